This is an optimization exercise on Yosys and OpenROAD, whose aim is a short achievable clock period and few clock cycles, not a production implementation. At most, simulation tests tie the RTL to the original design; equivalence was not proved. Runs are listed by start time; runs that overlapped did not see each other's results, and the first one shown may already differ from the original design. Some runs may be left out. An edit can pass the tests and still lose a function that they never use. No functional check of the RTL was part of runs 2 and 3. Power and IR drop assume default switching activity.

==> flow/design.v <==
module frame_rx (
    input  wire        clk,
    input  wire        rst,
    input  wire        cmd_valid,
    output wire        cmd_ready,
    input  wire [15:0] cmd_word,
    input  wire [7:0]  rx_avail,
    input  wire        rx_err,
    input  wire        rx_valid,
    input  wire [7:0]  rx_data,
    output wire        rx_ready,
    output reg         rsp_valid,
    output reg  [1:0]  rsp_status,
    output reg  [31:0] rsp_data,
    output reg         ev_valid,
    output reg         ev_hdr,
    output reg  [7:0]  ev_port,
    output reg  [7:0]  ev_data
);
    localparam [7:0] HM0 = 8'hA5, HM1 = 8'h5A;
    localparam [7:0] TM0 = 8'hC3, TM1 = 8'h3C;
    localparam [7:0] MAX_PAYLOAD = 8'd56;
    localparam       BUF_CAP = 64;
    localparam [1:0] ST_OK = 2'd0, ST_IO_ERROR = 2'd1, ST_ILLEGAL = 2'd2;
    localparam [2:0] S_IDLE = 3'd0, S_READ = 3'd1, S_STEP = 3'd2,
                     S_CRC  = 3'd3, S_DISP = 3'd4;
    localparam [1:0] R_SYNC = 2'd0, R_HDR = 2'd1, R_BODY = 2'd2;
    reg [2:0]  state;
    reg [1:0]  rst_st;
    reg [7:0]  mem [0:BUF_CAP-1];
    reg [5:0]  head;
    reg [6:0]  count;
    reg [6:0]  rd_left;
    reg [7:0]  h_size;
    reg [7:0]  h_port;
    reg [15:0] h_crc;
    reg [6:0]  f_len;
    reg [6:0]  idx;
    reg [15:0] crc;
    reg [31:0] ctr_rcv_msgs, ctr_rcv_bytes, ctr_dropped, ctr_crc_err;
    reg [31:0] ctr_size_err, ctr_trailer_err, ctr_no_receiver;
    reg [255:0] port_reg;
    function [15:0] crc_byte(input [15:0] c, input [7:0] d);
        integer k;
        reg [15:0] x;
        begin
            x = c ^ {8'h00, d};
            for (k = 0; k < 8; k = k + 1)
                x = x[0] ? ((x >> 1) ^ 16'hA001) : (x >> 1);
            crc_byte = x;
        end
    endfunction
    wire [7:0] b0 = mem[head];
    wire [7:0] b1 = mem[head + 6'd1];
    wire [7:0] b2 = mem[head + 6'd2];
    wire [7:0] b3 = mem[head + 6'd3];
    wire [7:0] b4 = mem[head + 6'd4];
    wire [7:0] b5 = mem[head + 6'd5];
    wire [5:0] trl_pos = head + 6'd6 + h_size[5:0];
    wire [7:0] t0 = mem[trl_pos];
    wire [7:0] t1 = mem[trl_pos + 6'd1];
    wire [7:0] bi = mem[head + idx[5:0]];
    wire [7:0] crc_in = (idx == 7'd4 || idx == 7'd5) ? 8'h00 : bi;
    wire [15:0] crc_next = crc_byte(crc, crc_in);
    wire [7:0] arg = cmd_word[15:8];
    wire is_process  = (cmd_word == 16'h0001);
    wire is_register = (cmd_word[7:0] == 8'h02);
    wire is_read     = (cmd_word[7:0] == 8'h03) && (arg < 8'd7);
    wire is_clear    = (cmd_word == 16'h0004);
    wire [6:0] free_space = BUF_CAP - count;
    wire [6:0] take = ({1'b0, rx_avail} < {1'b0, free_space}) ? rx_avail[6:0] : free_space;
    assign cmd_ready = (state == S_IDLE);
    assign rx_ready  = (state == S_READ);
    reg [31:0] ctr_sel;
    always @(*) begin
        case (arg[2:0])
            3'd0: ctr_sel = ctr_rcv_msgs;
            3'd1: ctr_sel = ctr_rcv_bytes;
            3'd2: ctr_sel = ctr_dropped;
            3'd3: ctr_sel = ctr_crc_err;
            3'd4: ctr_sel = ctr_size_err;
            3'd5: ctr_sel = ctr_trailer_err;
            default: ctr_sel = ctr_no_receiver;
        endcase
    end
    always @(posedge clk) begin
        if (state == S_READ && rx_valid)
            mem[head + count[5:0]] <= rx_data;
    end
    always @(posedge clk) begin
        if (rst) begin
            state <= S_IDLE;
            rst_st <= R_SYNC;
            head <= 6'd0;
            count <= 7'd0;
            rd_left <= 7'd0;
            h_size <= 8'd0;
            h_port <= 8'd0;
            h_crc <= 16'd0;
            f_len <= 7'd0;
            idx <= 7'd0;
            crc <= 16'hFFFF;
            ctr_rcv_msgs <= 32'd0;
            ctr_rcv_bytes <= 32'd0;
            ctr_dropped <= 32'd0;
            ctr_crc_err <= 32'd0;
            ctr_size_err <= 32'd0;
            ctr_trailer_err <= 32'd0;
            ctr_no_receiver <= 32'd0;
            port_reg <= 256'd0;
            rsp_valid <= 1'b0;
            rsp_status <= 2'd0;
            rsp_data <= 32'd0;
            ev_valid <= 1'b0;
            ev_hdr <= 1'b0;
            ev_port <= 8'd0;
            ev_data <= 8'd0;
        end else begin
            rsp_valid <= 1'b0;
            ev_valid <= 1'b0;
            ev_hdr <= 1'b0;
            case (state)
                S_IDLE: begin
                    if (cmd_valid) begin
                        rsp_data <= 32'd0;
                        rsp_status <= ST_OK;
                        if (is_process) begin
                            if (rx_err) begin
                                rsp_status <= ST_IO_ERROR;
                                rsp_valid <= 1'b1;
                            end else if (take != 7'd0) begin
                                rd_left <= take;
                                state <= S_READ;
                            end else begin
                                state <= S_STEP;
                            end
                        end else if (is_register) begin
                            port_reg[arg] <= 1'b1;
                            rsp_valid <= 1'b1;
                        end else if (is_read) begin
                            rsp_data <= ctr_sel;
                            rsp_valid <= 1'b1;
                        end else if (is_clear) begin
                            ctr_rcv_msgs <= 32'd0;
                            ctr_rcv_bytes <= 32'd0;
                            ctr_dropped <= 32'd0;
                            ctr_crc_err <= 32'd0;
                            ctr_size_err <= 32'd0;
                            ctr_trailer_err <= 32'd0;
                            ctr_no_receiver <= 32'd0;
                            rsp_valid <= 1'b1;
                        end else begin
                            rsp_status <= ST_ILLEGAL;
                            rsp_valid <= 1'b1;
                        end
                    end
                end
                S_READ: begin
                    if (rx_valid) begin
                        count <= count + 7'd1;
                        rd_left <= rd_left - 7'd1;
                        if (rd_left == 7'd1)
                            state <= S_STEP;
                    end
                end
                S_STEP: begin
                    case (rst_st)
                        R_SYNC: begin
                            if (count < 7'd2) begin
                                state <= S_IDLE;
                                rsp_valid <= 1'b1;
                            end else if (b0 == HM0 && b1 == HM1) begin
                                rst_st <= R_HDR;
                            end else begin
                                head <= head + 6'd1;
                                count <= count - 7'd1;
                                ctr_dropped <= ctr_dropped + 32'd1;
                            end
                        end
                        R_HDR: begin
                            if (count < 7'd6) begin
                                state <= S_IDLE;
                                rsp_valid <= 1'b1;
                            end else begin
                                h_size <= b2;
                                h_port <= b3;
                                h_crc <= {b5, b4};
                                if (b2 > MAX_PAYLOAD) begin
                                    ctr_size_err <= ctr_size_err + 32'd1;
                                    ctr_dropped <= ctr_dropped + 32'd2;
                                    head <= head + 6'd2;
                                    count <= count - 7'd2;
                                    rst_st <= R_SYNC;
                                end else begin
                                    f_len <= b2[6:0] + 7'd8;
                                    rst_st <= R_BODY;
                                end
                            end
                        end
                        default: begin
                            if (count < f_len) begin
                                state <= S_IDLE;
                                rsp_valid <= 1'b1;
                            end else if (t0 != TM0 || t1 != TM1) begin
                                ctr_trailer_err <= ctr_trailer_err + 32'd1;
                                ctr_dropped <= ctr_dropped + 32'd2;
                                head <= head + 6'd2;
                                count <= count - 7'd2;
                                rst_st <= R_SYNC;
                            end else begin
                                idx <= 7'd0;
                                crc <= 16'hFFFF;
                                state <= S_CRC;
                            end
                        end
                    endcase
                end
                S_CRC: begin
                    crc <= crc_next;
                    idx <= idx + 7'd1;
                    if (idx == f_len - 7'd1) begin
                        idx <= 7'd0;
                        if (crc_next != h_crc) begin
                            ctr_crc_err <= ctr_crc_err + 32'd1;
                            ctr_dropped <= ctr_dropped + 32'd2;
                            head <= head + 6'd2;
                            count <= count - 7'd2;
                            rst_st <= R_SYNC;
                            state <= S_STEP;
                        end else begin
                            ctr_rcv_msgs <= ctr_rcv_msgs + 32'd1;
                            ctr_rcv_bytes <= ctr_rcv_bytes + {25'd0, f_len};
                            if (port_reg[h_port]) begin
                                state <= S_DISP;
                            end else begin
                                ctr_no_receiver <= ctr_no_receiver + 32'd1;
                                head <= head + f_len[5:0];
                                count <= count - f_len;
                                rst_st <= R_SYNC;
                                state <= S_STEP;
                            end
                        end
                    end
                end
                S_DISP: begin
                    ev_valid <= 1'b1;
                    ev_port <= h_port;
                    if (idx == 7'd0) begin
                        ev_hdr <= 1'b1;
                        ev_data <= h_size;
                    end else begin
                        ev_data <= mem[head + 6'd5 + idx[5:0]];
                    end
                    idx <= idx + 7'd1;
                    if (idx == {1'b0, h_size[5:0]}) begin
                        head <= head + f_len[5:0];
                        count <= count - f_len;
                        rst_st <= R_SYNC;
                        state <= S_STEP;
                    end
                end
                default: state <= S_IDLE;
            endcase
        end
    end
endmodule
==> flow/run.sh <==
#!/bin/bash
# synth_recipe.tcl (not shown) runs the flow's synth.tcl, then flattens the netlist and writes it again
# the make line also repeats each setting of config.mk as NAME=value (left out here)
make -C /OpenROAD-flow-scripts/flow DESIGN_CONFIG=/design/flow/config.mk WORK_HOME=/design/flow/orfs CLKGATE_MAP_FILE= SYNTH_SCRIPT=/design/flow/synth_recipe.tcl finish
==> flow/config.mk <==
export PLATFORM = sky130hd
export DESIGN_NAME = frame_rx
export DESIGN_NICKNAME = frame_rx
export VERILOG_FILES = /design/flow/design.v
export SDC_FILE = /design/flow/constraint.sdc
export NUM_CORES = 4
export LEC_CHECK = 0
export CAP_MARGIN = 20
export CORE_MARGIN = 2
export CORE_UTILIZATION = 40
export PLACE_DENSITY = 0.6
export SLEW_MARGIN = 20
==> flow/constraint.sdc <==
create_clock -name core_clock -period 10.0 [get_ports {clk}]
set_input_delay 2.0000 -clock core_clock [delete_from_list [all_inputs] [get_ports {clk}]]
set_output_delay 2.0000 -clock core_clock [all_outputs]
set_load 0.01 [all_outputs]
==> impl_metrics.tcl, run 1 <==
set metrics [dict create \
    status "no timing/DRC/antenna violations" \
    dieArea_um2 198000 \
    grt_overflow 0 \
    largest_register_ffs 512 \
    ctsResizeCount 0 \
    holdCritPathClass "flop to flop" \
    cts-buffers-inserted 119 \
    synth_area_um2 77800 \
    ctsRootBufferMaster "clkbuf_16" \
    worstPathArrival_ns 9.27 \
    syn2layout_area_growth_pct 9.82 \
    path_class "flop to flop" \
    htreeDepth 3 \
    async_reset_ff_share_pct 0 \
    hold_depth 2 \
    clkSinkCount 1138 \
    gp_congestion 1.06 \
    finalSetupViolCount 0 \
    wirelength_mm 336 \
    relSlewSlack_pct 17.7 \
    syn_nets 6650 \
    synth-edff-count 512 \
    period_share_pct 86.1 \
    post_drt_via_cell_ratio 7.34 \
    fin_crit_ns 8.61 \
    reg2reg_to "head[0]" \
    cts.clk_slew.worst_paths_ns 0.08 \
    worst_pin_slew_ns 1.23 \
    drt-wirelength-per-cell_um 37.3 \
    max_freq_mhz 116 \
    startpoint "head[1]" \
    min_from "h_size[7]" \
    nets 6478 \
    die_x_um 445 \
    portBuffers 91 \
    crit_family "compound AO/OA/AOI/OAI gates" \
    reg2reg_depth 21 \
    drc_errors 0 \
    synth-warning-count 1 \
    cts_hold_buf 0 \
    hold_viol 0 \
    start_kind "flop" \
    ant_nets 0 \
    critical_path.cell_chain "clkinv_1 -> buf_4 -> ha_1 -> inv_1 -> ha_1 -> fa_1 -> xnor2_4 -> buf_16 -> buf_4 -> mux4_2 -> mux2i_1 -> a211oi_1 -> a21oi_1 -> o32ai_1 -> o221a_2 -> nand2b_1 -> a21oi_1 -> o31a_1 -> nor3b_1 -> nand2_1 -> o31ai_1" \
    yosysSeqAreaShare_pct 35.9 \
    cts_setup_buffers 0 \
    first_pass_iters 9 \
    max-cap-violations 0 \
    synthFlopType "dfxtp_1" \
    crit_fanout 48 \
    cp-end-kind "flop" \
    synthDistinctLibCells 104 \
    std_cell_rows 161 \
    cts.path.max_buffers 3 \
    die_h_um 445 \
    tns_ns 0 \
    slowest_stage "dfxtp_4" \
    hpwl_mm 233 \
    cts_tree "built" \
    rsz0062_at_grt "no" \
    reg2reg_slack_ns 1.40 \
    critPathRequiredTime_ns 10.67 \
    grt_pass1_vias 61300 \
    r2r-start "head[1]" \
    whs_endpoint "h_size[7]" \
    grt_start_max_net_pins 123 \
    fillers 17600 \
    syn_inst 6523 \
    fin_skew_ns 0.0773 \
    ios 92 \
    grt_use_total_pct 33.2 \
    slew_violations 0 \
    critPathMaxStageDelay_ns 0.85 \
    layout-drive-gt1-share_pct 24.1 \
    cp_num_buf_inv 5 \
    syn_area_per_cell_um2 11.9 \
    vias 66100 \
    start_util_pct 40.3 \
    grt_pass1_wl_mm 474 \
    clock_latency_ns 0.83 \
    antenna_found_initial 34 \
    drtIter0Drc 11200 \
    core_um2 193000 \
    ys_seq_elements 1138 \
]
## worst register-to-register path, delay by kind of cell (launching register included)
kind	cells	cell delay, ns
DFF	1	0.85
xor gates and xnor gates	1	0.56
muxes	2	0.74
adders and majority gates	3	1.27
and+or+nand+nor	3	1.22
AOI/OAI and AO/OA	7	2.51
buffers and inverters	5	1.32
## final cells by class
type	instances	area (µm²)	share of cell area, %
flip-flops and latches	1138	27900	32.7
clock inverters	77	881	1.03
multi-input cells	4769	47800	55.9
repair buffers	229	2040	2.39
clock buffers	147	3200	3.75
diodes	25	62.6	0.0732
inverters	94	358	0.419
well taps	2526	3160	3.70
## worst max path at each step
| stage | to | slack [ns] | cells after the start |
|---|---|---|---|
| 6_report | head[0] | 1.40 | 21 |
| 5_1_grt | head[0] | 1.20 | 21 |
| 4_1_cts | head[0] | 1.51 | 20 |
| 3_5_place_dp | head[0] | 1.54 | 20 |
| 3_3_place_gp | head[0] | 1.60 | 20 |
| 2_1_floorplan | ev_data[5] | 1.51 | 27 |
## layout by cell type (no fill, tap or decap), drive strengths merged, types with 147 or more instances in the layout
master and n:
o21ai 167, buf 147, nor4bb 150, nand2 401
a21oi 482, edfxtp 512, dfxtp 626, nand3 153
clkbuf 147, nor2 697, mux4 1080
## per-stage QoR
| stage | std cells | instance area (µm²) | util [%] | setup slack (ns) | hold slack [ns] |
|---|---|---|---|---|---|
| 5_1_grt | 8986 | 85400 | 44.3 | 1.20 | 0.476 |
| 2_1_floorplan | 6523 | 77800 | - | 1.51 | 0.431 |
| 3_3_place_gp | 8753 | 81100 | 42.1 | 1.60 | 0.442 |
| 6_report | 9005 | 85400 | 44.3 | 1.40 | 0.457 |
| 3_5_place_dp | 8754 | 81200 | 42.1 | 1.54 | 0.449 |
| 4_1_cts | 8978 | 85200 | 44.2 | 1.51 | 0.457 |
## cell usage after synthesis, types with 33 or more instances
cell type | instances | area share, %
nand4_1 | 100 | 0.80
and3_1 | 69 | 0.56
edfxtp_1 | 512 | 20
o211ai_1 | 44 | 0.42
nor4_1 | 43 | 0.35
mux2i_1 | 101 | 1.3
dfxtp_1 | 626 | 16
nor4b_1 | 44 | 0.50
a211oi_1 | 58 | 0.56
xor2_1 | 94 | 1.1
a221o_1 | 33 | 0.42
a21oi_1 | 480 | 3.1
inv_1 | 89 | 0.43
or3_1 | 59 | 0.47
nor4bb_1 | 150 | 1.9
nand2_1 | 401 | 1.9
nor2_1 | 697 | 3.4
nor3_1 | 90 | 0.58
a31oi_1 | 46 | 0.37
a22oi_1 | 83 | 0.80
and2_1 | 43 | 0.35
ha_1 | 83 | 1.3
o21ai_0 | 161 | 1.0
buf_1 | 74 | 0.36
mux4_2 | 1076 | 31
buf_2 | 69 | 0.44
nand3_1 | 153 | 0.98
clkbuf_1 | 361 | 1.7
xnor2_1 | 110 | 1.2
nor2b_1 | 45 | 0.36
## logic make-up (layout without fill, tap and decap cells)
| group | after synthesis | after routing | share of synthesized area, % |
|---|---|---|---|
| compound gates | 1191 | 1191 | 9.90 |
| xor+xnor | 220 | 220 | 2.72 |
| flops | 1138 | 1138 | 35.9 |
| buf+inv | 616 | 547 | 3.19 |
| simple gates | 2077 | 2077 | 14.1 |
| fa+ha+maj | 90 | 90 | 1.52 |
| mux | 1191 | 1191 | 32.7 |
| other cells | 0 | 25 | 0 |
## metal layers
| metal | part of all wire [%] | vias up | track usage (%) |
|---|---|---|---|
| li1 | - | 26100 | - |
| met1 | 36 | 33200 | 42.6 |
| met2 | 42 | 5652 | 47.7 |
| met3 | 14 | 1190 | 13.0 |
| met4 | 7.2 | 34 | 18.5 |
| met5 | 0.069 | - | 0.122 |
Testbench counts, summed over its fixed seeds: cycles 90,053.
Power of run 1 is not shown: the default activity estimate is doubtful for this run.
==> inputs of run 2 (changes only) <==
==> flow/design.v (replaced) <==
module frame_rx (
    input  wire        clk,
    input  wire        rst,
    input  wire        cmd_valid,
    output wire        cmd_ready,
    input  wire [15:0] cmd_word,
    input  wire [7:0]  rx_avail,
    input  wire        rx_err,
    input  wire        rx_valid,
    input  wire [7:0]  rx_data,
    output wire        rx_ready,
    output reg         rsp_valid,
    output reg  [1:0]  rsp_status,
    output reg  [31:0] rsp_data,
    output reg         ev_valid,
    output reg         ev_hdr,
    output reg  [7:0]  ev_port,
    output reg  [7:0]  ev_data
);
    localparam [7:0] HM0 = 8'hA5, HM1 = 8'h5A;
    localparam [7:0] TM0 = 8'hC3, TM1 = 8'h3C;
    localparam [7:0] MAX_PAYLOAD = 8'd56;
    localparam       W = 4;             
    localparam [1:0] ST_OK = 2'd0, ST_IO_ERROR = 2'd1, ST_ILLEGAL = 2'd2;
    localparam [1:0] R_SYNC = 2'd0, R_HDR = 2'd1, R_BODY = 2'd2;
    function [15:0] crc_byte(input [15:0] c, input [7:0] d);
        integer k;
        reg [15:0] x;
        begin
            x = c ^ {8'h00, d};
            for (k = 0; k < 8; k = k + 1)
                x = x[0] ? ((x >> 1) ^ 16'hA001) : (x >> 1);
            crc_byte = x;
        end
    endfunction
    function [63:0] rotl(input [63:0] v, input integer n);
        rotl = (v << n) | (v >> (64 - n));
    endfunction
    function [7:0] ring_rd(input [511:0] m, input [63:0] oh);
        integer i;
        reg [7:0] r;
        begin
            r = 8'd0;
            for (i = 0; i < 64; i = i + 1)
                r = r | (m[i*8 +: 8] & {8{oh[i]}});
            ring_rd = r;
        end
    endfunction
    localparam [15:0] CRC_MAGIC = 16'hDBFA;   
    reg        cmd_ready_r;
    reg        acc_q;           
    reg [15:0] cq;
    reg        errq;
    reg        proc_act;        
    reg        rx_ready_r;
    reg [7:0]  rem_a;
    reg [6:0]  rem_f;
    reg        la1, lf1;
    reg        rx_vq;
    reg [7:0]  rx_q;
    reg        rxq_a5, rxq_5a, rxq_c3, rxq_3c;
    assign cmd_ready = cmd_ready_r;
    assign rx_ready  = rx_ready_r;
    reg [511:0] mem;            
    reg [63:0] mv;              
    reg        last_a5;         
    reg [5:0]  wr;              
    reg [63:0] hoh;             
    reg [6:0]  count;           
    reg [1:0]  rst_st;
    reg [63:0] coh;             
    reg [6:0]  o;               
    reg [7:0]  h_size;
    reg        h_big;
    reg [7:0]  h_port;
    reg [15:0] h_crc;
    reg [6:0]  f_len;
    reg [6:0]  flm1, flm2;      
    reg [15:0] crc;
    reg        tm0_ok;
    reg        crc_ok;
    reg        port_ok;
    reg [31:0] ctr_rcv_msgs, ctr_rcv_bytes, ctr_dropped, ctr_crc_err;
    reg [31:0] ctr_size_err, ctr_trailer_err, ctr_no_receiver;
    reg [6:0]  i_drop, i_bytes;
    reg        i_msgs, i_crc, i_size, i_trl, i_norx;
    reg [255:0] port_reg;
    reg        q_v0, q_v1;
    reg [63:0] q_oh0, q_oh1;        
    reg [5:0]  q_left0, q_left1;    
    reg        q_hd0, q_hd1;        
    reg [7:0]  q_port0, q_port1;
    reg [5:0]  q_size0, q_size1;
    wire [6:0]  count_eff = count + {6'd0, rx_vq};
    wire        live      = (o == count);           
    wire        cur_avail = !live || rx_vq;
    wire [7:0]  rd_cur    = ring_rd(mem, coh);
    wire [7:0]  cb        = live ? rx_q : rd_cur;
    wire        cb_3c     = live ? rxq_3c : (rd_cur == TM1);
    reg  [W-1:0] wm;
    integer j, i;
    always @(*) begin
        for (j = 0; j < W; j = j + 1) begin
            if (j + 2 <= count)
                wm[j] = |(hoh & rotl(mv, 64 - j) );
            else if (j + 1 == count)
                wm[j] = rx_vq && last_a5 && rxq_5a;
            else
                wm[j] = 1'b0;
        end
    end
    reg [W-1:0] wfs;
    reg [2:0]   jf;
    always @(*) begin
        wfs = {W{1'b0}};
        jf = 3'd0;
        for (j = W - 1; j >= 0; j = j - 1)
            if (wm[j]) begin
                wfs = {W{1'b0}};
                wfs[j] = 1'b1;
                jf = j;
            end
    end
    wire        wfound = |wm;
    wire        ce2    = (count_eff >= 7'd2);
    wire        adv_w  = (count_eff >= W + 1);
    wire [2:0]  adv    = adv_w ? W : (count_eff[2:0] - 3'd1);
    wire [15:0] crc_in_data = crc_byte(crc, cb);
    wire [15:0] crc_in_zero = crc_byte(crc, 8'h00);
    wire [15:0] crc_size    = crc_byte(CRC_MAGIC, cb);
    wire [15:0] crc_trl     = crc_byte(crc_byte(crc, TM0), TM1);
    wire [7:0]  d_byte = ring_rd(mem, q_oh0);
    wire        d_pop  = q_v0 && ((q_hd0 && q_size0 == 6'd0) || (!q_hd0 && q_left0 == 6'd1));
    wire [7:0]  carg = cq[15:8];
    wire        c_process  = (cq == 16'h0001);
    wire        c_register = (cq[7:0] == 8'h02);
    wire        c_read     = (cq[7:0] == 8'h03) && (carg < 8'd7);
    wire        c_clear    = (cq == 16'h0004);
    reg [31:0] ctr_sel;
    always @(*) begin
        case (carg[2:0])
            3'd0: ctr_sel = ctr_rcv_msgs;
            3'd1: ctr_sel = ctr_rcv_bytes;
            3'd2: ctr_sel = ctr_dropped;
            3'd3: ctr_sel = ctr_crc_err;
            3'd4: ctr_sel = ctr_size_err;
            3'd5: ctr_sel = ctr_trailer_err;
            default: ctr_sel = ctr_no_receiver;
        endcase
    end
    reg [63:0] hoh_n, coh_n;
    reg [6:0]  count_n;
    reg [6:0]  o_n;
    reg [1:0]  st_n;
    reg [6:0]  d_drop;
    reg        d_size, d_trl, d_crc, d_ok;
    reg        push;
    reg        wait_n;        
    reg        hdr2, hdr3, hdr4, hdr5, body_adv, tm0_here;
    always @(*) begin
        hoh_n = hoh;
        coh_n = coh;
        count_n = count_eff;
        o_n = o;
        st_n = rst_st;
        d_drop = 7'd0;
        d_size = 1'b0;
        d_trl = 1'b0;
        d_crc = 1'b0;
        d_ok = 1'b0;
        push = 1'b0;
        wait_n = 1'b0;
        hdr2 = 1'b0; hdr3 = 1'b0; hdr4 = 1'b0; hdr5 = 1'b0;
        body_adv = 1'b0; tm0_here = 1'b0;
        case (rst_st)
            R_SYNC: begin
                if (!ce2) begin
                    wait_n = 1'b1;
                end else if (wfound) begin
                    hoh_n = 64'd0;
                    coh_n = 64'd0;
                    for (j = 0; j < W; j = j + 1)
                        if (wfs[j]) begin
                            hoh_n = rotl(hoh, j);
                            coh_n = rotl(hoh, j + 2);
                        end
                    count_n = count_eff - {4'd0, jf};
                    d_drop = {4'd0, jf};
                    o_n = 7'd2;
                    st_n = R_HDR;
                    wait_n = (count_eff == 7'd2);
                end else begin
                    hoh_n = 64'd0;
                    for (j = 1; j <= W; j = j + 1)
                        if (adv == j) hoh_n = rotl(hoh, j);
                    count_n = count_eff - {4'd0, adv};
                    d_drop = {4'd0, adv};
                    wait_n = !adv_w;
                end
            end
            R_HDR: begin
                if (!cur_avail) begin
                    wait_n = 1'b1;
                end else begin
                    coh_n = rotl(coh, 1);
                    o_n = o + 7'd1;
                    wait_n = live;
                    case (o[1:0])
                        2'd2: hdr2 = 1'b1;
                        2'd3: hdr3 = 1'b1;
                        2'd0: hdr4 = 1'b1;
                        default: begin
                            hdr5 = 1'b1;
                            if (h_big) begin
                                d_size = 1'b1;
                                d_drop = 7'd2;
                                hoh_n = rotl(hoh, 2);
                                count_n = count_eff - 7'd2;
                                st_n = R_SYNC;
                                wait_n = 1'b0;
                            end else begin
                                st_n = R_BODY;
                            end
                        end
                    endcase
                end
            end
            default: begin
                if (!cur_avail) begin
                    wait_n = 1'b1;
                end else if (o == flm1) begin
                    if (!(tm0_ok && cb_3c)) begin
                        d_trl = 1'b1;
                        d_drop = 7'd2;
                        hoh_n = rotl(hoh, 2);
                        count_n = count_eff - 7'd2;
                        st_n = R_SYNC;
                    end else if (!crc_ok) begin
                        d_crc = 1'b1;
                        d_drop = 7'd2;
                        hoh_n = rotl(hoh, 2);
                        count_n = count_eff - 7'd2;
                        st_n = R_SYNC;
                    end else if (port_ok && q_v1 && !d_pop) begin
                    end else begin
                        d_ok = 1'b1;
                        push = port_ok;
                        hoh_n = rotl(coh, 1);
                        count_n = count_eff - f_len;
                        st_n = R_SYNC;
                        wait_n = live;
                    end
                end else begin
                    body_adv = 1'b1;
                    tm0_here = (o == flm2);
                    coh_n = rotl(coh, 1);
                    o_n = o + 7'd1;
                    wait_n = live;
                end
            end
        endcase
    end
    wire push_hdr_now = push && !q_v0;                     
    wire push_entry   = push && !(push_hdr_now && h_size[5:0] == 6'd0);
    wire disp_idle_n  = !push_entry && (!q_v0 || (d_pop && !q_v1));
    wire rsp_proc     = proc_act && !rx_ready_r && wait_n && disp_idle_n;
    always @(posedge clk) begin
        for (i = 0; i < 64; i = i + 1)
            if (rx_vq && wr == i)
                mem[i*8 +: 8] <= rx_q;
    end
    always @(posedge clk) begin
        if (rst) begin
            cmd_ready_r <= 1'b1;
            acc_q <= 1'b0;
            cq <= 16'd0;
            errq <= 1'b0;
            proc_act <= 1'b0;
            rx_ready_r <= 1'b0;
            rem_a <= 8'd0;
            rem_f <= 7'd0;
            la1 <= 1'b0;
            lf1 <= 1'b0;
            rx_vq <= 1'b0;
            rx_q <= 8'd0;
            rxq_a5 <= 1'b0; rxq_5a <= 1'b0; rxq_c3 <= 1'b0; rxq_3c <= 1'b0;
            mv <= 64'd0;
            last_a5 <= 1'b0;
            wr <= 6'd0;
            hoh <= 64'd1;
            count <= 7'd0;
            rst_st <= R_SYNC;
            coh <= 64'd1;
            o <= 7'd0;
            h_size <= 8'd0;
            h_big <= 1'b0;
            h_port <= 8'd0;
            h_crc <= 16'd0;
            f_len <= 7'd0;
            flm1 <= 7'd0;
            flm2 <= 7'd0;
            crc <= 16'hFFFF;
            tm0_ok <= 1'b0;
            crc_ok <= 1'b0;
            port_ok <= 1'b0;
            ctr_rcv_msgs <= 32'd0;
            ctr_rcv_bytes <= 32'd0;
            ctr_dropped <= 32'd0;
            ctr_crc_err <= 32'd0;
            ctr_size_err <= 32'd0;
            ctr_trailer_err <= 32'd0;
            ctr_no_receiver <= 32'd0;
            i_drop <= 7'd0; i_bytes <= 7'd0;
            i_msgs <= 1'b0; i_crc <= 1'b0; i_size <= 1'b0; i_trl <= 1'b0; i_norx <= 1'b0;
            port_reg <= 256'd0;
            q_v0 <= 1'b0; q_v1 <= 1'b0;
            q_oh0 <= 64'd0; q_oh1 <= 64'd0;
            q_left0 <= 6'd0; q_left1 <= 6'd0;
            q_hd0 <= 1'b0; q_hd1 <= 1'b0;
            q_port0 <= 8'd0; q_port1 <= 8'd0;
            q_size0 <= 6'd0; q_size1 <= 6'd0;
            rsp_valid <= 1'b0;
            rsp_status <= 2'd0;
            rsp_data <= 32'd0;
            ev_valid <= 1'b0;
            ev_hdr <= 1'b0;
            ev_port <= 8'd0;
            ev_data <= 8'd0;
        end else begin
            rsp_valid <= 1'b0;
            ev_valid <= 1'b0;
            ev_hdr <= 1'b0;
            acc_q <= cmd_valid && cmd_ready_r;
            if (cmd_ready_r) begin
                cq <= cmd_word;
                errq <= rx_err;
                rem_a <= rx_avail;
                rem_f <= 7'd64 - count;
                la1 <= (rx_avail == 8'd1);
                lf1 <= (count == 7'd63);
            end
            if (cmd_valid && cmd_ready_r) begin
                cmd_ready_r <= 1'b0;
                if (cmd_word == 16'h0001 && !rx_err) begin
                    proc_act <= 1'b1;
                    rx_ready_r <= (rx_avail != 8'd0) && (count != 7'd64);
                end
            end
            rx_q <= rx_data;
            rxq_a5 <= (rx_data == HM0);
            rxq_5a <= (rx_data == HM1);
            rxq_c3 <= (rx_data == TM0);
            rxq_3c <= (rx_data == TM1);
            rx_vq <= rx_valid && rx_ready_r;
            if (rx_valid && rx_ready_r) begin
                rem_a <= rem_a - 8'd1;
                rem_f <= rem_f - 7'd1;
                la1 <= (rem_a == 8'd2);
                lf1 <= (rem_f == 7'd2);
                if (la1 || lf1)
                    rx_ready_r <= 1'b0;
            end
            if (rx_vq) begin
                wr <= wr + 6'd1;
                last_a5 <= rxq_a5;
                mv[wr - 6'd1] <= last_a5 && rxq_5a;
            end
            hoh <= hoh_n;
            coh <= coh_n;
            count <= count_n;
            o <= o_n;
            rst_st <= st_n;
            port_ok <= port_reg[h_port];
            if (hdr2) begin
                h_size <= cb;
                h_big <= (cb > MAX_PAYLOAD);
                f_len <= cb[6:0] + 7'd8;
                flm1 <= cb[6:0] + 7'd7;
                flm2 <= cb[6:0] + 7'd6;
                crc <= crc_size;
            end
            if (hdr3) begin
                h_port <= cb;
                crc <= crc_in_data;
            end
            if (hdr4) begin
                h_crc[7:0] <= cb;
                crc <= crc_in_zero;
            end
            if (hdr5) begin
                h_crc[15:8] <= cb;
                crc <= crc_in_zero;
            end
            if (body_adv)
                crc <= crc_in_data;
            if (tm0_here) begin
                tm0_ok <= live ? rxq_c3 : (rd_cur == TM0);
                crc_ok <= (crc_trl == h_crc);
            end
            i_drop <= d_drop;
            i_bytes <= d_ok ? f_len : 7'd0;
            i_msgs <= d_ok;
            i_norx <= d_ok && !port_ok;
            i_crc <= d_crc;
            i_size <= d_size;
            i_trl <= d_trl;
            ctr_dropped <= ctr_dropped + {25'd0, i_drop};
            ctr_rcv_bytes <= ctr_rcv_bytes + {25'd0, i_bytes};
            ctr_rcv_msgs <= ctr_rcv_msgs + {31'd0, i_msgs};
            ctr_no_receiver <= ctr_no_receiver + {31'd0, i_norx};
            ctr_crc_err <= ctr_crc_err + {31'd0, i_crc};
            ctr_size_err <= ctr_size_err + {31'd0, i_size};
            ctr_trailer_err <= ctr_trailer_err + {31'd0, i_trl};
            if (q_v0) begin
                ev_valid <= 1'b1;
                if (q_hd0) begin
                    ev_hdr <= 1'b1;
                    ev_port <= q_port0;
                    ev_data <= {2'b00, q_size0};
                    q_hd0 <= 1'b0;
                end else begin
                    ev_data <= d_byte;
                    q_oh0 <= rotl(q_oh0, 1);
                    q_left0 <= q_left0 - 6'd1;
                end
            end
            if (d_pop) begin
                if (q_v1) begin
                    q_v0 <= 1'b1;
                    q_oh0 <= q_oh1; q_left0 <= q_left1; q_hd0 <= q_hd1;
                    q_port0 <= q_port1; q_size0 <= q_size1;
                    if (push) begin
                        q_v1 <= 1'b1;
                        q_oh1 <= rotl(hoh, 6); q_left1 <= h_size[5:0];
                        q_hd1 <= 1'b1; q_port1 <= h_port; q_size1 <= h_size[5:0];
                    end else
                        q_v1 <= 1'b0;
                end else if (push) begin
                    q_v0 <= 1'b1;
                    q_oh0 <= rotl(hoh, 6); q_left0 <= h_size[5:0];
                    q_hd0 <= 1'b1; q_port0 <= h_port; q_size0 <= h_size[5:0];
                end else
                    q_v0 <= 1'b0;
            end else if (push) begin
                if (!q_v0) begin
                    ev_valid <= 1'b1;
                    ev_hdr <= 1'b1;
                    ev_port <= h_port;
                    ev_data <= h_size;
                    if (h_size[5:0] != 6'd0) begin
                        q_v0 <= 1'b1;
                        q_oh0 <= rotl(hoh, 6); q_left0 <= h_size[5:0];
                        q_hd0 <= 1'b0; q_port0 <= h_port; q_size0 <= h_size[5:0];
                    end
                end else begin
                    q_v1 <= 1'b1;
                    q_oh1 <= rotl(hoh, 6); q_left1 <= h_size[5:0];
                    q_hd1 <= 1'b1; q_port1 <= h_port; q_size1 <= h_size[5:0];
                end
            end
            if (acc_q && !(c_process && !errq)) begin
                rsp_valid <= 1'b1;
                rsp_status <= ST_OK;
                rsp_data <= 32'd0;
                cmd_ready_r <= 1'b1;
                if (c_process) begin
                    rsp_status <= ST_IO_ERROR;
                end else if (c_register) begin
                    port_reg[carg] <= 1'b1;
                end else if (c_read) begin
                    rsp_data <= ctr_sel;
                end else if (c_clear) begin
                    ctr_rcv_msgs <= 32'd0;
                    ctr_rcv_bytes <= 32'd0;
                    ctr_dropped <= 32'd0;
                    ctr_crc_err <= 32'd0;
                    ctr_size_err <= 32'd0;
                    ctr_trailer_err <= 32'd0;
                    ctr_no_receiver <= 32'd0;
                end else begin
                    rsp_status <= ST_ILLEGAL;
                end
            end
            if (rsp_proc) begin
                proc_act <= 1'b0;
                rsp_valid <= 1'b1;
                rsp_status <= ST_OK;
                rsp_data <= 32'd0;
                cmd_ready_r <= 1'b1;
            end
        end
    end
endmodule
--- a/flow/config.mk
+++ b/flow/config.mk
@@ -5,8 +5,10 @@
 export SDC_FILE = /design/flow/constraint.sdc
 export NUM_CORES = 4
 export LEC_CHECK = 0
+export ABC_CLOCK_PERIOD_IN_PS = 2500
 export CAP_MARGIN = 20
 export CORE_MARGIN = 2
 export CORE_UTILIZATION = 40
 export PLACE_DENSITY = 0.6
+export SETUP_SLACK_MARGIN = 5
 export SLEW_MARGIN = 20
==> run 2 against run 1 <==
Net effect:
- the layout now fails its checks (max-capacitance violations, max-slew violations)
- count of clock-buffer cells in the layout is 109 higher
- global-route usage is 5.9 points higher
- synthesized area is 3.5% lower
- clock skew is 0.025 ns lower
- utilization is 1.4 points higher
- final area is 0.58% lower
- die area is 3.5% lower
- worst hold slack worse by 0.013 ns
- fmax is 67% higher
- critical path type unchanged
- largest cell class is now flip-flops and latches
- highest routed layer unchanged
==> impl_metrics.tcl, run 2 <==
set metrics [dict create \
    internal_power_mw 13.1 \
    comb_power_share_pct 35.5 \
    nets 7890 \
    ys_seq_elements 1561 \
    synth-edff-count 512 \
    cts.clk_slew.worst_paths_ns 0.06 \
    grt_use_total_pct 39.1 \
    start_kind "flop" \
    grt_start_max_net_pins 165 \
    yosysMostFrequentCell "nor2_1" \
    swShare_pct 39.9 \
    antenna_found_initial 27 \
    die_h_um 437 \
    critPathMaxStageDelay_ns 0.82 \
    syn_nets 8091 \
    status "failed layout checks" \
    cts_hold_buf 0 \
    syn2layout_area_growth_pct 13.2 \
    crit_fanout 79 \
    cts_tree "built" \
    p_total_mw 21.8 \
    drtIter0Drc 12900 \
    synth_top_cell_area_share_pct 28.0 \
    worst_pin_slew_ns 1.52 \
    grt_pass1_vias 64300 \
    synth_area_um2 75000 \
    power_switching_mw 8.69 \
    clock_latency_ns 0.86 \
    max_freq_mhz 195 \
    synth_area_leaders "dfxtp_1 (28%), edfxtp_1 (20%), nor2_1 (5.5%)" \
    final_cell_mix "nor2_1 (1034), dfxtp_1 (1034), a21oi_1 (742)" \
    yosysSeqAreaShare_pct 48.5 \
    ctsRootBufferMaster "clkbuf_16" \
    htreeDepth 4 \
    hpwl_mm 263 \
    fin_crit_ns 5.14 \
    place_ws_ns 4.38 \
    first_pass_iters 14 \
    ir_drop_uv 269 \
    period_share_pct 51.4 \
    power.share.sequential_pct 34.4 \
    drt-wirelength-per-cell_um 37.3 \
    power.density_nw_per_um2 256 \
    tns_ns 0 \
    std_cell_rows 158 \
    cp_num_buf_inv 2 \
    cp-end-kind "flop" \
    slowest_stage "or4_1" \
    yosys-top-cells-count "nor2_1 (1103), dfxtp_1 (1049), a21oi_1 (744)" \
    slew_violations 11 \
    vias 71900 \
    layout-drive-gt1-share_pct 10.6 \
    leakage_nw 29.8 \
    async_reset_ff_share_pct 0 \
    max-cap-violations 1 \
    ant_nets 0 \
    cts-buffers-inserted 177 \
    drc_errors 0 \
    cts.path.max_buffers 3 \
    post_drt_via_cell_ratio 6.90 \
    path_class "flop to flop" \
    wirelength_mm 388 \
    relSlewSlack_pct -1.36 \
    layout_setup_ws_ns 4.86 \
    synthFlopType "dfxtp_1" \
    portBuffers 91 \
    core_um2 186000 \
    critPathRequiredTime_ns 10.76 \
    holdCritPathClass "flop to flop" \
    power_frac_clock_pct 30.0 \
    gp_congestion 1.11 \
    critical_path.cell_chain "buf_4 -> a22o_1 -> a221oi_1 -> nand4_1 -> or4_1 -> and3_1 -> a32o_2 -> and3_4 -> and2_4 -> nand3_4 -> buf_6 -> nand2_1 -> a21oi_1" \
    rsz0062_at_grt "no" \
    syn_area_per_cell_um2 9.41 \
    finalSetupViolCount 0 \
    grt_pass1_wl_mm 529 \
    clkSinkCount 1561 \
    dieArea_um2 191000 \
    synth-warning-count 1 \
    synthDistinctLibCells 85 \
    syn_inst 7977 \
    fillers 17500 \
    grt_overflow 0 \
    start_util_pct 40.4 \
    so.violations "max-capacitance violations, max-slew violations" \
    fin_skew_ns 0.0524 \
    die_x_um 437 \
    largest_register_ffs 512 \
    synth_top_area_cell "dfxtp_1" \
    ios 92 \
    crit_family "simple AND/OR/NAND/NOR gates" \
    hold_viol 0 \
    worstPathArrival_ns 5.91 \
]
-- run 2: cell types whose count changed in the layout (fill, tap and decap cells not counted), moves of 262 or more --
cell and delta:
mux4_2 -991, dfxtp_1 +416, nor2_1 +349, a221oi_1 +343
a22o_1 +298, a21oi_1 +262
-- run 2: metal layers --
layer	track usage, %	up-vias	share of wire [%]
met1	52.0	35900	40
li1	-	29300	-
met5	4.59	-	0.34
met2	53.1	5607	39
met3	17.4	1153	15
met4	18.3	33	5.7
-- run 2: repair_timing --
item	4_1_cts	5_1_grt
setup endpoints to repair	280	298
gates resized for setup	27	27
setup buffers	5	10
pin swaps	3	4
gates cloned	3	0
-- run 2: logic make-up (layout without fill, tap and decap cells) --
group	count (synthesis)	in the layout	synth area share [%]
adders and majority gates	77	77	1.32
muxes	248	248	4.79
buffers and inverters	845	785	4.40
AOI/OAI and AO/OA	2334	2335	21.7
xor gates and xnor gates	340	340	4.00
and+or+nand+nor	2572	2574	15.3
other	0	20	0
DFF	1561	1561	48.5
-- run 2: power groups by stage --
stage               sequential [mW]  combinational [mW]  clock [mW]
CTS                            7.45                7.24        6.58
finish                         7.49                7.73        6.54
floorplan                      7.04                5.05           0
detailed placement             7.58                7.12           0
global route                   7.49                7.94        6.82
global placement               7.59                7.13           0
-- run 2: path summary, 6_finish.rpt --
kind | start | end | slack [ns] | cells past startpoint
worst max-delay path | coh[61] | q_oh1[57] | 4.86 | 13
worst min-delay path | rem_a[0] | rem_a[0] | 0.44 | 1
worst max register to register | coh[61] | q_oh1[57] | 4.86 | 13
worst min register to register | rem_a[0] | rem_a[0] | 0.44 | 1
-- run 2: layout make-up --
type | count | area [µm²] | share of cell area, %
Multi-Input combinational cell | 5574 | 36000 | 42.4
Timing Repair Buffer | 402 | 3400 | 4.01
Sequential cell | 1561 | 36400 | 42.9
Antenna cell | 20 | 50.0 | 0.0589
Clock buffer | 256 | 5070 | 5.97
Tap cell | 2480 | 3100 | 3.65
Inverter | 60 | 225 | 0.265
Clock inverter | 67 | 671 | 0.790
-- run 2: stage by stage --
step	cells	hold slack, ns	cell area (µm²)	utilization, %
2_1_floorplan	7977	0.411	75000	-
3_5_place_dp	10100	0.426	78700	42.3
3_3_place_gp	10100	0.423	78600	42.3
4_1_cts	10400	0.436	84600	45.5
5_1_grt	10400	0.465	84900	45.7
6_report	10400	0.443	84900	45.7
==> inputs of run 3 (changes only) <==
==> flow/design.v (replaced) <==
module frame_rx (
    input  wire        clk,
    input  wire        rst,
    input  wire        cmd_valid,
    output wire        cmd_ready,
    input  wire [15:0] cmd_word,
    input  wire [7:0]  rx_avail,
    input  wire        rx_err,
    input  wire        rx_valid,
    input  wire [7:0]  rx_data,
    output wire        rx_ready,
    output reg         rsp_valid,
    output reg  [1:0]  rsp_status,
    output reg  [31:0] rsp_data,
    output reg         ev_valid,
    output reg         ev_hdr,
    output reg  [7:0]  ev_port,
    output reg  [7:0]  ev_data
);
    localparam [7:0] HM0 = 8'hA5, HM1 = 8'h5A;
    localparam [7:0] TM0 = 8'hC3, TM1 = 8'h3C;
    localparam [7:0] MAX_PAYLOAD = 8'd56;
    localparam       W = 8;             
    localparam [1:0] ST_OK = 2'd0, ST_IO_ERROR = 2'd1, ST_ILLEGAL = 2'd2;
    localparam [1:0] R_SYNC = 2'd0, R_HDR = 2'd1, R_BODY = 2'd2;
    function [15:0] crc_byte(input [15:0] c, input [7:0] d);
        integer k;
        reg [15:0] x;
        begin
            x = c ^ {8'h00, d};
            for (k = 0; k < 8; k = k + 1)
                x = x[0] ? ((x >> 1) ^ 16'hA001) : (x >> 1);
            crc_byte = x;
        end
    endfunction
    function [63:0] rotl(input [63:0] v, input integer n);
        rotl = (v << n) | (v >> (64 - n));
    endfunction
    function [7:0] ring_rd(input [511:0] m, input [63:0] oh);
        integer i;
        reg [7:0] r;
        begin
            r = 8'd0;
            for (i = 0; i < 64; i = i + 1)
                r = r | (m[i*8 +: 8] & {8{oh[i]}});
            ring_rd = r;
        end
    endfunction
    localparam [15:0] CRC_MAGIC = 16'hDBFA;   
    reg        cmd_ready_r;
    reg        acc_q;           
    reg [15:0] cq;
    reg        errq;
    reg        proc_act;        
    reg        rx_ready_r;
    reg [7:0]  rem_a;
    reg [6:0]  rem_f;
    reg        la1, lf1;
    reg        rx_vq;
    reg [7:0]  rx_q;
    reg        rxq_a5, rxq_5a, rxq_c3, rxq_3c;
    assign cmd_ready = cmd_ready_r;
    assign rx_ready  = rx_ready_r;
    reg [511:0] mem;            
    reg [63:0] mv;              
    reg        last_a5;         
    reg [5:0]  wr;              
    reg [63:0] hoh;             
    reg [6:0]  count;           
    reg [1:0]  rst_st;
    reg [63:0] coh;             
    reg [6:0]  o;               
    reg [7:0]  h_size;
    reg        h_big;
    reg [7:0]  h_port;
    reg [15:0] h_crc;
    reg [6:0]  f_len;
    reg [6:0]  flm1, flm2;      
    reg [15:0] crc;
    reg        tm0_ok;
    reg        crc_ok;
    reg        port_ok;
    reg [W-1:0] wq;             
    reg        wq_ok;
    reg        lp;              
    reg [7:0]  pf;              
    reg        pf_ok, pf_3c, pf_c3;
    reg [15:0] port_grp;        
    reg        rst_q;           
    reg        wen_q;           
    reg [31:0] ctr_rcv_msgs, ctr_rcv_bytes, ctr_dropped, ctr_crc_err;
    reg [31:0] ctr_size_err, ctr_trailer_err, ctr_no_receiver;
    reg [6:0]  i_drop, i_bytes;
    reg        i_msgs, i_crc, i_size, i_trl, i_norx;
    reg [255:0] port_reg;
    reg        q_v0, q_v1;
    reg [63:0] q_oh0, q_oh1;        
    reg [5:0]  q_left0, q_left1;    
    reg        q_hd0, q_hd1;        
    reg [7:0]  q_port0, q_port1;
    reg [5:0]  q_size0, q_size1;
    wire [6:0]  count_eff = count + {6'd0, rx_vq};
    wire        live      = (o == count);           
    wire        cur_avail = live ? rx_vq : pf_ok;
    wire [7:0]  cb        = live ? rx_q : pf;
    wire        cb_3c     = live ? rxq_3c : pf_3c;
    wire        cb_c3     = live ? rxq_c3 : pf_c3;
    wire [7:0]  nA        = live ? rx_q : ring_rd(mem, coh);
    wire [7:0]  nB        = (o + 7'd1 == count) ? rx_q : ring_rd(mem, rotl(coh, 1));
    reg  [W-1:0] wm, win;
    integer j, i;
    wire        w_bub  = (count >= 7'd3) && !wq_ok;    
    wire [63:0] w_at   = w_bub ? hoh : rotl(hoh, W);
    always @(*) begin
        for (j = 0; j < W; j = j + 1) begin
            win[j] = |(w_at & rotl(mv, 64 - j));
            if (j + 3 <= count)
                wm[j] = wq[j];
            else if (j + 2 == count)
                wm[j] = lp;
            else if (j + 1 == count)
                wm[j] = rx_vq && last_a5 && rxq_5a;
            else
                wm[j] = 1'b0;
        end
    end
    reg [W-1:0] wfs;
    reg [3:0]   jf;
    always @(*) begin
        wfs = {W{1'b0}};
        jf = 4'd0;
        for (j = W - 1; j >= 0; j = j - 1)
            if (wm[j]) begin
                wfs = {W{1'b0}};
                wfs[j] = 1'b1;
                jf = j;
            end
    end
    wire        wfound = |wm;
    wire        ce2    = (count >= 7'd2) || (count == 7'd1 && rx_vq);
    wire        adv_w  = (count >= W + 1) || (count == W && rx_vq);
    wire [3:0]  adv    = adv_w ? W : (rx_vq ? count[3:0] : count[3:0] - 4'd1);
    reg  [6:0]  cnt_k [0:W];
    always @(*) begin
        for (j = 0; j <= W; j = j + 1)
            cnt_k[j] = rx_vq ? (count - j + 1) : (count - j);
    end
    wire [6:0]  cnt_f = rx_vq ? (count - flm1) : (count - f_len);
    wire [15:0] crc_in_data = crc_byte(crc, cb);
    wire [15:0] crc_in_zero = crc_byte(crc, 8'h00);
    wire [15:0] crc_size    = crc_byte(CRC_MAGIC, cb);
    wire [15:0] crc_trl     = crc_byte(crc_byte(crc, TM0), TM1);
    wire [7:0]  d_byte = ring_rd(mem, q_oh0);
    wire        d_pop  = q_v0 && ((q_hd0 && q_size0 == 6'd0) || (!q_hd0 && q_left0 == 6'd1));
    wire [7:0]  carg = cq[15:8];
    wire        c_process  = (cq == 16'h0001);
    wire        c_register = (cq[7:0] == 8'h02);
    wire        c_read     = (cq[7:0] == 8'h03) && (carg < 8'd7);
    wire        c_clear    = (cq == 16'h0004);
    reg [31:0] ctr_sel;
    always @(*) begin
        case (carg[2:0])
            3'd0: ctr_sel = ctr_rcv_msgs;
            3'd1: ctr_sel = ctr_rcv_bytes;
            3'd2: ctr_sel = ctr_dropped;
            3'd3: ctr_sel = ctr_crc_err;
            3'd4: ctr_sel = ctr_size_err;
            3'd5: ctr_sel = ctr_trailer_err;
            default: ctr_sel = ctr_no_receiver;
        endcase
    end
    reg [63:0] hoh_n, coh_n;
    reg [6:0]  count_n;
    reg [6:0]  o_n;
    reg [1:0]  st_n;
    reg [6:0]  d_drop;
    reg        d_size, d_trl, d_crc, d_ok;
    reg        push;
    reg        wait_n;        
    reg        hdr2, hdr3, hdr4, hdr5, body_adv, tm0_here;
    reg        c_adv, c_jump;
    reg        w_next;        
    always @(*) begin
        hoh_n = hoh;
        coh_n = coh;
        count_n = cnt_k[0];
        o_n = o;
        st_n = rst_st;
        d_drop = 7'd0;
        d_size = 1'b0;
        d_trl = 1'b0;
        d_crc = 1'b0;
        d_ok = 1'b0;
        push = 1'b0;
        wait_n = 1'b0;
        hdr2 = 1'b0; hdr3 = 1'b0; hdr4 = 1'b0; hdr5 = 1'b0;
        body_adv = 1'b0; tm0_here = 1'b0;
        c_adv = 1'b0; c_jump = 1'b0;
        w_next = 1'b0;
        case (rst_st)
            R_SYNC: begin
                if (!ce2) begin
                    wait_n = 1'b1;
                end else if (w_bub) begin
                end else if (wfound) begin
                    hoh_n = 64'd0;
                    coh_n = 64'd0;
                    for (j = 0; j < W; j = j + 1)
                        if (wfs[j]) begin
                            hoh_n = rotl(hoh, j);
                            coh_n = rotl(hoh, j + 2);
                        end
                    count_n = cnt_k[0];
                    for (j = 1; j < W; j = j + 1)
                        if (wfs[j]) count_n = cnt_k[j];
                    d_drop = {3'd0, jf};
                    o_n = 7'd2;
                    st_n = R_HDR;
                    c_jump = 1'b1;
                    wait_n = (count == 7'd2 && !rx_vq) || (count == 7'd1 && rx_vq);
                end else begin
                    hoh_n = 64'd0;
                    for (j = 1; j <= W; j = j + 1)
                        if (adv == j) hoh_n = rotl(hoh, j);
                    count_n = adv_w ? cnt_k[W] : 7'd1;
                    d_drop = {3'd0, adv};
                    wait_n = !adv_w;
                    w_next = adv_w;
                end
            end
            R_HDR: begin
                if (!cur_avail) begin
                    wait_n = live;
                end else begin
                    coh_n = rotl(coh, 1);
                    o_n = o + 7'd1;
                    c_adv = 1'b1;
                    wait_n = live;
                    case (o[1:0])
                        2'd2: hdr2 = 1'b1;
                        2'd3: hdr3 = 1'b1;
                        2'd0: hdr4 = 1'b1;
                        default: begin
                            hdr5 = 1'b1;
                            if (h_big) begin
                                d_size = 1'b1;
                                d_drop = 7'd2;
                                hoh_n = rotl(hoh, 2);
                                count_n = cnt_k[2];
                                st_n = R_SYNC;
                                wait_n = 1'b0;
                            end else begin
                                st_n = R_BODY;
                            end
                        end
                    endcase
                end
            end
            default: begin
                if (!cur_avail) begin
                    wait_n = live;
                end else if (o == flm1) begin
                    if (!(tm0_ok && cb_3c)) begin
                        d_trl = 1'b1;
                        d_drop = 7'd2;
                        hoh_n = rotl(hoh, 2);
                        count_n = cnt_k[2];
                        st_n = R_SYNC;
                    end else if (!crc_ok) begin
                        d_crc = 1'b1;
                        d_drop = 7'd2;
                        hoh_n = rotl(hoh, 2);
                        count_n = cnt_k[2];
                        st_n = R_SYNC;
                    end else if (port_ok && q_v1 && !d_pop) begin
                    end else begin
                        d_ok = 1'b1;
                        push = port_ok;
                        hoh_n = rotl(coh, 1);
                        count_n = cnt_f;
                        st_n = R_SYNC;
                        wait_n = live;
                    end
                end else begin
                    body_adv = 1'b1;
                    tm0_here = (o == flm2);
                    c_adv = 1'b1;
                    coh_n = rotl(coh, 1);
                    o_n = o + 7'd1;
                    wait_n = live;
                end
            end
        endcase
    end
    wire push_hdr_now = push && !q_v0;                     
    wire push_entry   = push && !(push_hdr_now && h_size[5:0] == 6'd0);
    wire disp_idle_n  = !push_entry && (!q_v0 || (d_pop && !q_v1));
    wire rsp_proc     = proc_act && !rx_ready_r && wait_n && disp_idle_n;
    wire live_simple  = (rst_st == R_SYNC) ? ((count == 7'd0) || (count == 7'd1) || (count == 7'd2 && !rx_vq)) :
                        (rst_st == R_HDR)  ? (live && ((o == 7'd2) || (o == 7'd3) || (o == 7'd4 && !rx_vq))) :
                                             (live && (rx_vq ? (o < flm2) : (o < flm1)));
    wire early_ok     = proc_act && rx_ready_r && (la1 || lf1) && live_simple &&
                        (!q_v0 || (d_pop && !q_v1));
    wire rsp_early    = rx_valid && early_ok;
    always @(posedge clk) begin
        for (i = 0; i < 64; i = i + 1)
            if (wen_q && wr == i)
                mem[i*8 +: 8] <= rx_q;
        if (wen_q)
            mv[wr - 6'd1] <= last_a5 && rxq_5a;
    end
    always @(posedge clk) begin
        rx_q <= rx_data;
        rxq_a5 <= (rx_data == HM0);
        rxq_5a <= (rx_data == HM1);
        rxq_c3 <= (rx_data == TM0);
        rxq_3c <= (rx_data == TM1);
        if (rx_vq)
            last_a5 <= rxq_a5;
        if (cmd_ready_r) begin
            cq <= cmd_word;
            errq <= rx_err;
            rem_a <= rx_avail;
            rem_f <= 7'd64 - count;
            la1 <= (rx_avail == 8'd1);
            lf1 <= (count == 7'd63);
        end else if (rx_valid && rx_ready_r) begin
            rem_a <= rem_a - 8'd1;
            rem_f <= rem_f - 7'd1;
            la1 <= (rem_a == 8'd2);
            lf1 <= (rem_f == 7'd2);
        end
        wq <= win;
        if (rx_vq)
            lp <= last_a5 && rxq_5a;
        pf <= c_adv ? nB : nA;
        pf_3c <= (c_adv ? nB : nA) == TM1;
        pf_c3 <= (c_adv ? nB : nA) == TM0;
        for (i = 0; i < 16; i = i + 1)
            port_grp[i] <= port_reg[{i[3:0], h_port[3:0]}];
        port_ok <= port_grp[h_port[7:4]];
        if (hdr2) begin
            h_size <= cb;
            h_big <= (cb > MAX_PAYLOAD);
            f_len <= cb[6:0] + 7'd8;
            flm1 <= cb[6:0] + 7'd7;
            flm2 <= cb[6:0] + 7'd6;
            crc <= crc_size;
        end
        if (hdr3) begin
            h_port <= cb;
            crc <= crc_in_data;
        end
        if (hdr4) begin
            h_crc[7:0] <= cb;
            crc <= crc_in_zero;
        end
        if (hdr5) begin
            h_crc[15:8] <= cb;
            crc <= crc_in_zero;
        end
        if (body_adv)
            crc <= crc_in_data;
        if (tm0_here) begin
            tm0_ok <= cb_c3;
            crc_ok <= (crc_trl == h_crc);
        end
        if (q_v0) begin
            if (q_hd0) begin
                ev_hdr <= 1'b1;
                ev_port <= q_port0;
                ev_data <= {2'b00, q_size0};
            end else begin
                ev_hdr <= 1'b0;
                ev_data <= d_byte;
            end
        end else if (push) begin
            ev_hdr <= 1'b1;
            ev_port <= h_port;
            ev_data <= h_size;
        end
        if (q_v0) begin
            if (q_hd0)
                q_hd0 <= 1'b0;
            else begin
                q_oh0 <= rotl(q_oh0, 1);
                q_left0 <= q_left0 - 6'd1;
            end
        end
        if (d_pop) begin
            if (q_v1) begin
                q_oh0 <= q_oh1; q_left0 <= q_left1; q_hd0 <= q_hd1;
                q_port0 <= q_port1; q_size0 <= q_size1;
                if (push) begin
                    q_oh1 <= rotl(hoh, 6); q_left1 <= h_size[5:0];
                    q_hd1 <= 1'b1; q_port1 <= h_port; q_size1 <= h_size[5:0];
                end
            end else if (push) begin
                q_oh0 <= rotl(hoh, 6); q_left0 <= h_size[5:0];
                q_hd0 <= 1'b1; q_port0 <= h_port; q_size0 <= h_size[5:0];
            end
        end else if (push) begin
            if (!q_v0) begin
                q_oh0 <= rotl(hoh, 6); q_left0 <= h_size[5:0];
                q_hd0 <= 1'b0; q_port0 <= h_port; q_size0 <= h_size[5:0];
            end else begin
                q_oh1 <= rotl(hoh, 6); q_left1 <= h_size[5:0];
                q_hd1 <= 1'b1; q_port1 <= h_port; q_size1 <= h_size[5:0];
            end
        end
        if (acc_q && !(c_process && !errq)) begin
            rsp_status <= c_process ? ST_IO_ERROR :
                          (c_register || c_read || c_clear) ? ST_OK : ST_ILLEGAL;
            rsp_data <= c_read ? ctr_sel : 32'd0;
        end
        if (rsp_proc || rsp_early) begin
            rsp_status <= ST_OK;
            rsp_data <= 32'd0;
        end
    end
    always @(posedge clk) begin
        rst_q <= rst;
        if (rst) begin
            cmd_ready_r <= 1'b1;
            acc_q <= 1'b0;
            proc_act <= 1'b0;
            rx_ready_r <= 1'b0;
            rx_vq <= 1'b0;
            wen_q <= 1'b0;
            wr <= 6'd0;
            hoh <= 64'd1;
            count <= 7'd0;
            rst_st <= R_SYNC;
            coh <= 64'd1;
            o <= 7'd0;
            pf_ok <= 1'b0;
            wq_ok <= 1'b0;
            q_v0 <= 1'b0;
            q_v1 <= 1'b0;
            rsp_valid <= 1'b0;
            ev_valid <= 1'b0;
        end else begin
            rsp_valid <= 1'b0;
            ev_valid <= 1'b0;
            acc_q <= cmd_valid && cmd_ready_r;
            if (cmd_valid && cmd_ready_r) begin
                cmd_ready_r <= 1'b0;
                if (cmd_word == 16'h0001 && !rx_err) begin
                    proc_act <= 1'b1;
                    rx_ready_r <= (rx_avail != 8'd0) && (count != 7'd64);
                end
            end
            rx_vq <= rx_valid && rx_ready_r;
            wen_q <= rx_ready_r;
            if (rx_valid && rx_ready_r && (la1 || lf1))
                rx_ready_r <= 1'b0;
            if (rx_vq)
                wr <= wr + 6'd1;
            hoh <= hoh_n;
            coh <= coh_n;
            count <= count_n;
            o <= o_n;
            rst_st <= st_n;
            pf_ok <= !c_jump;
            wq_ok <= (rst_st == R_SYNC) && (w_bub || w_next);
            if (q_v0 || push)
                ev_valid <= 1'b1;
            if (d_pop)
                q_v0 <= q_v1 || push;
            else if (push && (q_v0 || h_size[5:0] != 6'd0))
                q_v0 <= 1'b1;
            if (d_pop)
                q_v1 <= q_v1 && push;
            else if (push && q_v0)
                q_v1 <= 1'b1;
            if (acc_q && !(c_process && !errq)) begin
                rsp_valid <= 1'b1;
                cmd_ready_r <= 1'b1;
            end
            if (rsp_proc || rsp_early) begin
                proc_act <= 1'b0;
                rsp_valid <= 1'b1;
                cmd_ready_r <= 1'b1;
            end
        end
    end
    always @(posedge clk) begin
        if (rst_q) begin
            i_drop <= 7'd0; i_bytes <= 7'd0;
            i_msgs <= 1'b0; i_crc <= 1'b0; i_size <= 1'b0; i_trl <= 1'b0; i_norx <= 1'b0;
            ctr_rcv_msgs <= 32'd0;
            ctr_rcv_bytes <= 32'd0;
            ctr_dropped <= 32'd0;
            ctr_crc_err <= 32'd0;
            ctr_size_err <= 32'd0;
            ctr_trailer_err <= 32'd0;
            ctr_no_receiver <= 32'd0;
            port_reg <= 256'd0;
        end else begin
            i_drop <= d_drop;
            i_bytes <= d_ok ? f_len : 7'd0;
            i_msgs <= d_ok;
            i_norx <= d_ok && !port_ok;
            i_crc <= d_crc;
            i_size <= d_size;
            i_trl <= d_trl;
            if (acc_q && c_clear) begin
                ctr_rcv_msgs <= 32'd0;
                ctr_rcv_bytes <= 32'd0;
                ctr_dropped <= 32'd0;
                ctr_crc_err <= 32'd0;
                ctr_size_err <= 32'd0;
                ctr_trailer_err <= 32'd0;
                ctr_no_receiver <= 32'd0;
            end else begin
                ctr_dropped <= ctr_dropped + {25'd0, i_drop};
                ctr_rcv_bytes <= ctr_rcv_bytes + {25'd0, i_bytes};
                ctr_rcv_msgs <= ctr_rcv_msgs + {31'd0, i_msgs};
                ctr_no_receiver <= ctr_no_receiver + {31'd0, i_norx};
                ctr_crc_err <= ctr_crc_err + {31'd0, i_crc};
                ctr_size_err <= ctr_size_err + {31'd0, i_size};
                ctr_trailer_err <= ctr_trailer_err + {31'd0, i_trl};
            end
            if (acc_q && c_register)
                port_reg[carg] <= 1'b1;
        end
    end
endmodule
==> flow/flow/run.sh (new file) <==
#!/bin/bash
# Standard layout (standard.sh, unchanged synthesis) with a tighter
# setup repair target; make's full output goes to make.log here.
set -euo pipefail
MARGIN=$(cat flow/margin.txt)
bash standard.sh SETUP_SLACK_MARGIN=$MARGIN finish > make.log 2>&1
==> flow/flow/margin.txt (new file) <==
7
==> flow/standard.sh (new file) <==
#!/bin/bash
# synth_recipe.tcl (not shown) runs the flow's synth.tcl, then flattens the netlist and writes it again
# the make line also repeats each setting of config.mk as NAME=value (left out here)
make -C /OpenROAD-flow-scripts/flow DESIGN_CONFIG=/design/flow/config.mk WORK_HOME=/design/flow/orfs CLKGATE_MAP_FILE= SYNTH_SCRIPT=/design/flow/synth_recipe.tcl "${@:-finish}"
--- a/flow/config.mk
+++ b/flow/config.mk
@@ -6,9 +6,8 @@
 export NUM_CORES = 4
 export LEC_CHECK = 0
 export ABC_CLOCK_PERIOD_IN_PS = 2500
-export CAP_MARGIN = 20
+export CAP_MARGIN = 30
 export CORE_MARGIN = 2
 export CORE_UTILIZATION = 40
 export PLACE_DENSITY = 0.6
-export SETUP_SLACK_MARGIN = 5
-export SLEW_MARGIN = 20
+export SLEW_MARGIN = 30
removed: flow/run.sh
==> run 3 against run 2 <==
Net effect:
- the run now fails in 5_1_grt
- synthesized area rose by 17%
- synthesized cell count up 15%
==> impl_metrics.tcl, run 3 <==
set metrics [dict create \
    synth-warning-count 2 \
    htreeDepth 4 \
    gp_congestion 1.04 \
    syn_inst 9196 \
    synthDistinctLibCells 118 \
    ctsRootBufferMaster "clkbuf_16" \
    clkSinkCount 1600 \
    synth_top_cell_area_share_pct 27.0 \
    synth_top_area_cell "edfxtp_1" \
    cts.path.max_buffers 3 \
    tool.error "[ERROR GRT-0232] Routing congestion too high. Check the congestion heatmap in the GUI." \
    portBuffers 91 \
    yosysMostFrequentCell "nor2_1" \
    syn_area_per_cell_um2 9.54 \
    die_h_um 472 \
    hpwl_mm 334 \
    std_cell_rows 171 \
    synthFlopType "dfxtp_1" \
    status "did not finish" \
    lastStage "5_1_grt" \
    yosysSeqAreaShare_pct 45.5 \
    grt_start_max_net_pins 103 \
    placed_cells 11600 \
    ios 92 \
    cts_hold_buf 0 \
    yosys-top-cells-count "nor2_1 (947), dfxtp_1 (811), edfxtp_1 (789)" \
    synth_area_um2 87700 \
    grt_overflow 1 \
    place_ws_ns 4.71 \
    place_area_um2 93500 \
    grt_use_total_pct 52.7 \
    cts-buffers-inserted 180 \
    die_x_um 472 \
    start_util_pct 40.3 \
    async_reset_ff_share_pct 0 \
    synth_area_leaders "edfxtp_1 (27%), dfxtp_1 (19%), a221oi_1 (4.6%)" \
    ys_seq_elements 1600 \
    syn_nets 9329 \
    synth-edff-count 789 \
]
-- run 3: changes by cell type after synthesis, moves of 86 or more --
cell,before,now
nor2_1,1103,947
dfxtp_1,1049,811
a221oi_1,356,456
a22o_1,299,445
a21oi_1,744,587
o21ai_0,205,346
nand3_1,176,262
a22oi_1,274,411
edfxtp_1,512,789
-- run 3: per-layer routing --
layer  track usage (%)  GRT overflow
met3              33.4             0
met1              59.9             0
met5              14.7             1
met4              43.5             0
met2              66.7             0
-- run 3: cell families after synthesis --
logic type      share of synthesized area [%]
fa+ha+maj                                1.39
compound gates                           25.6
xor+xnor                                 3.87
flops                                    45.5
mux                                      4.73
buf+inv                                  4.63
simple gates                             14.2
-- run 3: stage by stage --
step,hold WS (ns),power (mW)
after CTS,0.421,36.7
after detailed placement,0.450,23.1
after floorplan,0.386,16.8
after global placement,0.443,23.2
-- run 3: what timing repair did --
action | CTS
gates resized for setup | 1451
pin swaps | 327
cloned | 122
setup buffers | 511
endpoints found under the setup margin | 1078
-- run 3: power by group through the flow --
stage | Sequential, mW | Combinational, mW | Clock (mW)
2_1_floorplan | 7.68 | 9.15 | 0
3_3_place_gp | 8.08 | 15.1 | 0
3_5_place_dp | 8.08 | 15.0 | 0
4_1_cts | 7.91 | 21.8 | 7.02
-- run 3: how the worst min path moves through the flow --
stage                    endpoint  slack [ns]  cells past startpoint
CTS                     q_oh0[43]        0.42                      2
detailed placement  port_reg[214]        0.45                      2
floorplan                 last_a5        0.39                      0
global placement    port_reg[110]        0.44                      2
==> inputs of run 4 (changes only) <==
--- a/flow/design.v
+++ b/flow/design.v
@@ -20,7 +20,7 @@
     localparam [7:0] HM0 = 8'hA5, HM1 = 8'h5A;
     localparam [7:0] TM0 = 8'hC3, TM1 = 8'h3C;
     localparam [7:0] MAX_PAYLOAD = 8'd56;
-    localparam       W = 8;             
+    localparam       W = 4;             
     localparam [1:0] ST_OK = 2'd0, ST_IO_ERROR = 2'd1, ST_ILLEGAL = 2'd2;
     localparam [1:0] R_SYNC = 2'd0, R_HDR = 2'd1, R_BODY = 2'd2;
     function [15:0] crc_byte(input [15:0] c, input [7:0] d);
@@ -36,6 +36,11 @@
     function [63:0] rotl(input [63:0] v, input integer n);
         rotl = (v << n) | (v >> (64 - n));
     endfunction
+    function [63:0] dec64(input [5:0] p);
+        integer k;
+        for (k = 0; k < 64; k = k + 1)
+            dec64[k] = (p == k);
+    endfunction
     function [7:0] ring_rd(input [511:0] m, input [63:0] oh);
         integer i;
         reg [7:0] r;
@@ -65,11 +70,13 @@
     reg [63:0] mv;              
     reg        last_a5;         
     reg [5:0]  wr;              
-    reg [63:0] hoh;             
+    reg [5:0]  head;            
     reg [6:0]  count;           
     reg [1:0]  rst_st;
-    reg [63:0] coh;             
+    reg [5:0]  cur;             
+    reg [5:0]  cur1;            
     reg [6:0]  o;               
+    reg [6:0]  ahead;           
     reg [7:0]  h_size;
     reg        h_big;
     reg [7:0]  h_port;
@@ -83,6 +90,8 @@
     reg [W-1:0] wq;             
     reg        wq_ok;
     reg        lp;              
+    reg        hit_q;           
+    reg        eh_done;         
     reg [7:0]  pf;              
     reg        pf_ok, pf_3c, pf_c3;
     reg [15:0] port_grp;        
@@ -94,31 +103,48 @@
     reg        i_msgs, i_crc, i_size, i_trl, i_norx;
     reg [255:0] port_reg;
     reg        q_v0, q_v1;
-    reg [63:0] q_oh0, q_oh1;        
+    reg [5:0]  q_ptr0, q_ptr1;      
     reg [5:0]  q_left0, q_left1;    
     reg        q_hd0, q_hd1;        
     reg [7:0]  q_port0, q_port1;
     reg [5:0]  q_size0, q_size1;
     wire [6:0]  count_eff = count + {6'd0, rx_vq};
-    wire        live      = (o == count);           
+    reg  [8:0]  ceq, cge;
+    always @(*) begin
+        for (i = 0; i <= 8; i = i + 1)
+            ceq[i] = (count == i);
+        cge[0] = 1'b1;
+        for (i = 1; i <= 8; i = i + 1)
+            cge[i] = cge[i-1] && !ceq[i-1];
+    end
+    wire        live      = (ahead == 7'd0);        
     wire        cur_avail = live ? rx_vq : pf_ok;
     wire [7:0]  cb        = live ? rx_q : pf;
     wire        cb_3c     = live ? rxq_3c : pf_3c;
     wire        cb_c3     = live ? rxq_c3 : pf_c3;
-    wire [7:0]  nA        = live ? rx_q : ring_rd(mem, coh);
-    wire [7:0]  nB        = (o + 7'd1 == count) ? rx_q : ring_rd(mem, rotl(coh, 1));
-    reg  [W-1:0] wm, win;
+    wire [7:0]  rdA       = ring_rd(mem, dec64(cur));
+    wire [7:0]  rdB       = ring_rd(mem, dec64(cur1));
+    wire        nxt_live  = (ahead == 7'd1);
+    wire [7:0]  nA        = live ? rx_q : rdA;
+    wire [7:0]  nB        = nxt_live ? rx_q : rdB;
+    wire        nA_3c     = live ? rxq_3c : (rdA == TM1);
+    wire        nA_c3     = live ? rxq_c3 : (rdA == TM0);
+    wire        nB_3c     = nxt_live ? rxq_3c : (rdB == TM1);
+    wire        nB_c3     = nxt_live ? rxq_c3 : (rdB == TM0);
+    reg  [W-1:0] wm, cur_w, nxt_w;
     integer j, i;
-    wire        w_bub  = (count >= 7'd3) && !wq_ok;    
-    wire [63:0] w_at   = w_bub ? hoh : rotl(hoh, W);
+    wire        w_bub  = cge[3] && !wq_ok;    
+    wire [63:0] w_cur  = dec64((rst_st != R_SYNC) ? head + 6'd2 : head);
+    wire [63:0] w_nxt  = dec64(head + W);
     always @(*) begin
         for (j = 0; j < W; j = j + 1) begin
-            win[j] = |(w_at & rotl(mv, 64 - j));
-            if (j + 3 <= count)
+            cur_w[j] = |(w_cur & rotl(mv, 64 - j));
+            nxt_w[j] = |(w_nxt & rotl(mv, 64 - j));
+            if (cge[j + 3])
                 wm[j] = wq[j];
-            else if (j + 2 == count)
+            else if (ceq[j + 2])
                 wm[j] = lp;
-            else if (j + 1 == count)
+            else if (ceq[j + 1])
                 wm[j] = rx_vq && last_a5 && rxq_5a;
             else
                 wm[j] = 1'b0;
@@ -137,8 +163,14 @@
             end
     end
     wire        wfound = |wm;
-    wire        ce2    = (count >= 7'd2) || (count == 7'd1 && rx_vq);
-    wire        adv_w  = (count >= W + 1) || (count == W && rx_vq);
+    wire        ce2    = cge[2] || (ceq[1] && rx_vq);
+    wire        adv_w  = cge[W + 1] || (ceq[W] && rx_vq);
+    reg  [W:1]  adv_oh;
+    always @(*) begin
+        for (j = 1; j < W; j = j + 1)
+            adv_oh[j] = rx_vq ? ceq[j] : ceq[j + 1];
+        adv_oh[W] = adv_w;
+    end
     wire [3:0]  adv    = adv_w ? W : (rx_vq ? count[3:0] : count[3:0] - 4'd1);
     reg  [6:0]  cnt_k [0:W];
     always @(*) begin
@@ -150,7 +182,7 @@
     wire [15:0] crc_in_zero = crc_byte(crc, 8'h00);
     wire [15:0] crc_size    = crc_byte(CRC_MAGIC, cb);
     wire [15:0] crc_trl     = crc_byte(crc_byte(crc, TM0), TM1);
-    wire [7:0]  d_byte = ring_rd(mem, q_oh0);
+    wire [7:0]  d_byte = ring_rd(mem, dec64(q_ptr0));
     wire        d_pop  = q_v0 && ((q_hd0 && q_size0 == 6'd0) || (!q_hd0 && q_left0 == 6'd1));
     wire [7:0]  carg = cq[15:8];
     wire        c_process  = (cq == 16'h0001);
@@ -169,7 +201,7 @@
             default: ctr_sel = ctr_no_receiver;
         endcase
     end
-    reg [63:0] hoh_n, coh_n;
+    reg [5:0]  head_n, cur_n, cur1_n;
     reg [6:0]  count_n;
     reg [6:0]  o_n;
     reg [1:0]  st_n;
@@ -180,9 +212,11 @@
     reg        hdr2, hdr3, hdr4, hdr5, body_adv, tm0_here;
     reg        c_adv, c_jump;
     reg        w_next;        
+    reg        hit_n;         
     always @(*) begin
-        hoh_n = hoh;
-        coh_n = coh;
+        head_n = head;
+        cur_n = cur;
+        cur1_n = cur1;
         count_n = cnt_k[0];
         o_n = o;
         st_n = rst_st;
@@ -197,31 +231,32 @@
         body_adv = 1'b0; tm0_here = 1'b0;
         c_adv = 1'b0; c_jump = 1'b0;
         w_next = 1'b0;
+        hit_n = 1'b0;
         case (rst_st)
             R_SYNC: begin
                 if (!ce2) begin
                     wait_n = 1'b1;
-                end else if (w_bub) begin
-                end else if (wfound) begin
-                    hoh_n = 64'd0;
-                    coh_n = 64'd0;
-                    for (j = 0; j < W; j = j + 1)
-                        if (wfs[j]) begin
-                            hoh_n = rotl(hoh, j);
-                            coh_n = rotl(hoh, j + 2);
-                        end
-                    count_n = cnt_k[0];
-                    for (j = 1; j < W; j = j + 1)
-                        if (wfs[j]) count_n = cnt_k[j];
-                    d_drop = {3'd0, jf};
+                end else if (hit_q || (wm[0] && !w_bub)) begin
+                    cur_n = head + 6'd2;
+                    cur1_n = head + 6'd3;
                     o_n = 7'd2;
                     st_n = R_HDR;
                     c_jump = 1'b1;
-                    wait_n = (count == 7'd2 && !rx_vq) || (count == 7'd1 && rx_vq);
+                    wait_n = (ceq[2] && !rx_vq) || (ceq[1] && rx_vq);
+                end else if (wfound && !w_bub) begin
+                    head_n = head;
+                    for (j = 1; j < W; j = j + 1)
+                        if (wfs[j]) head_n = head + j;
+                    count_n = cnt_k[1];
+                    for (j = 2; j < W; j = j + 1)
+                        if (wfs[j]) count_n = cnt_k[j];
+                    d_drop = {3'd0, jf};
+                    hit_n = 1'b1;
+                end else if (w_bub) begin
                 end else begin
-                    hoh_n = 64'd0;
+                    head_n = head;
                     for (j = 1; j <= W; j = j + 1)
-                        if (adv == j) hoh_n = rotl(hoh, j);
+                        if (adv_oh[j]) head_n = head + j;
                     count_n = adv_w ? cnt_k[W] : 7'd1;
                     d_drop = {3'd0, adv};
                     wait_n = !adv_w;
@@ -232,7 +267,8 @@
                 if (!cur_avail) begin
                     wait_n = live;
                 end else begin
-                    coh_n = rotl(coh, 1);
+                    cur_n = cur1;
+                    cur1_n = cur1 + 6'd1;
                     o_n = o + 7'd1;
                     c_adv = 1'b1;
                     wait_n = live;
@@ -245,7 +281,7 @@
                             if (h_big) begin
                                 d_size = 1'b1;
                                 d_drop = 7'd2;
-                                hoh_n = rotl(hoh, 2);
+                                head_n = head + 6'd2;
                                 count_n = cnt_k[2];
                                 st_n = R_SYNC;
                                 wait_n = 1'b0;
@@ -263,20 +299,20 @@
                     if (!(tm0_ok && cb_3c)) begin
                         d_trl = 1'b1;
                         d_drop = 7'd2;
-                        hoh_n = rotl(hoh, 2);
+                        head_n = head + 6'd2;
                         count_n = cnt_k[2];
                         st_n = R_SYNC;
                     end else if (!crc_ok) begin
                         d_crc = 1'b1;
                         d_drop = 7'd2;
-                        hoh_n = rotl(hoh, 2);
+                        head_n = head + 6'd2;
                         count_n = cnt_k[2];
                         st_n = R_SYNC;
                     end else if (port_ok && q_v1 && !d_pop) begin
                     end else begin
                         d_ok = 1'b1;
-                        push = port_ok;
-                        hoh_n = rotl(coh, 1);
+                        push = port_ok && !eh_done;
+                        head_n = cur1;
                         count_n = cnt_f;
                         st_n = R_SYNC;
                         wait_n = live;
@@ -285,20 +321,24 @@
                     body_adv = 1'b1;
                     tm0_here = (o == flm2);
                     c_adv = 1'b1;
-                    coh_n = rotl(coh, 1);
+                    cur_n = cur1;
+                    cur1_n = cur1 + 6'd1;
                     o_n = o + 7'd1;
                     wait_n = live;
                 end
             end
         endcase
     end
+    wire eh_pre       = (rst_st == R_BODY) && live && rx_vq && (o == flm2) && rxq_c3 &&
+                        (crc_trl == h_crc) && port_ok && !q_v0 && rx_ready_r;
+    wire eh           = eh_pre && rx_valid && (rx_data == TM1);
     wire push_hdr_now = push && !q_v0;                     
     wire push_entry   = push && !(push_hdr_now && h_size[5:0] == 6'd0);
     wire disp_idle_n  = !push_entry && (!q_v0 || (d_pop && !q_v1));
     wire rsp_proc     = proc_act && !rx_ready_r && wait_n && disp_idle_n;
-    wire live_simple  = (rst_st == R_SYNC) ? ((count == 7'd0) || (count == 7'd1) || (count == 7'd2 && !rx_vq)) :
+    wire live_simple  = (rst_st == R_SYNC) ? (ceq[0] || ceq[1] || (ceq[2] && !rx_vq)) :
                         (rst_st == R_HDR)  ? (live && ((o == 7'd2) || (o == 7'd3) || (o == 7'd4 && !rx_vq))) :
-                                             (live && (rx_vq ? (o < flm2) : (o < flm1)));
+                                             (live && (o != flm1) && !(rx_vq && o == flm2));
     wire early_ok     = proc_act && rx_ready_r && (la1 || lf1) && live_simple &&
                         (!q_v0 || (d_pop && !q_v1));
     wire rsp_early    = rx_valid && early_ok;
@@ -330,12 +370,12 @@
             la1 <= (rem_a == 8'd2);
             lf1 <= (rem_f == 7'd2);
         end
-        wq <= win;
+        wq <= w_next ? nxt_w : cur_w;
         if (rx_vq)
             lp <= last_a5 && rxq_5a;
         pf <= c_adv ? nB : nA;
-        pf_3c <= (c_adv ? nB : nA) == TM1;
-        pf_c3 <= (c_adv ? nB : nA) == TM0;
+        pf_3c <= c_adv ? nB_3c : nA_3c;
+        pf_c3 <= c_adv ? nB_c3 : nA_c3;
         for (i = 0; i < 16; i = i + 1)
             port_grp[i] <= port_reg[{i[3:0], h_port[3:0]}];
         port_ok <= port_grp[h_port[7:4]];
@@ -365,58 +405,45 @@
             tm0_ok <= cb_c3;
             crc_ok <= (crc_trl == h_crc);
         end
-        if (q_v0) begin
-            if (q_hd0) begin
-                ev_hdr <= 1'b1;
-                ev_port <= q_port0;
-                ev_data <= {2'b00, q_size0};
-            end else begin
-                ev_hdr <= 1'b0;
-                ev_data <= d_byte;
-            end
-        end else if (push) begin
-            ev_hdr <= 1'b1;
-            ev_port <= h_port;
-            ev_data <= h_size;
-        end
+        ev_hdr <= q_v0 ? q_hd0 : 1'b1;
+        ev_port <= q_v0 ? q_port0 : h_port;
+        ev_data <= q_v0 ? (q_hd0 ? {2'b00, q_size0} : d_byte) : h_size;
         if (q_v0) begin
             if (q_hd0)
                 q_hd0 <= 1'b0;
             else begin
-                q_oh0 <= rotl(q_oh0, 1);
+                q_ptr0 <= q_ptr0 + 6'd1;
                 q_left0 <= q_left0 - 6'd1;
             end
         end
         if (d_pop) begin
             if (q_v1) begin
-                q_oh0 <= q_oh1; q_left0 <= q_left1; q_hd0 <= q_hd1;
+                q_ptr0 <= q_ptr1; q_left0 <= q_left1; q_hd0 <= q_hd1;
                 q_port0 <= q_port1; q_size0 <= q_size1;
                 if (push) begin
-                    q_oh1 <= rotl(hoh, 6); q_left1 <= h_size[5:0];
+                    q_ptr1 <= head + 6'd6; q_left1 <= h_size[5:0];
                     q_hd1 <= 1'b1; q_port1 <= h_port; q_size1 <= h_size[5:0];
                 end
             end else if (push) begin
-                q_oh0 <= rotl(hoh, 6); q_left0 <= h_size[5:0];
+                q_ptr0 <= head + 6'd6; q_left0 <= h_size[5:0];
                 q_hd0 <= 1'b1; q_port0 <= h_port; q_size0 <= h_size[5:0];
             end
         end else if (push) begin
             if (!q_v0) begin
-                q_oh0 <= rotl(hoh, 6); q_left0 <= h_size[5:0];
+                q_ptr0 <= head + 6'd6; q_left0 <= h_size[5:0];
                 q_hd0 <= 1'b0; q_port0 <= h_port; q_size0 <= h_size[5:0];
             end else begin
-                q_oh1 <= rotl(hoh, 6); q_left1 <= h_size[5:0];
+                q_ptr1 <= head + 6'd6; q_left1 <= h_size[5:0];
                 q_hd1 <= 1'b1; q_port1 <= h_port; q_size1 <= h_size[5:0];
             end
-        end
-        if (acc_q && !(c_process && !errq)) begin
-            rsp_status <= c_process ? ST_IO_ERROR :
-                          (c_register || c_read || c_clear) ? ST_OK : ST_ILLEGAL;
-            rsp_data <= c_read ? ctr_sel : 32'd0;
-        end
-        if (rsp_proc || rsp_early) begin
-            rsp_status <= ST_OK;
-            rsp_data <= 32'd0;
-        end
+        end else if (eh) begin
+            q_ptr0 <= head + 6'd6; q_left0 <= h_size[5:0];
+            q_hd0 <= 1'b0; q_port0 <= h_port; q_size0 <= h_size[5:0];
+        end
+        rsp_status <= !acc_q ? ST_OK :
+                      (c_process && errq) ? ST_IO_ERROR :
+                      (c_process || c_register || c_read || c_clear) ? ST_OK : ST_ILLEGAL;
+        rsp_data <= (acc_q && c_read) ? ctr_sel : 32'd0;
     end
     always @(posedge clk) begin
         rst_q <= rst;
@@ -428,13 +455,14 @@
             rx_vq <= 1'b0;
             wen_q <= 1'b0;
             wr <= 6'd0;
-            hoh <= 64'd1;
             count <= 7'd0;
             rst_st <= R_SYNC;
-            coh <= 64'd1;
             o <= 7'd0;
+            ahead <= 7'd0;
             pf_ok <= 1'b0;
             wq_ok <= 1'b0;
+            hit_q <= 1'b0;
+            eh_done <= 1'b0;
             q_v0 <= 1'b0;
             q_v1 <= 1'b0;
             rsp_valid <= 1'b0;
@@ -456,19 +484,20 @@
                 rx_ready_r <= 1'b0;
             if (rx_vq)
                 wr <= wr + 6'd1;
-            hoh <= hoh_n;
-            coh <= coh_n;
             count <= count_n;
+            ahead <= c_jump ? cnt_k[2] : (c_adv ? ahead + {6'd0, rx_vq} - 7'd1 : ahead + {6'd0, rx_vq});
             o <= o_n;
             rst_st <= st_n;
             pf_ok <= !c_jump;
-            wq_ok <= (rst_st == R_SYNC) && (w_bub || w_next);
-            if (q_v0 || push)
+            hit_q <= hit_n;
+            wq_ok <= ((rst_st == R_SYNC) && (w_bub || w_next)) || d_size || d_trl || d_crc;
+            if (q_v0 || push || eh)
                 ev_valid <= 1'b1;
             if (d_pop)
                 q_v0 <= q_v1 || push;
-            else if (push && (q_v0 || h_size[5:0] != 6'd0))
+            else if ((push || eh) && (q_v0 || h_size[5:0] != 6'd0))
                 q_v0 <= 1'b1;
+            eh_done <= eh;
             if (d_pop)
                 q_v1 <= q_v1 && push;
             else if (push && q_v0)
@@ -485,6 +514,17 @@
         end
     end
     always @(posedge clk) begin
+        if (rst_q) begin
+            head <= 6'd0;
+            cur <= 6'd0;
+            cur1 <= 6'd1;
+        end else begin
+            head <= head_n;
+            cur <= cur_n;
+            cur1 <= cur1_n;
+        end
+    end
+    always @(posedge clk) begin
         if (rst_q) begin
             i_drop <= 7'd0; i_bytes <= 7'd0;
             i_msgs <= 1'b0; i_crc <= 1'b0; i_size <= 1'b0; i_trl <= 1'b0; i_norx <= 1'b0;
==> run 4 against run 3 <==
Net effect:
- the run now finishes clean
- synthesized cell count shrank 19%
- synthesized area down 18%
==> impl_metrics.tcl, run 4 <==
set metrics [dict create \
    hpwl_mm 271 \
    cp_num_buf_inv 2 \
    portBuffers 91 \
    cts.clk_slew.worst_paths_ns 0.06 \
    startpoint "cur[1]" \
    die_x_um 427 \
    syn2layout_area_growth_pct 25.3 \
    cp_common_cell "nand4_1" \
    rsz0062_at_grt "yes" \
    grt_pass1_wl_mm 562 \
    syn_nets 7610 \
    critPathRequiredTime_ns 10.75 \
    cts_tree "built" \
    fin_skew_ns 0.0657 \
    fin_crit_ns 3.55 \
    crit_fanout 128 \
    ant_nets 0 \
    grt_pass1_vias 66800 \
    tns_ns 0 \
    hold_viol 0 \
    synth_top_cell_area_share_pct 29.9 \
    syn_inst 7477 \
    synthDistinctLibCells 118 \
    crit_family "simple AND/OR/NAND/NOR gates" \
    relSlewSlack_pct 19.3 \
    final_common_cell "nand3_1" \
    power.density_nw_per_um2 205 \
    async_reset_ff_share_pct 0 \
    ir_drop_uv 156 \
    die_h_um 427 \
    synth_area_leaders "edfxtp_1 (30%), dfxtp_1 (19%), nand3_1 (5.4%)" \
    clock_latency_ns 0.88 \
    final_cell_mix "nand3_1 (748), edfxtp_1 (714), nor2_1 (705)" \
    layout_setup_ws_ns 6.45 \
    final_util_pct 50.4 \
    synth-edff-count 714 \
    drtIter0Drc 13400 \
    critical_path.cell_chain "nor2b_4 -> buf_12 -> nand3_1 -> nand4_1 -> nor4_2 -> nand4_1 -> buf_4 -> or4_1 -> or3_1 -> o211ai_1" \
    max-cap-violations 0 \
    cts-buffers-inserted 158 \
    core_um2 178000 \
    slowest_stage "or4_1" \
    place_ws_ns 4.96 \
    cts.path.max_buffers 3 \
    critPathMaxStageDelay_ns 0.54 \
    antenna_found_initial 41 \
    vias 74800 \
    slew_violations 0 \
    htreeDepth 4 \
    post_drt_via_cell_ratio 7.17 \
    yosysSeqAreaShare_pct 48.5 \
    syn_area_per_cell_um2 9.59 \
    first_pass_iters 15 \
    wirelength_mm 421 \
    nets 8010 \
    synth_area_um2 71700 \
    grt_use_total_pct 44.5 \
    cts_hold_buf 0 \
    grt_overflow 0 \
    path_class "flop to flop" \
    gp_congestion 1.13 \
    ctsRootBufferMaster "clkbuf_16" \
    yosysMostFrequentCell "nor2_1" \
    start_util_pct 40.2 \
    drc_errors 0 \
    status "no timing/DRC/antenna violations" \
    ys_seq_elements 1379 \
    largest_register_ffs 512 \
    std_cell_rows 155 \
    clkSinkCount 1379 \
    period_share_pct 35.5 \
    synth_top_area_cell "edfxtp_1" \
    r2r-start "cur[1]" \
    yosys-top-cells-count "nor2_1 (951), nand3_1 (771), edfxtp_1 (714)" \
    worstPathArrival_ns 4.30 \
    drt-wirelength-per-cell_um 40.4 \
    dieArea_um2 183000 \
    finalSetupViolCount 0 \
    leakage_nw 30.4 \
    cp-end-kind "flop" \
    worst_pin_slew_ns 1.21 \
    grt_start_max_net_pins 256 \
    layout-drive-gt1-share_pct 23.4 \
    synth-warning-count 2 \
    holdCritPathClass "flop to flop" \
    holdWs_ns 0.403 \
    ios 92 \
    start_kind "flop" \
    synthFlopType "edfxtp_1" \
    min_from "rxq_a5" \
    max_freq_mhz 282 \
]
run 4: changes by cell type after synthesis, sizes merged, moves of 106 or more:
cell	delta
a21oi	-106
a211oi	-135
dfxtp	-146
clkbuf	-327
a22o	-343
o21ai	-183
nand3	+509
nand2	-237
a221oi	-349
run 4: through the flow:
stage / total power [mW] / instance area, µm² / instances
floorplan: 9.21 / 72100 / 7477
global placement: 10.7 / 76700 / 9656
detailed placement: 10.7 / 77000 / 9663
CTS: 17.5 / 86000 / 10200
global route: 18.8 / 89700 / 10400
finish: 18.4 / 89800 / 10400
run 4: cells by family (layout without fill, tap and decap cells):
family,after synthesis,after routing,synth area share [%]
and+or+nand+nor,3050,3057,20.5
DFF,1379,1379,48.5
xor gates and xnor gates,402,404,5.00
adders and majority gates,96,96,1.71
buffers and inverters,627,1147,3.35
muxes,165,166,3.86
AOI/OAI and AO/OA,1758,1758,17.2
other,0,58,0
run 4: power by group:
part	internal, mW	switching [mW]	total [mW]
combinational	2.37	3.69	6.06
sequential	6.16	0.211	6.37
clock	3.40	2.59	5.99
run 4: final cells by class:
| cell class | count | area, µm² |
|---|---|---|
| sequential | 1379 | 34900 |
| clock buffer | 206 | 4300 |
| tap | 2355 | 2950 |
| fill | 16200 | 88400 |
| inverter | 95 | 405 |
| timing repair buffer | 762 | 7370 |
| clock inverter | 84 | 948 |
| antenna | 58 | 145 |
| multi-input combinational | 5481 | 38800 |
run 4: repair_timing:
action | in CTS | in global routing
pin swaps | 123 | 157
resized for setup | 743 | 419
endpoints found under the setup margin | 842 | 597
cloned | 13 | 7
setup buffers | 210 | 167
run 4: path summary, 6_finish.rpt:
check / end / slack, ns / cells past startpoint
max reg2reg: pf_3c / 6.45 / 10
min: last_a5 / 0.40 / 0
max: pf_3c / 6.45 / 10
min reg2reg: last_a5 / 0.40 / 0
run 4: routing by layer:
| metal | wire, µm | global-route usage (%) | share of wire (%) |
|---|---|---|---|
| met1 | 150000 | 53.0 | 36 |
| met2 | 168000 | 60.6 | 40 |
| met3 | 60900 | 22.2 | 14 |
| met4 | 41000 | 33.9 | 9.7 |
| met5 | 798 | 0.926 | 0.19 |
Testbench counts for the RTL of run 4, summed over its fixed seeds: cycles 47,233.
==> inputs of run 5 (changes only) <==
==> flow/design.v (replaced) <==
module frame_rx (
    input  wire        clk,
    input  wire        rst,
    input  wire        cmd_valid,
    output wire        cmd_ready,
    input  wire [15:0] cmd_word,
    input  wire [7:0]  rx_avail,
    input  wire        rx_err,
    input  wire        rx_valid,
    input  wire [7:0]  rx_data,
    output wire        rx_ready,
    output reg         rsp_valid,
    output reg  [1:0]  rsp_status,
    output reg  [31:0] rsp_data,
    output reg         ev_valid,
    output reg         ev_hdr,
    output reg  [7:0]  ev_port,
    output reg  [7:0]  ev_data
);
    localparam [7:0] HM0 = 8'hA5, HM1 = 8'h5A;
    localparam [7:0] TM0 = 8'hC3, TM1 = 8'h3C;
    localparam [7:0] MAX_PAYLOAD = 8'd56;
    localparam       W = 8;             
    localparam [1:0] ST_OK = 2'd0, ST_IO_ERROR = 2'd1, ST_ILLEGAL = 2'd2;
    localparam [1:0] R_SYNC = 2'd0, R_HDR = 2'd1, R_BODY = 2'd2;
    function [15:0] crc_byte(input [15:0] c, input [7:0] d);
        integer k;
        reg [15:0] x;
        begin
            x = c ^ {8'h00, d};
            for (k = 0; k < 8; k = k + 1)
                x = x[0] ? ((x >> 1) ^ 16'hA001) : (x >> 1);
            crc_byte = x;
        end
    endfunction
    localparam [15:0] CRC_MAGIC = 16'hDBFA;   
    reg        cmd_ready_r;
    reg        acc_q;           
    reg [15:0] cq;
    reg        errq;
    reg        proc_act;        
    reg        rx_ready_r;
    reg [7:0]  rem_a;
    reg [6:0]  rem_f;
    reg        la1, lf1;
    reg        rx_vq;
    reg [7:0]  rx_q;
    assign cmd_ready = cmd_ready_r;
    assign rx_ready  = rx_ready_r;
    reg [7:0]  mem [0:63];
    reg [63:0] mv;              
    reg        last_a5;         
    reg [6:0]  wr;              
    reg [6:0]  head;            
    reg [6:0]  count;           
    reg [1:0]  rst_st;
    reg [6:0]  cur;             
    reg [2:0]  hoff;            
    reg [7:0]  h_size;
    reg        h_big;
    reg [7:0]  h_port;
    reg [15:0] h_crc;
    reg [6:0]  f_len;
    reg [6:0]  b_left;          
    reg [15:0] crc;
    reg        tm0_ok;
    reg        crc_ok;
    reg        port_ok;
    reg [31:0] ctr_rcv_msgs, ctr_rcv_bytes, ctr_dropped, ctr_crc_err;
    reg [31:0] ctr_size_err, ctr_trailer_err, ctr_no_receiver;
    reg [255:0] port_reg;
    reg        q_v0, q_v1;
    reg [5:0]  q_ptr0, q_ptr1;      
    reg [5:0]  q_left0, q_left1;    
    reg        q_hd0, q_hd1;        
    reg [7:0]  q_port0, q_port1;
    reg [5:0]  q_size0, q_size1;
    wire        rxq_a5 = (rx_q == HM0);
    wire        rxq_5a = (rx_q == HM1);
    wire [7:0]  count_eff = {1'b0, count} + {7'd0, rx_vq};
    wire        cur_at_wr = (cur == wr);
    wire        cur_avail = !cur_at_wr || rx_vq;
    wire [7:0]  cur_byte = cur_at_wr ? rx_q : mem[cur[5:0]];
    wire [127:0] mv2 = {mv, mv} >> head[5:0];
    reg  [W-1:0] wmatch;
    integer j;
    always @(*) begin
        for (j = 0; j < W; j = j + 1) begin
            if (j + 2 <= count)
                wmatch[j] = mv2[j];
            else if (j + 1 == count)
                wmatch[j] = rx_vq && last_a5 && rxq_5a;
            else
                wmatch[j] = 1'b0;
        end
    end
    reg [3:0] wfirst;
    always @(*) begin
        wfirst = W;
        for (j = W - 1; j >= 0; j = j - 1)
            if (wmatch[j]) wfirst = j;
    end
    wire        wfound = |wmatch;
    wire [7:0]  adv_all = (count_eff >= W + 1) ? W : (count_eff - 8'd1);
    wire [15:0] crc_in_data = crc_byte(crc, cur_byte);
    wire [15:0] crc_in_zero = crc_byte(crc, 8'h00);
    wire [15:0] crc_size    = crc_byte(CRC_MAGIC, cur_byte);
    wire [15:0] crc_trl     = crc_byte(crc_byte(crc, TM0), TM1);
    wire [7:0]  d_byte = mem[q_ptr0];
    wire        d_beat = q_v0;
    wire        d_pop  = q_v0 && ((q_hd0 && q_size0 == 6'd0) || (!q_hd0 && q_left0 == 6'd1));
    wire [7:0]  carg = cq[15:8];
    wire        c_process  = (cq == 16'h0001);
    wire        c_register = (cq[7:0] == 8'h02);
    wire        c_read     = (cq[7:0] == 8'h03) && (carg < 8'd7);
    wire        c_clear    = (cq == 16'h0004);
    reg [31:0] ctr_sel;
    always @(*) begin
        case (carg[2:0])
            3'd0: ctr_sel = ctr_rcv_msgs;
            3'd1: ctr_sel = ctr_rcv_bytes;
            3'd2: ctr_sel = ctr_dropped;
            3'd3: ctr_sel = ctr_crc_err;
            3'd4: ctr_sel = ctr_size_err;
            3'd5: ctr_sel = ctr_trailer_err;
            default: ctr_sel = ctr_no_receiver;
        endcase
    end
    wire cur_wait = (rst_st == R_SYNC) ? (count_eff < 8'd2) : !cur_avail;
    always @(posedge clk) begin
        if (rx_vq)
            mem[wr[5:0]] <= rx_q;
    end
    reg [6:0]  drop;         
    reg        push;         
    reg        stall;
    always @(posedge clk) begin
        if (rst) begin
            cmd_ready_r <= 1'b1;
            acc_q <= 1'b0;
            cq <= 16'd0;
            errq <= 1'b0;
            proc_act <= 1'b0;
            rx_ready_r <= 1'b0;
            rem_a <= 8'd0;
            rem_f <= 7'd0;
            la1 <= 1'b0;
            lf1 <= 1'b0;
            rx_vq <= 1'b0;
            rx_q <= 8'd0;
            mv <= 64'd0;
            last_a5 <= 1'b0;
            wr <= 7'd0;
            head <= 7'd0;
            count <= 7'd0;
            rst_st <= R_SYNC;
            cur <= 7'd0;
            hoff <= 3'd0;
            h_size <= 8'd0;
            h_big <= 1'b0;
            h_port <= 8'd0;
            h_crc <= 16'd0;
            f_len <= 7'd0;
            b_left <= 7'd0;
            crc <= 16'hFFFF;
            tm0_ok <= 1'b0;
            crc_ok <= 1'b0;
            port_ok <= 1'b0;
            ctr_rcv_msgs <= 32'd0;
            ctr_rcv_bytes <= 32'd0;
            ctr_dropped <= 32'd0;
            ctr_crc_err <= 32'd0;
            ctr_size_err <= 32'd0;
            ctr_trailer_err <= 32'd0;
            ctr_no_receiver <= 32'd0;
            port_reg <= 256'd0;
            q_v0 <= 1'b0; q_v1 <= 1'b0;
            q_ptr0 <= 6'd0; q_ptr1 <= 6'd0;
            q_left0 <= 6'd0; q_left1 <= 6'd0;
            q_hd0 <= 1'b0; q_hd1 <= 1'b0;
            q_port0 <= 8'd0; q_port1 <= 8'd0;
            q_size0 <= 6'd0; q_size1 <= 6'd0;
            rsp_valid <= 1'b0;
            rsp_status <= 2'd0;
            rsp_data <= 32'd0;
            ev_valid <= 1'b0;
            ev_hdr <= 1'b0;
            ev_port <= 8'd0;
            ev_data <= 8'd0;
        end else begin
            rsp_valid <= 1'b0;
            ev_valid <= 1'b0;
            ev_hdr <= 1'b0;
            acc_q <= cmd_valid && cmd_ready_r;
            if (cmd_ready_r) begin
                cq <= cmd_word;
                errq <= rx_err;
                rem_a <= rx_avail;
                rem_f <= 7'd64 - count;
                la1 <= (rx_avail == 8'd1);
                lf1 <= (count == 7'd63);
            end
            if (cmd_valid && cmd_ready_r) begin
                cmd_ready_r <= 1'b0;
                if (cmd_word == 16'h0001 && !rx_err) begin
                    proc_act <= 1'b1;
                    rx_ready_r <= (rx_avail != 8'd0) && (count != 7'd64);
                end
            end
            rx_q <= rx_data;
            rx_vq <= rx_valid && rx_ready_r;
            if (rx_valid && rx_ready_r) begin
                rem_a <= rem_a - 8'd1;
                rem_f <= rem_f - 7'd1;
                la1 <= (rem_a == 8'd2);
                lf1 <= (rem_f == 7'd2);
                if (la1 || lf1)
                    rx_ready_r <= 1'b0;
            end
            if (rx_vq) begin
                wr <= wr + 7'd1;
                last_a5 <= rxq_a5;
                mv[wr[5:0] - 6'd1] <= last_a5 && rxq_5a;
            end
            drop = 7'd0;
            push = 1'b0;
            stall = 1'b0;
            port_ok <= port_reg[h_port];
            case (rst_st)
                R_SYNC: begin
                    if (count_eff >= 8'd2) begin
                        if (wfound) begin
                            drop = {3'd0, wfirst};
                            rst_st <= R_HDR;
                            hoff <= 3'd2;
                            cur <= head + {3'd0, wfirst} + 7'd2;
                        end else begin
                            drop = adv_all[6:0];
                        end
                        ctr_dropped <= ctr_dropped + {25'd0, drop};
                    end
                end
                R_HDR: begin
                    if (cur_avail) begin
                        cur <= cur + 7'd1;
                        hoff <= hoff + 3'd1;
                        case (hoff[1:0])
                            2'd2: begin
                                h_size <= cur_byte;
                                h_big <= (cur_byte > MAX_PAYLOAD);
                                f_len <= cur_byte[6:0] + 7'd8;
                                b_left <= cur_byte[6:0] + 7'd2;
                                crc <= crc_size;
                            end
                            2'd3: begin
                                h_port <= cur_byte;
                                crc <= crc_in_data;
                            end
                            2'd0: begin
                                h_crc[7:0] <= cur_byte;
                                crc <= crc_in_zero;
                            end
                            default: begin
                                h_crc[15:8] <= cur_byte;
                                crc <= crc_in_zero;
                                if (h_big) begin
                                    ctr_size_err <= ctr_size_err + 32'd1;
                                    ctr_dropped <= ctr_dropped + 32'd2;
                                    drop = 7'd2;
                                    rst_st <= R_SYNC;
                                end else begin
                                    rst_st <= R_BODY;
                                end
                            end
                        endcase
                    end
                end
                default: begin
                    if (cur_avail) begin
                        if (b_left == 7'd1) begin
                            if (!(tm0_ok && cur_byte == TM1)) begin
                                ctr_trailer_err <= ctr_trailer_err + 32'd1;
                                ctr_dropped <= ctr_dropped + 32'd2;
                                drop = 7'd2;
                                rst_st <= R_SYNC;
                            end else if (!crc_ok) begin
                                ctr_crc_err <= ctr_crc_err + 32'd1;
                                ctr_dropped <= ctr_dropped + 32'd2;
                                drop = 7'd2;
                                rst_st <= R_SYNC;
                            end else if (port_ok && q_v1 && !d_pop) begin
                                stall = 1'b1;
                            end else begin
                                ctr_rcv_msgs <= ctr_rcv_msgs + 32'd1;
                                ctr_rcv_bytes <= ctr_rcv_bytes + {25'd0, f_len};
                                if (port_ok)
                                    push = 1'b1;
                                else
                                    ctr_no_receiver <= ctr_no_receiver + 32'd1;
                                drop = f_len;
                                rst_st <= R_SYNC;
                            end
                        end else begin
                            cur <= cur + 7'd1;
                            b_left <= b_left - 7'd1;
                            crc <= crc_in_data;
                            if (b_left == 7'd2) begin
                                tm0_ok <= (cur_byte == TM0);
                                crc_ok <= (crc_trl == h_crc);
                            end
                        end
                    end
                end
            endcase
            head <= head + drop;
            count <= count - drop + {6'd0, rx_vq};
            if (q_v0) begin
                ev_valid <= 1'b1;
                if (q_hd0) begin
                    ev_hdr <= 1'b1;
                    ev_port <= q_port0;
                    ev_data <= {2'b00, q_size0};
                    q_hd0 <= 1'b0;
                end else begin
                    ev_data <= d_byte;
                    q_ptr0 <= q_ptr0 + 6'd1;
                    q_left0 <= q_left0 - 6'd1;
                end
            end
            begin
                if (d_pop) begin
                    if (q_v1) begin
                        q_v0 <= 1'b1;
                        q_ptr0 <= q_ptr1; q_left0 <= q_left1; q_hd0 <= q_hd1;
                        q_port0 <= q_port1; q_size0 <= q_size1;
                        if (push) begin
                            q_v1 <= 1'b1;
                            q_ptr1 <= head[5:0] + 6'd6; q_left1 <= h_size[5:0];
                            q_hd1 <= 1'b1; q_port1 <= h_port; q_size1 <= h_size[5:0];
                        end else
                            q_v1 <= 1'b0;
                    end else if (push) begin
                        q_v0 <= 1'b1;
                        q_ptr0 <= head[5:0] + 6'd6; q_left0 <= h_size[5:0];
                        q_hd0 <= 1'b1; q_port0 <= h_port; q_size0 <= h_size[5:0];
                    end else
                        q_v0 <= 1'b0;
                end else if (push) begin
                    if (!q_v0) begin
                        ev_valid <= 1'b1;
                        ev_hdr <= 1'b1;
                        ev_port <= h_port;
                        ev_data <= h_size;
                        if (h_size[5:0] != 6'd0) begin
                            q_v0 <= 1'b1;
                            q_ptr0 <= head[5:0] + 6'd6; q_left0 <= h_size[5:0];
                            q_hd0 <= 1'b0; q_port0 <= h_port; q_size0 <= h_size[5:0];
                        end
                    end else begin
                        q_v1 <= 1'b1;
                        q_ptr1 <= head[5:0] + 6'd6; q_left1 <= h_size[5:0];
                        q_hd1 <= 1'b1; q_port1 <= h_port; q_size1 <= h_size[5:0];
                    end
                end
            end
            if (acc_q && !(c_process && !errq)) begin
                rsp_valid <= 1'b1;
                rsp_status <= ST_OK;
                rsp_data <= 32'd0;
                cmd_ready_r <= 1'b1;
                if (c_process) begin
                    rsp_status <= ST_IO_ERROR;
                end else if (c_register) begin
                    port_reg[carg] <= 1'b1;
                end else if (c_read) begin
                    rsp_data <= ctr_sel;
                end else if (c_clear) begin
                    ctr_rcv_msgs <= 32'd0;
                    ctr_rcv_bytes <= 32'd0;
                    ctr_dropped <= 32'd0;
                    ctr_crc_err <= 32'd0;
                    ctr_size_err <= 32'd0;
                    ctr_trailer_err <= 32'd0;
                    ctr_no_receiver <= 32'd0;
                end else begin
                    rsp_status <= ST_ILLEGAL;
                end
            end
            if (proc_act && !rx_ready_r && !rx_vq && cur_wait && !q_v0) begin
                proc_act <= 1'b0;
                rsp_valid <= 1'b1;
                rsp_status <= ST_OK;
                rsp_data <= 32'd0;
                cmd_ready_r <= 1'b1;
            end
        end
    end
endmodule
==> flow/run.sh (new file) <==
#!/bin/bash
# synth_recipe.tcl (not shown) runs the flow's synth.tcl, then flattens the netlist and writes it again
# the make line also repeats each setting of config.mk as NAME=value (left out here)
make -C /OpenROAD-flow-scripts/flow DESIGN_CONFIG=/design/flow/config.mk WORK_HOME=/design/flow/orfs CLKGATE_MAP_FILE= SYNTH_SCRIPT=/design/flow/synth_recipe.tcl finish
--- a/flow/config.mk
+++ b/flow/config.mk
@@ -6,8 +6,9 @@
 export NUM_CORES = 4
 export LEC_CHECK = 0
 export ABC_CLOCK_PERIOD_IN_PS = 2500
-export CAP_MARGIN = 30
+export CAP_MARGIN = 20
 export CORE_MARGIN = 2
 export CORE_UTILIZATION = 40
 export PLACE_DENSITY = 0.6
-export SLEW_MARGIN = 30
+export SETUP_SLACK_MARGIN = 5
+export SLEW_MARGIN = 20
removed: flow/flow/run.sh
removed: flow/flow/margin.txt
removed: flow/standard.sh
==> run 5 against run 4 <==
Net effect:
- global-route usage decreased by 20 points
- die area decreased by 8.7%
- clock skew decreased by 0.022 ns
==> impl_metrics.tcl, run 5 <==
set metrics [dict create \
    status "no timing/DRC/antenna violations" \
    cts.clk_slew.worst_paths_ns 0.06 \
    tns_ns 0 \
    wirelength_mm 207 \
    yosys-top-cells-count "nor2_1 (886), dfxtp_1 (796), edfxtp_1 (512)" \
    internal_power_mw 11.3 \
    fillers 14700 \
    holdCritPathClass "flop to flop" \
    hpwl_mm 134 \
    slowest_stage "mux4_2" \
    power_switching_mw 5.50 \
    synth-warning-count 1 \
    cts-buffers-inserted 146 \
    gp_congestion 0.898 \
    ys_seq_elements 1308 \
    ir_drop_uv 301 \
    core_um2 163000 \
    grt_start_max_net_pins 214 \
    fin_skew_ns 0.0433 \
    drtIter0Drc 6127 \
    synth_area_um2 65400 \
    power.share.sequential_pct 35.0 \
    leakage_nw 24.7 \
    drt-wirelength-per-cell_um 25.2 \
    grt_pass1_vias 48200 \
    power_frac_clock_pct 33.1 \
    cp.depth 23 \
    reg2reg_depth 23 \
    hold_depth 2 \
    synthFlopType "dfxtp_1" \
    synthDistinctLibCells 101 \
    ios 92 \
    rsz0062_at_grt "yes" \
    finalSetupViolCount 0 \
    cp_common_cell "o21ai_2" \
    power.density_nw_per_um2 222 \
    ctsRootBufferMaster "clkbuf_16" \
    synth_top_area_cell "dfxtp_1" \
    cp-end-kind "flop" \
    slew_violations 0 \
    cts_tree "built" \
    yosysSeqAreaShare_pct 47.9 \
    htreeDepth 4 \
    final_cell_mix "nor2_1 (871), dfxtp_1 (771), edfxtp_1 (512)" \
    cts.path.max_buffers 3 \
    yosysMostFrequentCell "nor2_1" \
    antenna_found_initial 5 \
    place_area_um2 68000 \
    max-cap-violations 0 \
    critical_path.cell_chain "buf_12 -> clkbuf_16 -> mux4_2 -> mux4_2 -> a22o_1 -> o21ai_2 -> a31oi_2 -> nor3_2 -> and3b_2 -> buf_4 -> a21oi_4 -> buf_4 -> fa_2 -> nand3b_1 -> a21boi_2 -> o21ai_2 -> a21boi_2 -> o2111ai_4 -> or2_4 -> o21ai_2 -> o21ai_2 -> or3_1 -> a21oi_2" \
    path_class "flop to flop" \
    worstPathArrival_ns 6.32 \
    max_freq_mhz 178 \
    dieArea_um2 167000 \
    die_h_um 408 \
    comb_power_share_pct 32.0 \
    start_kind "flop" \
    period_share_pct 56.1 \
    crit_fanout 6 \
    clock_latency_ns 0.80 \
    relSlewSlack_pct 16.9 \
    critPathRequiredTime_ns 10.71 \
    ant_nets 0 \
    nets 6069 \
    die_x_um 408 \
    largest_register_ffs 512 \
    reg2reg_slack_ns 4.39 \
    std_cell_rows 148 \
    start_util_pct 40.2 \
    synth-edff-count 512 \
    swShare_pct 32.8 \
    vias 49800 \
    worst_pin_slew_ns 1.24 \
    grt_use_total_pct 24.3 \
    whs_endpoint "q_left1[4]" \
    reg2reg_to "ctr_dropped[26]" \
    synth_top_cell_area_share_pct 24.4 \
    final_common_cell "nor2_1" \
    clkSinkCount 1308 \
    crit_family "compound AO/OA/AOI/OAI gates" \
    grt_pass1_wl_mm 310 \
    cp_num_buf_inv 4 \
    layout-drive-gt1-share_pct 19.0 \
    min_from "q_left1[4]" \
    postLayoutCellArea_um2 75600 \
    r2r-start "head[0]" \
    portBuffers 91 \
    place_ws_ns 3.37 \
    async_reset_ff_share_pct 0 \
    syn_area_per_cell_um2 11.1 \
    syn2layout_area_growth_pct 15.6 \
    multi_input_area_um2 32900 \
    hold_viol 0 \
    syn_inst 5914 \
    drc_errors 0 \
    critPathMaxStageDelay_ns 0.51 \
    syn_nets 6057 \
    first_pass_iters 6 \
    cts_hold_buf 0 \
    layout_setup_ws_ns 4.39 \
    fin_crit_ns 5.61 \
    post_drt_via_cell_ratio 6.06 \
    grt_overflow 0 \
    ff_latch_area_um2 31400 \
    synth_area_leaders "dfxtp_1 (24%), edfxtp_1 (24%), mux4_2 (16%)" \
]
==> run 5: cell count changes after synthesis, moves of 100 or more <==
cell	delta
mux4_2	+384
a221oi_1	-100
nand4_1	-218
a22oi_1	-327
dfxtp_1	+131
edfxtp_1	-202
nand3_1	-635
==> run 5: worst reg2reg max path, stage by stage, from the launching register on <==
cell	delay (ns)
dfxtp_4	0.40
buf_12	0.17
clkbuf_16	0.16
mux4_2	0.51
mux4_2	0.50
a22o_1	0.26
o21ai_2	0.19
a31oi_2	0.15
nor3_2	0.25
and3b_2	0.24
buf_4	0.16
a21oi_4	0.08
buf_4	0.15
fa_2	0.36
nand3b_1	0.20
a21boi_2	0.20
o21ai_2	0.08
a21boi_2	0.23
o2111ai_4	0.20
or2_4	0.32
o21ai_2	0.14
o21ai_2	0.08
or3_1	0.38
a21oi_2	0.11
==> run 5: timing repair <==
item | in CTS | in global routing
pin swaps | 55 | 31
endpoints found under the setup margin | 258 | 136
gates cloned | 24 | 1
endpoints found under the hold margin | 0 | 0
gates resized for setup | 176 | 64
setup buffers | 91 | 19
==> run 5: per-stage QoR <==
step | cells | total power, mW | hold WS [ns] | util [%]
after CTS | 8191 | 16.6 | 0.450 | 46.2
final | 8219 | 16.8 | 0.452 | 46.5
after detailed placement | 7814 | 10.2 | 0.442 | 41.8
after floorplan | 5914 | 9.09 | 0.431 | -
after global placement | 7813 | 10.1 | 0.439 | 41.8
after global routing | 8216 | 17.4 | 0.461 | 46.5
==> run 5: routing by layer <==
metal / up-vias / routed length (µm) / global-route usage, %
met5: - / 30 / 0
met1: 24900 / 83900 / 32.4
met2: 2358 / 94400 / 37.8
li1: 22100 / - / -
met4: 4 / 9050 / 10.0
met3: 457 / 19600 / 5.93
==> run 5: worst max-delay path by stage <==
stage,from,to
after floorplan,head[0],ctr_dropped[26]
after global placement,head[0],ctr_dropped[26]
after detailed placement,head[0],ctr_dropped[26]
after CTS,head[0],ctr_dropped[26]
after global routing,head[0],ctr_dropped[26]
final,head[0],ctr_dropped[26]
==> run 5: power by group through the flow <==
| stage | Clock (mW) | Sequential (mW) | Combinational (mW) |
|---|---|---|---|
| after global placement | 0 | 6.00 | 4.14 |
| after global routing | 5.83 | 5.88 | 5.67 |
| after floorplan | 0 | 5.85 | 3.24 |
| final | 5.54 | 5.86 | 5.36 |
| after detailed placement | 0 | 6.00 | 4.16 |
| after CTS | 5.62 | 5.86 | 5.14 |
==> run 5: layout make-up <==
cell class / count / share of cell area, %
multi-input cells: 4079 / 43.5
inverters: 94 / 0.471
clock inverters: 73 / 1.22
flip-flops and latches: 1308 / 41.5
clock buffers: 189 / 5.31
repair buffers: 297 / 4.39
well taps: 2175 / 3.60
diodes: 4 / 0.0132
==> run 5: kinds of logic (layout without fill, tap and decap cells) <==
family,Yosys count,after routing,share of synthesized area [%]
muxes,565,565,17.9
buffers and inverters,529,653,3.36
and+or+nand+nor,1933,1934,13.2
xor gates and xnor gates,319,319,4.43
AOI/OAI and AO/OA,1154,1155,11.2
DFF,1308,1308,47.9
other,0,4,0
adders and majority gates,106,106,2.09
Testbench counts for the RTL of run 5, summed over its fixed seeds: cycles 47,648.

## afterwards: timing with drivers on the ports
The results above use ideal ports. As a check the final layouts listed here were re-extracted and re-timed, cells and wires unchanged.
Step 1 (the two cells are an assumption about what drives the block):
set clk [get_ports {clk}]
set_driving_cell -lib_cell sky130_fd_sc_hd__clkbuf_16 $clk
set_driving_cell -lib_cell sky130_fd_sc_hd__buf_2 [delete_from_list [all_inputs] $clk]
Step 2 adds t to the input delays and takes it off the output delays; t is the mean of the earliest and latest rising clock arrival at the registers after step 1. Input paths then give back, and output paths get back, about the clock's delay inside the block.
a / b / c = ideal / step 1 / step 2; a / b = the first two.
run	t (ns)	slack for setup (ns)	worst hold slack (ns)	clock arrival spread, ns	pins driven straight from the clock port
run 1	0.883	1.395 / 1.395 / 1.395	0.457 / 0.457 / 0.457	0.077 / 0.077	1
run 2	0.926	4.859 / 4.859 / 4.785	0.443 / 0.443 / 0.443	0.054 / 0.054	1
run 4	0.938	6.449 / 6.449 / 5.988	0.403 / 0.403 / 0.403	0.065 / 0.065	1
run 5	0.859	4.386 / 4.386 / 4.386	0.452 / 0.452 / 0.452	0.047 / 0.047	1
The setup slack of run 4, which loses most, moves by 0.000 ns with the drivers and by -0.461 ns with both steps.
